Context: an optimization exercise on an open-source flow, tuned for a short achievable clock period and few clock cycles per item. The choices shown serve that exercise and are no tape-out recipe.
The RTL was checked by simulation tests, not by an equivalence proof against the original design.
Runs are listed by start time; runs that overlapped did not see each other's results, and the first one shown may already differ from the original design.
Some runs may be left out. An edit can pass the tests and still lose a function that they never use.
Power is estimated from default activity; no workload was simulated.

<file path="flow/run.sh">
#!/bin/bash
# synth_recipe.tcl (not shown) runs the flow's synth.tcl, then flattens the netlist and writes it again
# the make line also repeats each setting of config.mk as NAME=value (left out here)
make -C /OpenROAD-flow-scripts/flow DESIGN_CONFIG=/design/flow/config.mk WORK_HOME=/design/flow/orfs CLKGATE_MAP_FILE= SYNTH_SCRIPT=/design/flow/synth_recipe.tcl finish
</file>
<file path="flow/config.mk">
export PLATFORM = sky130hd
export DESIGN_NAME = cp_frame_pipe
export DESIGN_NICKNAME = cp_frame_pipe
export VERILOG_FILES = /design/flow/design.v
export SDC_FILE = /design/flow/constraint.sdc
export NUM_CORES = 4
export LEC_CHECK = 0
export CAP_MARGIN = 20
export CORE_MARGIN = 2
export CORE_UTILIZATION = 40
export SLEW_MARGIN = 20
export SYNTH_MEMORY_MAX_BITS = 16384
</file>
<file path="flow/constraint.sdc">
create_clock -name core_clock -period 10.0 [get_ports {clk}]
set_input_delay 2.0000 -clock core_clock [delete_from_list [all_inputs] [get_ports {clk}]]
set_output_delay 2.0000 -clock core_clock [all_outputs]
set_load 0.01 [all_outputs]
</file>
<file path="flow/design.v">
module cp_crc8_step (
    input  wire [31:0] c,
    input  wire [7:0]  d,
    output reg  [31:0] q
);
    integer i;
    reg [31:0] x;
    always @(*) begin
        x = c ^ {24'd0, d};
        for (i = 0; i < 8; i = i + 1)
            x = (x >> 1) ^ (32'hEDB88320 & {32{x[0]}});
        q = x;
    end
endmodule
module cp_crc32_step (
    input  wire [31:0] c,
    input  wire [31:0] d,
    output reg  [31:0] q
);
    integer i;
    reg [31:0] x;
    always @(*) begin
        x = c ^ {d[7:0], d[15:8], d[23:16], d[31:24]};
        for (i = 0; i < 32; i = i + 1)
            x = (x >> 1) ^ (32'hEDB88320 & {32{x[0]}});
        q = x;
    end
endmodule
module cp_frame_pipe (
    input  wire        clk,
    input  wire        rst,
    input  wire        start,
    input  wire        in_valid,
    input  wire [7:0]  in_data,
    input  wire        in_eos,
    output wire        in_ready,
    output wire        out_valid,
    output wire [31:0] out_data,
    output wire        out_last,
    input  wire        out_ready,
    output reg         busy,
    output reg         done,
    output reg         err,
    output reg         eosf,
    output reg  [3:0]  err_code,
    output reg  [3:0]  err_state,
    output reg  [31:0] result,
    output reg  [31:0] frames,
    output reg  [31:0] incnt
);
    localparam F_HDR = 0, F_TYPE = 1, F_LEN = 2, F_HEX = 3, F_MHDR = 4, F_MVAL = 5;
    function [4:0] hexdec;
        input [7:0] c;
        begin
            if (c >= 8'h30 && c <= 8'h39)
                hexdec = {1'b1, c[3:0]};
            else if ((c >= 8'h41 && c <= 8'h46) || (c >= 8'h61 && c <= 8'h66))
                hexdec = {1'b1, c[3:0] + 4'd9};
            else
                hexdec = 5'd0;
        end
    endfunction
    function [7:0] hdr_char;
        input [2:0] k;
        case (k)
            3'd0:    hdr_char = 8'h6D;  
            3'd1:    hdr_char = 8'h65;  
            3'd2:    hdr_char = 8'h73;  
            3'd3:    hdr_char = 8'h73;  
            default: hdr_char = 8'h3D;  
        endcase
    endfunction
    function [7:0] mhdr_char;
        input [2:0] k;
        case (k)
            3'd0:    mhdr_char = 8'h6D;  
            3'd1:    mhdr_char = 8'h61;  
            3'd2:    mhdr_char = 8'h73;  
            3'd3:    mhdr_char = 8'h6B;  
            default: mhdr_char = 8'h3D;  
        endcase
    endfunction
    reg  [5:0] fst;        
    reg  [2:0] fk;         
    reg  [8:0] fr;         
    reg        fr_gt8;     
    reg        fr_eq1;     
    reg  [3:0] flhi;       
    reg        flhi0;      
    reg  [7:0] fexp;       
    reg        rdy;
    reg        fin;        
    reg        fpar;       
    reg        perr;
    reg  [3:0] pcode, pstate;
    reg  [1:0] pending;    
    reg        crc_ok;     
    assign in_ready = rdy;
    wire       take  = in_valid & rdy;
    wire       endin = rdy & ~in_valid & in_eos;
    wire [4:0] hd    = hexdec(in_data);
    wire       hok   = hd[4];
    wire [3:0] hv    = hd[3:0];
    wire f_hexf   = fst[F_TYPE] | fst[F_LEN] | fst[F_HEX] | fst[F_MVAL];
    wire f_lenchk = fst[F_LEN] & fk[0] & flhi0;
    wire f_last   = fst[F_MVAL] & (fk == 3'd7);
    wire f_k4     = (fk == 3'd4);
    wire f_k1     = fk[0];
    wire lowlen   = f_lenchk & (in_data[7:2] == 6'b001100);    
    wire okc      = f_hexf ? (hok & ~lowlen) : (in_data == fexp);
    wire good     = okc & ~(f_last & ~crc_ok);
    always @(posedge clk) begin
        if (rst) begin
            fst    <= 6'd1;
            fk     <= 3'd0;
            fr     <= 9'd0;
            fr_gt8 <= 1'b0;
            fr_eq1 <= 1'b0;
            flhi   <= 4'd0;
            flhi0  <= 1'b0;
            fexp   <= 8'h6D;
            rdy    <= 1'b0;
            fin    <= 1'b0;
            fpar   <= 1'b0;
            perr   <= 1'b0;
            pcode  <= 4'd0;
            pstate <= 4'd0;
        end else if (!busy) begin
            if (start) begin
                rdy    <= 1'b1;
                fin    <= 1'b0;
                fst    <= 6'd1;
                fk     <= 3'd0;
                fexp   <= 8'h6D;
                perr   <= 1'b0;
                pcode  <= 4'd0;
                pstate <= 4'd0;
            end
        end else if (!fin) begin
            if (take) begin
                if (!good) begin
                    fin  <= 1'b1;
                    rdy  <= 1'b0;
                    perr <= 1'b1;
                    case (1'b1)
                        fst[F_HDR]:  begin pcode <= 4'd1; pstate <= 4'd1; end
                        fst[F_TYPE]: begin pcode <= 4'd2; pstate <= 4'd2; end
                        fst[F_LEN]:  begin pcode <= hok ? 4'd1 : 4'd2; pstate <= 4'd3; end
                        fst[F_HEX]:  begin pcode <= 4'd2; pstate <= fr_gt8 ? 4'd4 : 4'd5; end
                        fst[F_MHDR]: begin pcode <= 4'd1; pstate <= 4'd6; end
                        default:     begin pcode <= okc ? 4'd4 : 4'd2; pstate <= okc ? 4'd8 : 4'd7; end
                    endcase
                end else begin
                    case (1'b1)
                        fst[F_HDR]: begin
                            if (f_k4) begin
                                fst <= 6'd1 << F_TYPE;
                                fk  <= 3'd0;
                            end else begin
                                fk   <= fk + 3'd1;
                                fexp <= hdr_char(fk + 3'd1);
                            end
                        end
                        fst[F_TYPE]: begin
                            if (f_k1) begin
                                fst <= 6'd1 << F_LEN;
                                fk  <= 3'd0;
                            end else
                                fk <= fk + 3'd1;
                        end
                        fst[F_LEN]: begin
                            if (f_k1) begin
                                fst    <= 6'd1 << F_HEX;
                                fk     <= 3'd0;
                                fr     <= {flhi, hv, 1'b0};
                                fr_gt8 <= (flhi != 4'd0) || (hv > 4'd4);
                                fr_eq1 <= 1'b0;
                            end else begin
                                fk    <= fk + 3'd1;
                                flhi  <= hv;
                                flhi0 <= (hv == 4'd0);
                            end
                        end
                        fst[F_HEX]: begin
                            fr     <= fr - 9'd1;
                            fr_gt8 <= (fr > 9'd9);
                            fr_eq1 <= (fr == 9'd2);
                            if (fr_eq1) begin
                                fst  <= 6'd1 << F_MHDR;
                                fk   <= 3'd0;
                                fexp <= 8'h6D;
                            end
                        end
                        fst[F_MHDR]: begin
                            if (f_k4) begin
                                fst <= 6'd1 << F_MVAL;
                                fk  <= 3'd0;
                            end else begin
                                fk   <= fk + 3'd1;
                                fexp <= mhdr_char(fk + 3'd1);
                            end
                        end
                        default: begin  
                            if (f_last) begin
                                fst  <= 6'd1 << F_HDR;
                                fk   <= 3'd0;
                                fexp <= 8'h6D;
                                fpar <= ~fpar;
                                rdy  <= ~pending[~fpar];
                            end else
                                fk <= fk + 3'd1;
                        end
                    endcase
                end
            end else if (endin) begin
                fin <= 1'b1;
                rdy <= 1'b0;
                case (1'b1)
                    fst[F_HDR]:  begin perr <= (fk != 3'd0); pcode <= (fk != 3'd0) ? 4'd1 : 4'd0;
                                       pstate <= (fk != 3'd0) ? 4'd1 : 4'd0; end
                    fst[F_TYPE]: begin perr <= 1'b1; pcode <= 4'd2; pstate <= 4'd2; end
                    fst[F_LEN]:  begin perr <= 1'b1; pcode <= 4'd2; pstate <= 4'd3; end
                    fst[F_HEX]:  begin perr <= 1'b1; pcode <= fr_gt8 ? 4'd3 : 4'd2;
                                       pstate <= fr_gt8 ? 4'd4 : 4'd5; end
                    fst[F_MHDR]: begin perr <= 1'b1; pcode <= 4'd1; pstate <= 4'd6; end
                    default:     begin perr <= 1'b1; pcode <= 4'd2; pstate <= 4'd7; end
                endcase
            end else if (fst[F_HDR] && fk == 3'd0) begin
                rdy <= ~pending[fpar];
            end
        end
    end
    reg  [7:0] d_q;
    reg        tk_q;
    reg        b_type, b_start, b_len, b_dhi, b_dlo, b_dlast, b_crc, b_mval;
    reg        commit_q;
    always @(posedge clk) begin
        d_q     <= in_data;
        b_type  <= fst[F_TYPE];
        b_start <= fst[F_TYPE] & ~fk[0];
        b_len   <= fst[F_LEN];
        b_dhi   <= fst[F_HEX] & fr_gt8 & ~fr[0];
        b_dlo   <= fst[F_HEX] & fr_gt8 & fr[0];
        b_dlast <= (fr == 9'd9);
        b_crc   <= fst[F_HEX] & ~fr_gt8;
        b_mval  <= fst[F_MVAL];
        if (rst) begin
            tk_q     <= 1'b0;
            commit_q <= 1'b0;
        end else begin
            tk_q     <= take & busy & ~fin;
            commit_q <= take & busy & ~fin & good & f_last;
        end
    end
    wire [4:0] bd = hexdec(d_q);
    wire [3:0] bv = bd[3:0];
    reg  [7:0]  type_acc, len_acc;
    reg  [3:0]  dhi;
    reg  [31:0] crc;
    reg  [7:0]  bi;
    reg  [31:0] wbuf;
    reg         wr_q;
    reg  [5:0]  wi_q;
    reg  [31:0] fcrc;
    reg  [31:0] mask_acc;
    reg         fb;        
    reg  [31:0] nf;        
    wire [7:0]  dbyte = {dhi, bv};
    wire [31:0] crc8_q;
    cp_crc8_step u_crc8 (.c(crc), .d(dbyte), .q(crc8_q));
    reg  [7:0]  d_type  [0:1];
    reg  [7:0]  d_len   [0:1];
    reg  [31:0] d_fcrc  [0:1];
    reg  [31:0] d_mask  [0:1];
    reg  [5:0]  d_wm1   [0:1];    
    reg         d_wz    [0:1];    
    reg  [31:0] d_lmask [0:1];    
    wire [7:0]  len_m1 = len_acc - 8'd1;
    always @(posedge clk) begin
        wr_q <= 1'b0;
        if (tk_q) begin
            if (b_type)
                type_acc <= {type_acc[3:0], bv};
            if (b_start) begin
                crc <= 32'hFFFFFFFF;
                bi  <= 8'd0;
            end
            if (b_len)
                len_acc <= {len_acc[3:0], bv};
            if (b_dhi)
                dhi <= bv;
            if (b_dlo) begin
                crc <= crc8_q;
                case (bi[1:0])
                    2'd0: wbuf[31:24] <= dbyte;
                    2'd1: wbuf[23:16] <= dbyte;
                    2'd2: wbuf[15:8]  <= dbyte;
                    default: wbuf[7:0] <= dbyte;
                endcase
                bi <= bi + 8'd1;
                wi_q <= bi[7:2];
                wr_q <= (bi[1:0] == 2'd3) || b_dlast;
            end
            if (b_crc)
                fcrc <= {fcrc[27:0], bv};
            if (b_mval)
                mask_acc <= {mask_acc[27:0], bv};
        end
        crc_ok <= (fcrc == ~crc);
        if (commit_q) begin
            d_type[fb]  <= type_acc;
            d_len[fb]   <= len_acc;
            d_fcrc[fb]  <= fcrc;
            d_mask[fb]  <= {mask_acc[27:0], bv};
            d_wm1[fb]   <= len_m1[7:2] - 6'd1;
            d_wz[fb]    <= (len_m1[7:2] == 6'd0);
            case (len_acc[1:0])
                2'd1:    d_lmask[fb] <= 32'hFF000000;
                2'd2:    d_lmask[fb] <= 32'hFFFF0000;
                2'd3:    d_lmask[fb] <= 32'hFFFFFF00;
                default: d_lmask[fb] <= 32'hFFFFFFFF;
            endcase
        end
    end
    reg  [31:0] bank0 [0:62];
    reg  [31:0] bank1 [0:62];
    always @(posedge clk) begin
        if (wr_q) begin
            if (fb)
                bank1[wi_q] <= wbuf;
            else
                bank0[wi_q] <= wbuf;
        end
    end
    localparam [2:0] O_PH = 3'd0, O_PC = 3'd1, O_PD = 3'd2,
                     O_QH = 3'd3, O_QC = 3'd4, O_QD = 3'd5;
    reg         ovq;
    reg  [31:0] odq;
    reg         olq;
    reg  [2:0]  oph;
    reg         ob;        
    reg  [5:0]  ri;        
    reg  [31:0] nmask;     
    reg  [31:0] cmask;     
    reg  [31:0] pcrc;
    assign out_valid = ovq;
    assign out_data  = odq;
    assign out_last  = olq;
    reg         ri_bank;
    wire [31:0] rdw   = ri_bank ? bank1[ri] : bank0[ri];
    wire [7:0]  o_type  = d_type[ob];
    wire [7:0]  o_len   = d_len[ob];
    wire [5:0]  o_wm1   = d_wm1[ob];
    wire        o_wz    = d_wz[ob];
    wire [31:0] o_mask  = d_mask[ob];
    wire [31:0] o_lmask = d_lmask[ob];
    wire [7:0]  o_n     = o_len - 8'd4;
    wire [7:0]  o_m     = {o_wm1 + 6'd1, 2'b00} & {8{~o_wz}};
    wire [7:0]  n_type  = d_type[~ob];
    wire [7:0]  n_len   = d_len[~ob];
    wire        adv      = ~ovq | out_ready;
    wire        ri_last  = (ri == o_wm1);
    wire [5:0]  ri_n     = ri + 6'd1;
    wire [31:0] nmask_n  = (ri[0] ? 32'hFFFFFFFF : o_mask) &
                           ((ri_n == o_wm1) ? o_lmask : 32'hFFFFFFFF);
    wire [31:0] nmask_0  = o_wz ? 32'hFFFFFFFF : ((o_wm1 == 6'd0) ? o_lmask : 32'hFFFFFFFF);
    wire [31:0] pcrc_q;
    cp_crc32_step u_crc32 (.c(pcrc), .d(odq & cmask), .q(pcrc_q));
    always @(posedge clk) begin
        if (rst) begin
            ovq     <= 1'b0;
            olq     <= 1'b0;
            oph     <= O_PH;
            ob      <= 1'b0;
            ri_bank <= 1'b0;
        end else begin
            if (ovq && out_ready && oph == O_PD)
                pcrc <= pcrc_q;
            if (adv) begin
                if (!ovq) begin
                    if (pending[ob]) begin
                        ovq  <= 1'b1;
                        odq  <= {7'd0, 1'b0, o_type, o_len, o_n};
                        olq  <= 1'b0;
                        oph  <= O_PH;
                        pcrc <= 32'hFFFFFFFF;
                    end
                end else begin
                    case (oph)
                        O_PH: begin
                            odq   <= d_fcrc[ob];
                            olq   <= o_wz;
                            oph   <= O_PC;
                            ri    <= 6'd0;
                            ri_bank <= ob;
                            nmask <= nmask_0;
                        end
                        O_PC, O_PD: begin
                            if ((oph == O_PC) ? !o_wz : !olq) begin
                                odq   <= rdw;
                                olq   <= ri_last;
                                oph   <= O_PD;
                                cmask <= nmask;
                                nmask <= nmask_n;
                                ri    <= ri_n;
                            end else begin
                                odq <= {7'd0, 1'b1, o_type, o_len, o_m};
                                olq <= 1'b0;
                                oph <= O_QH;
                            end
                        end
                        O_QH: begin
                            odq   <= ~pcrc;
                            olq   <= o_wz;
                            oph   <= O_QC;
                            ri    <= 6'd0;
                            nmask <= nmask_0;
                        end
                        default: begin  
                            if ((oph == O_QC) ? !o_wz : !olq) begin
                                odq   <= rdw & nmask;
                                olq   <= ri_last;
                                oph   <= O_QD;
                                nmask <= nmask_n;
                                ri    <= ri_n;
                            end else begin
                                ob <= ~ob;
                                if (pending[~ob]) begin
                                    odq  <= {7'd0, 1'b0, n_type, n_len, n_len - 8'd4};
                                    olq  <= 1'b0;
                                    oph  <= O_PH;
                                    pcrc <= 32'hFFFFFFFF;
                                end else
                                    ovq <= 1'b0;
                            end
                        end
                    endcase
                end
            end
        end
    end
    wire o_finish = ovq && adv && (oph == O_QD || oph == O_QC) &&
                    ((oph == O_QC) ? o_wz : olq);
    always @(posedge clk) begin
        if (rst) begin
            pending   <= 2'b00;
            fb        <= 1'b0;
            nf        <= 32'd0;
            busy      <= 1'b0;
            done      <= 1'b0;
            err       <= 1'b0;
            eosf      <= 1'b0;
            err_code  <= 4'd0;
            err_state <= 4'd0;
            result    <= 32'd0;
            frames    <= 32'd0;
            incnt     <= 32'd0;
        end else begin
            if (take)
                incnt <= incnt + 32'd1;
            if (o_finish)
                pending[ob] <= 1'b0;
            if (commit_q) begin
                pending[fb] <= 1'b1;
                fb          <= ~fb;
                nf          <= nf + 32'd1;
                frames      <= frames + 32'd1;
            end
            if (!busy) begin
                if (start) begin
                    busy      <= 1'b1;
                    done      <= 1'b0;
                    err       <= 1'b0;
                    eosf      <= 1'b0;
                    err_code  <= 4'd0;
                    err_state <= 4'd0;
                    nf        <= 32'd0;
                end
            end else if (fin && pending == 2'b00 && !ovq && !commit_q && !tk_q) begin
                busy      <= 1'b0;
                done      <= ~perr;
                err       <= perr;
                eosf      <= ~perr;
                err_code  <= pcode;
                err_state <= pstate;
                if (!perr)
                    result <= nf;
            end
        end
    end
endmodule
</file>
==> results of run 1 <==
[through the flow]
stage / setup slack (ns) / cell area, µm² / total power, mW / hold slack, ns / std cells
floorplan: 4.890 / 185300 / 24.23 / 0.3622 / 8815
global placement: 3.319 / 196200 / 25.44 / 0.4225 / 14960
detailed placement: 3.388 / 196200 / 25.44 / 0.4355 / 14960
CTS: 4.407 / 210500 / 42.01 / 0.4298 / 15790
global route: 3.898 / 210600 / 42.82 / 0.4531 / 15790
finish: 4.290 / 210600 / 41.75 / 0.4263 / 15800
[power by group through the flow]
stage | Combinational [mW] | Sequential [mW] | Clock (mW)
2_1_floorplan | 2.49 | 21.7 | 0
3_3_place_gp | 3.68 | 21.8 | 0
4_1_cts | 3.72 | 21.3 | 17.0
5_1_grt | 3.82 | 21.3 | 17.7
3_5_place_dp | 3.69 | 21.8 | 0
6_report | 3.71 | 21.3 | 16.7
[final cells by class]
cell class,count,share of cell area
antenna,9,0.0001069
clock buffer,552,0.05669
clock inverter,275,0.01113
inverter,35,0.0006298
multi-input combinational,3611,0.2132
sequential,4718,0.6627
tap,6149,0.03653
timing repair buffer,449,0.01899
[cell families (layout without fill, tap and decap cells)]
kind of cell,count (synthesis),count (layout),synth area share
flops,4718,4718,0.7531
mux,1474,1474,0.1640
simple gates,1040,1040,0.02500
compound gates,588,588,0.01903
buf+inv,486,1311,0.01001
xor+xnor,480,480,0.02701
fa+ha+maj,28,28,0.001891
other cells,1,10,0.00002024
[routing by layer]
layer  share of wire  GRT usage  up-vias
met1            0.40     0.2903    49830
met4           0.029    0.05861        4
met3           0.088    0.04041      651
met5        0.000062          0        -
li1                -          -    37240
met2            0.48     0.3400     4183
[placed cells by master (no fill, tap or decap), drive strengths merged, types with 17 or more instances in the layout]
master	Yosys	final
dfxtp	214	214
a22oi	29	29
nor4	17	17
mux2i	203	203
nand3	63	63
ha	28	28
a21oi	176	176
clkinv	0	214
nand2	378	378
clkbuf	289	552
inv	35	49
xor2	173	173
buf	162	295
clkdlybuf4s50	0	154
o21ai	203	203
o22ai	24	24
xnor2	263	263
edfxtp	4504	4504
nand4	31	31
or3	29	29
o221ai	19	19
nor2b	41	41
bufinv	0	35
nor3	28	28
nor2	350	350
xnor3	40	40
and3	27	27
mux4	1247	1247
o211ai	30	30
and2	24	24
mux2	24	24
a211oi	36	36
[flip-flops by register name (all words and copies together) (netlist names), 64 cells and up, named ones only]
register  count
bank0      2016
d_fcrc       64
d_mask       64
bank1      2016
[worst max path at each step]
stage | endpoint | startpoint | slack, ns | cells past startpoint
CTS | fst[5]$_SDFFE_PP0P_ | in_data[1] | 4.41 | 14
global placement | fst[5]$_SDFFE_PP0P_ | in_data[0] | 3.32 | 14
detailed placement | fst[5]$_SDFFE_PP0P_ | in_data[0] | 3.39 | 14
floorplan | cmask[0]$_DFFE_PP_ | rst | 4.89 | 3
finish | fst[5]$_SDFFE_PP0P_ | in_data[1] | 4.29 | 14
global route | fst[5]$_SDFFE_PP0P_ | in_data[0] | 3.90 | 14
[critical path, stage by stage]
cell,delay [ns]
clkdlybuf4s50_1,0.64
inv_1,0.13
ha_1,0.21
nor3b_1,0.14
a31oi_1,0.17
nand3_1,0.20
a211o_1,0.34
a22oi_1,0.54
o21ai_0,0.42
o21ai_1,0.58
o21ai_1,0.33
nor4_1,0.53
mux2i_1,0.24
nor2_1,0.05
==> flow_summary_export.csv, run 1 <==
group,metric,value,unit
clock_network,post-cts-setup-buffer-count,0,
drt,ant_nets,0,
outcome,outcome,"no timing/DRC/antenna violations",
logic_synthesis,ys.flop_type,"edfxtp_1",
sta,final_hold_viol_count,0,
min_path,hp-start,"type_acc[4]$_DFFE_PP_",
worst_setup_path,crit_fanout,7,
logic_synthesis,yosysSeqAreaShare,0.7531,
final_layout,final_core_util,0.4574,
global_routing,gr-usage-all-layers,0.2095,
worst_setup_path,rr_endpoint,"odq[24]$_SDFFCE_PN0P_",
worst_setup_path,required,10.83,ns
logic_synthesis,synth.most_common_cell,"edfxtp_1",
min_path,hold_path.class,"reg -> reg",
sta,tns,0,ns
clock_network,ctsResizeCount,0,
floorplanning,start_util,0.4024,
worst_setup_path,cp-start-kind,"primary input",
worst_setup_path,reg2reg_slack,4.44,ns
sta,relSlewSlack,0.1659,
logic_synthesis,syn_area_per_cell,21.02,µm²
clock_network,cts_buffers,454,
worst_setup_path,ff2ff_path_depth,9,
power_and_ir_drop,p_seq_frac,0.511,
global_routing,grt_start_max_net_pins,136,
sta,finalSetupViolCount,0,
power_and_ir_drop,p_sw,9.623,mW
logic_synthesis,ys_types,81,
sta,fin_skew,0.06749,ns
final_layout,layout.area.seq,139600,µm²
logic_synthesis,synth_edf_count,4504,
power_and_ir_drop,leakagePower,51.44,nW
clock_network,cts_root_buffer,"clkbuf_16",
clock_network,clk_latency,1.01,ns
drt,wl,500.7,mm
final_layout,multi_input_area,44910,µm²
power_and_ir_drop,irDropWorstVdd,0.4459,mV
logic_synthesis,syn_inst,8815,
floorplanning,num_rows,249,
drt,dr.pass1.iters,6,
floorplanning,die_area,468700,µm²
final_layout,drive_gt1_frac,0.2467,
drt,drt_iter0_markers,12020,
power_and_ir_drop,powerDensity,198.3,nW/µm²
floorplanning,die_w,684.6,µm
global_routing,grt_pass1_vias,91860,
sta,rsz0062_at_grt,"false",
power_and_ir_drop,intPower,32.13,mW
sta,finalCritPeriodShare,0.5710,
sta,drv_slew,0,
power_and_ir_drop,clockPowerShare,0.400,
final_layout,fillers,38270,
drt,drc_errors,0,
clock_network,cts_tree,"done",
logic_synthesis,async_reset_ff_frac,0,
worst_setup_path,worstPathArrival,6.54,ns
clock_network,htreeDepth,5,
logic_synthesis,synthTopCellsByArea,"edfxtp_1, mux4_2, dfxtp_1",
final_layout,final_nets,9311,
logic_synthesis,synth_top_area_share,0.7299,
clock_network,clock-sinks,4718,
global_routing,antenna_found_initial,30,
placed_design,port_buffers,155,
logic_synthesis,synth_common_cells,"edfxtp_1, mux4_2, nand2_1",
clock_network,cts_hold_buffers,0,
sta,min_period,5.710,ns
flow_run,drv_cap,0,
worst_setup_path,path_class,"in -> reg",
power_and_ir_drop,switching_share,0.2305,
placed_design,globalplace.congestion,0.8951,
floorplanning,die_h,684.6,µm
logic_synthesis,syn-num-nets,8857,
drt,vias_per_cell,5.817,
min_path,whs_endpoint,"d_type[1][4]$_DFFE_PP_",
drt,routedWlPerCell,31.69,µm
sta,max_clock_freq,175.1,MHz
global_routing,grt.overflow.total,0,
placed_design,dpl.hpwl,287.9,mm
floorplanning,coreArea,460500,µm²
floorplanning,ioPinCount,157,
logic_synthesis,synth_area,185300,µm²
logic_synthesis,ys_ff_latch,4718,
logic_synthesis,yosysWarnings,3,
clock_network,clkTransAtPathRegs,0.06,ns
logic_synthesis,yosysTopAreaCell,"edfxtp_1",
sta,tightest_slew,1.216,ns
power_and_ir_drop,combPwrFrac,0.089,
clock_network,clk_path_buf_depth,4,
worst_setup_path,end_kind,"flop",
global_routing,grt_pass1_wl,702.1,mm
drt,num_vias,91900,
min_path,min_path_cells,0,
final_layout,areaGrowthSynthToFinish,13.66,%
Testbench counts, summed over its fixed seeds: cycles 26,666, chars 25,794.
==> run 2, diff against run 1 <==
==> flow/design.v (replaced) <==
module cp_crc8_step (
    input  wire [31:0] c,
    input  wire [7:0]  d,
    output reg  [31:0] q
);
    integer i;
    reg [31:0] x;
    always @(*) begin
        x = c ^ {24'd0, d};
        for (i = 0; i < 8; i = i + 1)
            x = (x >> 1) ^ (32'hEDB88320 & {32{x[0]}});
        q = x;
    end
endmodule
module cp_crc32_step (
    input  wire [31:0] c,
    input  wire [31:0] d,
    output reg  [31:0] q
);
    integer i;
    reg [31:0] x;
    always @(*) begin
        x = c ^ {d[7:0], d[15:8], d[23:16], d[31:24]};
        for (i = 0; i < 32; i = i + 1)
            x = (x >> 1) ^ (32'hEDB88320 & {32{x[0]}});
        q = x;
    end
endmodule
module cp_frame_pipe (
    input  wire        clk,
    input  wire        rst,
    input  wire        start,
    input  wire        in_valid,
    input  wire [7:0]  in_data,
    input  wire        in_eos,
    output wire        in_ready,
    output wire        out_valid,
    output wire [31:0] out_data,
    output wire        out_last,
    input  wire        out_ready,
    output reg         busy,
    output reg         done,
    output reg         err,
    output reg         eosf,
    output reg  [3:0]  err_code,
    output reg  [3:0]  err_state,
    output reg  [31:0] result,
    output reg  [31:0] frames,
    output reg  [31:0] incnt
);
    localparam F_HDR = 0, F_TYPE = 1, F_LEN = 2, F_HEX = 3, F_MHDR = 4, F_MVAL = 5;
    function [4:0] hexdec;
        input [7:0] c;
        begin
            if (c >= 8'h30 && c <= 8'h39)
                hexdec = {1'b1, c[3:0]};
            else if ((c >= 8'h41 && c <= 8'h46) || (c >= 8'h61 && c <= 8'h66))
                hexdec = {1'b1, c[3:0] + 4'd9};
            else
                hexdec = 5'd0;
        end
    endfunction
    function [7:0] hdr_char;
        input [2:0] k;
        case (k)
            3'd0:    hdr_char = 8'h6D;  
            3'd1:    hdr_char = 8'h65;  
            3'd2:    hdr_char = 8'h73;  
            3'd3:    hdr_char = 8'h73;  
            default: hdr_char = 8'h3D;  
        endcase
    endfunction
    function [7:0] mhdr_char;
        input [2:0] k;
        case (k)
            3'd0:    mhdr_char = 8'h6D;  
            3'd1:    mhdr_char = 8'h61;  
            3'd2:    mhdr_char = 8'h73;  
            3'd3:    mhdr_char = 8'h6B;  
            default: mhdr_char = 8'h3D;  
        endcase
    endfunction
    localparam RING = 72;           
    localparam [6:0] RING_LAST = RING - 1;
    reg  [5:0] fst;        
    reg  [2:0] fk;         
    reg  [8:0] fr;         
    reg        fr_gt8;     
    reg        fr_eq1;     
    reg  [2:0] fdc;        
    reg  [3:0] flhi;       
    reg        flhi0;      
    reg  [7:0] fexp;       
    reg        rdy_o;      
    reg        rdy_n;
    reg        fin;        
    reg        perr;
    reg  [3:0] pcode, pstate;
    reg  [2:0] fslots;     
    reg  [6:0] fused;      
    reg        crc_ok;     
    reg        busy_n;
    assign in_ready = rdy_o;
    wire       rdy   = ~rdy_n;
    wire       bsy   = ~busy_n;
    wire       take  = in_valid & rdy;
    wire       endin = rdy & ~in_valid & in_eos;
    wire [4:0] hd    = hexdec(in_data);
    wire       hok   = hd[4];
    wire [3:0] hv    = hd[3:0];
    wire f_hexf   = fst[F_TYPE] | fst[F_LEN] | fst[F_HEX] | fst[F_MVAL];
    wire f_lenchk = fst[F_LEN] & fk[0] & flhi0;
    wire f_last   = fst[F_MVAL] & (fk == 3'd7);
    wire f_k4     = (fk == 3'd4);
    wire f_k1     = fk[0];
    wire hdr0     = fst[F_HDR] & (fk == 3'd0);
    wire wc_cur    = fst[F_HEX] & fr_gt8 & ((fdc == 3'd7) | (fr == 9'd9));
    wire wc_nxt    = fst[F_HEX] & (fr > 9'd9) & ((fdc == 3'd6) | (fr == 9'd10));
    reg  fs_q, fu_q, fd_q, ud_q;
    wire ring_full  = fu_q ? (fused >= RING_LAST - 7'd1) : (fused >= RING_LAST);
    wire slots_ge3  = fs_q ? (fslots >= 3'd2) : (fslots >= 3'd3);
    wire slots_ge4  = fs_q ? (fslots >= 3'd3) : (fslots >= 3'd4);
    wire lowlen   = f_lenchk & (in_data[7:2] == 6'b001100);    
    wire okc      = f_hexf ? (hok & ~lowlen) : (in_data == fexp);
    wire crcbad   = f_last & ~crc_ok;
    wire good     = okc & ~crcbad;
    wire rdy_adv  = ~(wc_nxt & ring_full) & ~(f_last & slots_ge3);
    wire rdy_hold = ~fin & ~((hdr0 & slots_ge4) | (wc_cur & ring_full));
    wire rdy_next = bsy ? (take ? (good & rdy_adv) : (~endin & rdy_hold)) : start;
    wire o_finish;         
    wire o_free;           
    wire fs_inc = take & good & f_last;
    wire fu_inc = take & wc_cur;
    wire [2:0] fslots_p = fslots + 3'd1;
    wire [2:0] fslots_m = fslots - 3'd1;
    wire [6:0] fused_p  = fused + 7'd1;
    wire [6:0] fused_m  = fused - 7'd1;
    always @(posedge clk) begin
        if (rst) begin
            rdy_o <= 1'b0;
            rdy_n <= 1'b1;
        end else begin
            rdy_o <= rdy_next;
            rdy_n <= ~rdy_next;
        end
    end
    always @(posedge clk) begin
        if (rst || (!bsy && start)) begin
            fs_q   <= 1'b0;
            fu_q   <= 1'b0;
            fd_q   <= 1'b0;
            ud_q   <= 1'b0;
            fslots <= 3'd0;
            fused  <= 7'd0;
        end else begin
            fs_q <= fs_inc;
            fu_q <= fu_inc;
            fd_q <= o_finish;
            ud_q <= o_free;
            case ({fs_q, fd_q})
                2'b10:   fslots <= fslots_p;
                2'b01:   fslots <= fslots_m;
                default: fslots <= fslots;
            endcase
            case ({fu_q, ud_q})
                2'b10:   fused <= fused_p;
                2'b01:   fused <= fused_m;
                default: fused <= fused;
            endcase
        end
    end
    always @(posedge clk) begin
        if (rst) begin
            fin    <= 1'b0;
            perr   <= 1'b0;
            pcode  <= 4'd0;
            pstate <= 4'd0;
        end else if (!bsy) begin
            if (start) begin
                fin    <= 1'b0;
                perr   <= 1'b0;
                pcode  <= 4'd0;
                pstate <= 4'd0;
            end
        end else if (take && !good) begin
            fin  <= 1'b1;
            perr <= 1'b1;
            case (1'b1)
                fst[F_HDR]:  begin pcode <= 4'd1; pstate <= 4'd1; end
                fst[F_TYPE]: begin pcode <= 4'd2; pstate <= 4'd2; end
                fst[F_LEN]:  begin pcode <= hok ? 4'd1 : 4'd2; pstate <= 4'd3; end
                fst[F_HEX]:  begin pcode <= 4'd2; pstate <= fr_gt8 ? 4'd4 : 4'd5; end
                fst[F_MHDR]: begin pcode <= 4'd1; pstate <= 4'd6; end
                default:     begin pcode <= okc ? 4'd4 : 4'd2; pstate <= okc ? 4'd8 : 4'd7; end
            endcase
        end else if (endin) begin
            fin <= 1'b1;
            case (1'b1)
                fst[F_HDR]:  begin perr <= ~hdr0; pcode <= hdr0 ? 4'd0 : 4'd1;
                                   pstate <= hdr0 ? 4'd0 : 4'd1; end
                fst[F_TYPE]: begin perr <= 1'b1; pcode <= 4'd2; pstate <= 4'd2; end
                fst[F_LEN]:  begin perr <= 1'b1; pcode <= 4'd2; pstate <= 4'd3; end
                fst[F_HEX]:  begin perr <= 1'b1; pcode <= fr_gt8 ? 4'd3 : 4'd2;
                                   pstate <= fr_gt8 ? 4'd4 : 4'd5; end
                fst[F_MHDR]: begin perr <= 1'b1; pcode <= 4'd1; pstate <= 4'd6; end
                default:     begin perr <= 1'b1; pcode <= 4'd2; pstate <= 4'd7; end
            endcase
        end
    end
    always @(posedge clk) begin
        if (rst || (!bsy && start)) begin
            fst  <= 6'd1;
            fk   <= 3'd0;
            fexp <= 8'h6D;
        end else if (take && good) begin
            case (1'b1)
                fst[F_HDR]: begin
                    if (f_k4) begin
                        fst <= 6'd1 << F_TYPE;
                        fk  <= 3'd0;
                    end else begin
                        fk   <= fk + 3'd1;
                        fexp <= hdr_char(fk + 3'd1);
                    end
                end
                fst[F_TYPE]: begin
                    if (f_k1) begin
                        fst <= 6'd1 << F_LEN;
                        fk  <= 3'd0;
                    end else
                        fk <= fk + 3'd1;
                end
                fst[F_LEN]: begin
                    if (f_k1) begin
                        fst    <= 6'd1 << F_HEX;
                        fk     <= 3'd0;
                        fr     <= {flhi, hv, 1'b0};
                        fr_gt8 <= ~flhi0 || (hv > 4'd4);
                        fr_eq1 <= 1'b0;
                        fdc    <= 3'd0;
                    end else begin
                        fk    <= fk + 3'd1;
                        flhi  <= hv;
                        flhi0 <= (in_data == 8'h30);
                    end
                end
                fst[F_HEX]: begin
                    fr     <= fr - 9'd1;
                    fr_gt8 <= (fr > 9'd9);
                    fr_eq1 <= (fr == 9'd2);
                    fdc    <= fdc + 3'd1;
                    if (fr_eq1) begin
                        fst  <= 6'd1 << F_MHDR;
                        fk   <= 3'd0;
                        fexp <= 8'h6D;
                    end
                end
                fst[F_MHDR]: begin
                    if (f_k4) begin
                        fst <= 6'd1 << F_MVAL;
                        fk  <= 3'd0;
                    end else begin
                        fk   <= fk + 3'd1;
                        fexp <= mhdr_char(fk + 3'd1);
                    end
                end
                default: begin  
                    if (f_last) begin
                        fst  <= 6'd1 << F_HDR;
                        fk   <= 3'd0;
                        fexp <= 8'h6D;
                    end else
                        fk <= fk + 3'd1;
                end
            endcase
        end
    end
    reg  [7:0] d_q;
    reg        tk_q;
    reg        b_type, b_start, b_len, b_dhi, b_dlo, b_dlast, b_crc, b_mval;
    reg        commit_q;
    always @(posedge clk) begin
        d_q     <= in_data;
        b_type  <= fst[F_TYPE];
        b_start <= fst[F_TYPE] & ~fk[0];
        b_len   <= fst[F_LEN];
        b_dhi   <= fst[F_HEX] & fr_gt8 & ~fr[0];
        b_dlo   <= fst[F_HEX] & fr_gt8 & fr[0];
        b_dlast <= (fr == 9'd9);
        b_crc   <= fst[F_HEX] & ~fr_gt8;
        b_mval  <= fst[F_MVAL];
        if (rst) begin
            tk_q     <= 1'b0;
            commit_q <= 1'b0;
        end else begin
            tk_q     <= take;
            commit_q <= take & good & f_last;
        end
    end
    wire [4:0] bd = hexdec(d_q);
    wire [3:0] bv = bd[3:0];
    reg  [7:0]  type_acc, len_acc;
    reg  [3:0]  dhi;
    reg  [31:0] crc;
    reg  [1:0]  bl;        
    reg  [31:0] wbuf;
    reg         wr_q;
    reg  [6:0]  wa;        
    reg  [6:0]  fsa;       
    reg  [31:0] fcrc;
    reg  [31:0] mask_acc;
    reg  [1:0]  cw;        
    reg  [31:0] nf;        
    wire [7:0]  dbyte = {dhi, bv};
    wire [31:0] crc8_q;
    cp_crc8_step u_crc8 (.c(crc), .d(dbyte), .q(crc8_q));
    reg  [7:0]  d_type  [0:3];
    reg  [7:0]  d_len   [0:3];
    reg  [31:0] d_fcrc  [0:3];
    reg  [31:0] d_mask  [0:3];
    reg  [6:0]  d_sa    [0:3];    
    reg  [5:0]  d_wm1   [0:3];    
    reg         d_wz    [0:3];    
    reg  [3:0]  cvalid;
    wire [7:0]  len_m1 = len_acc - 8'd1;
    always @(posedge clk) begin
        wr_q <= 1'b0;
        if (tk_q) begin
            if (b_type)
                type_acc <= {type_acc[3:0], bv};
            if (b_start) begin
                crc <= 32'hFFFFFFFF;
                bl  <= 2'd0;
                fsa <= wa;
            end
            if (b_len)
                len_acc <= {len_acc[3:0], bv};
            if (b_dhi)
                dhi <= bv;
            if (b_dlo) begin
                crc <= crc8_q;
                case (bl)
                    2'd0: wbuf[31:24] <= dbyte;
                    2'd1: wbuf[23:16] <= dbyte;
                    2'd2: wbuf[15:8]  <= dbyte;
                    default: wbuf[7:0] <= dbyte;
                endcase
                bl   <= bl + 2'd1;
                wr_q <= (bl == 2'd3) || b_dlast;
            end
            if (b_crc)
                fcrc <= {fcrc[27:0], bv};
            if (b_mval)
                mask_acc <= {mask_acc[27:0], bv};
        end
        crc_ok <= (fcrc == ~crc);
        if (commit_q) begin
            d_type[cw] <= type_acc;
            d_len[cw]  <= len_acc;
            d_fcrc[cw] <= fcrc;
            d_mask[cw] <= {mask_acc[27:0], bv};
            d_sa[cw]   <= fsa;
            d_wm1[cw]  <= len_m1[7:2] - 6'd1;
            d_wz[cw]   <= (len_m1[7:2] == 6'd0);
        end
    end
    reg  [31:0] ring [0:RING-1];
    always @(posedge clk) begin
        if (wr_q)
            ring[wa] <= wbuf;
    end
    always @(posedge clk) begin
        if (rst || (!bsy && start))
            wa <= 7'd0;
        else if (wr_q)
            wa <= (wa == RING_LAST) ? 7'd0 : wa + 7'd1;
    end
    localparam [2:0] O_PH = 3'd0, O_PC = 3'd1, O_PD = 3'd2,
                     O_QH = 3'd3, O_QC = 3'd4, O_QD = 3'd5;
    reg         ovq_o;     
    reg         ovq_n;
    reg  [31:0] odq;       
    reg         olq_o;     
    reg         olq_n;
    reg  [2:0]  oph;
    reg  [1:0]  cr;        
    reg  [5:0]  ri;        
    reg  [31:0] pf;        
    reg  [6:0]  ra1;       
    reg  [31:0] nmask;     
    reg  [31:0] ce;        
    reg  [31:0] pcrc;
    assign out_valid = ovq_o;
    assign out_data  = odq;
    assign out_last  = olq_o;
    wire        ovq = ~ovq_n;
    wire        olq = ~olq_n;
    wire [31:0] rdw     = ring[ra1];
    wire [6:0]  ra1_n   = (ra1 == RING_LAST) ? 7'd0 : ra1 + 7'd1;
    wire [7:0]  o_type  = d_type[cr];
    wire [7:0]  o_len   = d_len[cr];
    wire [5:0]  o_wm1   = d_wm1[cr];
    wire        o_wz    = d_wz[cr];
    wire [31:0] o_mask  = d_mask[cr];
    wire [6:0]  o_sa    = d_sa[cr];
    wire [7:0]  o_n     = o_len - 8'd4;
    wire [7:0]  o_m     = {o_wm1 + 6'd1, 2'b00} & {8{~o_wz}};
    reg  [31:0] o_lmask;
    always @(*) begin
        case (o_len[1:0])
            2'd1:    o_lmask = 32'hFF000000;
            2'd2:    o_lmask = 32'hFFFF0000;
            2'd3:    o_lmask = 32'hFFFFFF00;
            default: o_lmask = 32'hFFFFFFFF;
        endcase
    end
    wire [1:0]  cr1     = cr + 2'd1;
    wire [7:0]  n_type  = d_type[cr1];
    wire [7:0]  n_len   = d_len[cr1];
    wire [6:0]  n_sa    = d_sa[cr1];
    wire        adv      = ~ovq | out_ready;
    wire        ri_last  = (ri == o_wm1);
    wire [5:0]  ri_n     = ri + 6'd1;
    wire [31:0] nmask_n  = (ri[0] ? 32'hFFFFFFFF : o_mask) &
                           ((ri_n == o_wm1) ? o_lmask : 32'hFFFFFFFF);
    wire [31:0] nmask_0  = (o_wm1 == 6'd0) ? o_lmask : 32'hFFFFFFFF;
    wire [31:0] pfm      = pf & nmask;
    wire [31:0] pcrc_z, ce_n;
    cp_crc32_step u_crcz (.c(pcrc), .d(32'd0), .q(pcrc_z));
    cp_crc32_step u_crcd (.c(32'd0), .d(pfm), .q(ce_n));
    assign o_finish = ovq && out_ready && (oph == O_QD || oph == O_QC) &&
                      ((oph == O_QC) ? o_wz : olq);
    assign o_free   = ovq && out_ready && (oph == O_QD);
    reg         nb_valid;
    reg  [31:0] nb_data;
    reg         nb_last;
    always @(*) begin
        nb_valid = ovq;
        nb_data  = odq;
        nb_last  = olq;
        if (!ovq) begin
            if (cvalid[cr]) begin
                nb_valid = 1'b1;
                nb_data  = {7'd0, 1'b0, o_type, o_len, o_n};
                nb_last  = 1'b0;
            end
        end else begin
            case (oph)
                O_PH: begin
                    nb_data = d_fcrc[cr];
                    nb_last = o_wz;
                end
                O_PC, O_PD: begin
                    if ((oph == O_PC) ? !o_wz : !olq) begin
                        nb_data = pf;
                        nb_last = ri_last;
                    end else begin
                        nb_data = {7'd0, 1'b1, o_type, o_len, o_m};
                        nb_last = 1'b0;
                    end
                end
                O_QH: begin
                    nb_data = ~pcrc;
                    nb_last = o_wz;
                end
                default: begin
                    if ((oph == O_QC) ? !o_wz : !olq) begin
                        nb_data = pfm;
                        nb_last = ri_last;
                    end else if (cvalid[cr1]) begin
                        nb_data = {7'd0, 1'b0, n_type, n_len, n_len - 8'd4};
                        nb_last = 1'b0;
                    end else
                        nb_valid = 1'b0;
                end
            endcase
        end
    end
    always @(posedge clk) begin
        if (rst) begin
            ovq_o <= 1'b0;
            ovq_n <= 1'b1;
            olq_o <= 1'b0;
            olq_n <= 1'b1;
            odq   <= 32'd0;
        end else if (adv) begin
            ovq_o <= nb_valid;
            ovq_n <= ~nb_valid;
            olq_o <= nb_last;
            olq_n <= ~nb_last;
            odq   <= nb_data;
        end
    end
    always @(posedge clk) begin
        if (rst) begin
            oph  <= O_PH;
            cr   <= 2'd0;
            pcrc <= 32'hFFFFFFFF;
            ce   <= 32'd0;
        end else begin
            if (ovq && out_ready && oph == O_PD)
                pcrc <= pcrc_z ^ ce;
            if (!bsy && start)
                cr <= 2'd0;
            if (adv) begin
                if (!ovq) begin
                    if (cvalid[cr]) begin
                        oph  <= O_PH;
                        pcrc <= 32'hFFFFFFFF;
                        ra1  <= o_sa;
                    end
                end else begin
                    case (oph)
                        O_PH, O_QH: begin
                            oph   <= (oph == O_PH) ? O_PC : O_QC;
                            ri    <= 6'd0;
                            nmask <= nmask_0;
                            pf    <= rdw;
                            ra1   <= ra1_n;
                        end
                        O_PC, O_PD: begin
                            if ((oph == O_PC) ? !o_wz : !olq) begin
                                oph   <= O_PD;
                                ce    <= ce_n;
                                nmask <= nmask_n;
                                ri    <= ri_n;
                                pf    <= rdw;
                                ra1   <= ra1_n;
                            end else begin
                                oph <= O_QH;
                                ra1 <= o_sa;
                            end
                        end
                        default: begin  
                            if ((oph == O_QC) ? !o_wz : !olq) begin
                                oph   <= O_QD;
                                nmask <= nmask_n;
                                ri    <= ri_n;
                                pf    <= rdw;
                                ra1   <= ra1_n;
                            end else begin
                                cr <= cr1;
                                if (cvalid[cr1]) begin
                                    oph  <= O_PH;
                                    pcrc <= 32'hFFFFFFFF;
                                    ra1  <= n_sa;
                                end
                            end
                        end
                    endcase
                end
            end
        end
    end
    reg  [31:0] frm_n;     
    reg  [31:0] inc_n;     
    wire [31:0] frm_p = ~frm_n + 32'd1;
    wire [31:0] inc_p = ~inc_n + 32'd1;
    always @(posedge clk) begin
        if (rst) begin
            incnt <= 32'd0;
            inc_n <= 32'hFFFFFFFF;
        end else if (take) begin
            incnt <= inc_p;
            inc_n <= ~inc_p;
        end
    end
    wire run_end = fin && cvalid == 4'd0 && !ovq && !commit_q && !tk_q;
    always @(posedge clk) begin
        if (rst) begin
            cvalid    <= 4'd0;
            cw        <= 2'd0;
            nf        <= 32'd0;
            busy      <= 1'b0;
            busy_n    <= 1'b1;
            done      <= 1'b0;
            err       <= 1'b0;
            eosf      <= 1'b0;
            err_code  <= 4'd0;
            err_state <= 4'd0;
            result    <= 32'd0;
            frames    <= 32'd0;
            frm_n     <= 32'hFFFFFFFF;
        end else begin
            if (o_finish)
                cvalid[cr] <= 1'b0;
            if (commit_q) begin
                cvalid[cw] <= 1'b1;
                cw         <= cw + 2'd1;
                nf         <= nf + 32'd1;
                frames     <= frm_p;
                frm_n      <= ~frm_p;
            end
            if (!bsy) begin
                if (start) begin
                    busy      <= 1'b1;
                    busy_n    <= 1'b0;
                    done      <= 1'b0;
                    err       <= 1'b0;
                    eosf      <= 1'b0;
                    err_code  <= 4'd0;
                    err_state <= 4'd0;
                    nf        <= 32'd0;
                    cw        <= 2'd0;
                end
            end else if (run_end) begin
                busy      <= 1'b0;
                busy_n    <= 1'b1;
                done      <= ~perr;
                err       <= perr;
                eosf      <= ~perr;
                err_code  <= pcode;
                err_state <= pstate;
                if (!perr)
                    result <= nf;
            end
        end
    end
endmodule
==> flow/flow/run.sh (new file) <==
#!/bin/bash
# Layout flow: the standard ORFS flow (standard.sh, unchanged synthesis,
# floorplan, placement, CTS and routing), with the timing repair steps told
# to aim for a setup slack margin of 6.8 ns under the unchanged 10 ns
# constraint, so that they keep shortening paths down to about 3.2 ns.
# All of make's output goes to standard.log; each ORFS step keeps its own
# log under orfs/logs/.
set -uo pipefail
bash standard.sh SETUP_SLACK_MARGIN=6.8 finish > standard.log 2>&1
==> flow/standard.sh (new file) <==
#!/bin/bash
# synth_recipe.tcl (not shown) runs the flow's synth.tcl, then flattens the netlist and writes it again
# the make line also repeats each setting of config.mk as NAME=value (left out here)
make -C /OpenROAD-flow-scripts/flow DESIGN_CONFIG=/design/flow/config.mk WORK_HOME=/design/flow/orfs CLKGATE_MAP_FILE= SYNTH_SCRIPT=/design/flow/synth_recipe.tcl "${@:-finish}"
--- a/flow/config.mk
+++ b/flow/config.mk
@@ -7,6 +7,8 @@
 export LEC_CHECK = 0
 export CAP_MARGIN = 20
 export CORE_MARGIN = 2
-export CORE_UTILIZATION = 40
+export CORE_UTILIZATION = 65
+export CTS_CLUSTER_DIAMETER = 60
+export CTS_CLUSTER_SIZE = 20
 export SLEW_MARGIN = 20
 export SYNTH_MEMORY_MAX_BITS = 16384
removed: flow/run.sh
==> run 2 against run 1 <==
  * Die area shrank 55%
  * Synthesized area shrank 27%
  * Highest routed layer unchanged
  * Synthesized cell count shrank 16%
  * Wire length shrank 24%
  * Setup slack gained 2.1 ns
==> flow_summary_export.csv, run 2 <==
group,metric,value,unit
floorplanning,coreArea,207300,µm²
floorplanning,die_w,460.7,µm
final_layout,drive_gt1_frac,0.3165,
clock_network,clock-sinks,3314,
global_routing,grt.overflow.total,0,
clock_network,htreeDepth,4,
worst_setup_path,path_class,"reg -> reg",
drt,ant_nets,0,
logic_synthesis,yosysWarnings,3,
logic_synthesis,yosysSeqAreaShare,0.7056,
worst_setup_path,worstPathArrival,4.38,ns
logic_synthesis,synthTopCellsByArea,"edfxtp_1, mux4_2, dfxtp_1",
final_layout,largest_register_ffs,2304,
outcome,outcome,"no timing/DRC/antenna violations",
sta,max_clock_freq,275.6,MHz
drt,drc_errors,0,
sta,tightest_slew,1.231,ns
sta,final_hold_viol_count,0,
logic_synthesis,ys.flop_type,"edfxtp_1",
logic_synthesis,ys_ff_latch,3314,
drt,drt_iter0_markers,11320,
floorplanning,die_h,460.7,µm
logic_synthesis,syn-num-nets,7440,
clock_network,clk_latency,0.90,ns
final_layout,multi_input_area,41420,µm²
sta,fin_skew,0.03766,ns
clock_network,cts_tree,"done",
final_layout,final_common_cell,"edfxtp_1",
drt,routedWlPerCell,34.58,µm
floorplanning,num_rows,167,
worst_setup_path,rr_endpoint,"ce[19]$_SDFFE_PP0P_",
floorplanning,ioPinCount,157,
clock_network,cts_hold_buffers,0,
global_routing,antenna_found_initial,15,
logic_synthesis,synth_common_cells,"edfxtp_1, mux4_2, xnor2_1",
sta,tns,0,ns
worst_setup_path,end_kind,"flop",
final_layout,fillers,11610,
sta,finalSetupViolCount,0,
drt,dr.pass1.iters,8,
worst_setup_path,cp_slowest_stage_delay,0.53,ns
logic_synthesis,syn_inst,7368,
global_routing,grt_pass1_vias,71710,
final_layout,regMostFlops,"ring",
placed_design,globalplace.congestion,0.9459,
logic_synthesis,synth_area,135600,µm²
worst_setup_path,required,10.76,ns
final_layout,final_nets,8102,
clock_network,cts_root_buffer,"clkbuf_16",
global_routing,gr-usage-all-layers,0.3533,
sta,relSlewSlack,0.1792,
drt,num_vias,75120,
worst_setup_path,cp-start-kind,"flop",
logic_synthesis,synth_top_area_share,0.6488,
final_layout,final_cell_mix,"edfxtp_1, mux4_2, buf_4, nand2_1, xnor2_1",
min_path,min_path_cells,0,
clock_network,clk_path_buf_depth,3,
sta,finalCritPeriodShare,0.3628,
placed_design,place_ws,4.867,ns
final_layout,largestRegisters,"ring x2304, d_fcrc x128, d_mask x128",
worst_setup_path,path_delay_family,"XOR/XNOR gates",
sta,drv_slew,0,
worst_setup_path,worstReg2RegStart,"pf[22]$_DFFE_PP_",
worst_setup_path,ff2ff_path_depth,12,
worst_setup_path,cp_common_cell,"xnor3_2",
logic_synthesis,yosysTopAreaCell,"edfxtp_1",
clock_network,clkTransAtPathRegs,0.08,ns
worst_setup_path,reg2reg_slack,6.37,ns
drt,vias_per_cell,6.849,
floorplanning,start_util,0.6540,
min_path,hold_path.class,"reg -> reg",
sta,min_period,3.628,ns
final_layout,areaGrowthSynthToFinish,15.89,%
global_routing,grt_start_max_net_pins,79,
worst_setup_path,crit_fanout,4,
placed_design,port_buffers,155,
logic_synthesis,ys_types,83,
logic_synthesis,syn_area_per_cell,18.40,µm²
flow_run,drv_cap,0,
worst_setup_path,path_buf_inv,3,
min_path,whs_endpoint,"b_mval$_DFF_P_",
logic_synthesis,synth.most_common_cell,"edfxtp_1",
clock_network,cts_buffers,205,
worst_setup_path,crit_slowest_cell,"edfxtp_1",
worst_setup_path,crit_chain,"nand2_1 > xnor3_2 > buf_6 > xnor3_2 > xnor2_2 > buf_4 > xnor3_2 > buf_12 > xnor3_1 > xor2_2 > and3_4 > a311o_1",
logic_synthesis,synth_edf_count,2929,
global_routing,grt_pass1_wl,524.2,mm
final_layout,layout.area.seq,95950,µm²
floorplanning,die_area,212200,µm²
placed_design,dpl.hpwl,203.1,mm
sta,layout_setup_ws,6.372,ns
sta,rsz0062_at_grt,"true",
min_path,hp-start,"fst[5]$_SDFFE_PP0P_",
drt,wl,379.3,mm
logic_synthesis,async_reset_ff_frac,0,
## run 2: changes by cell type after synthesis, sizes merged, moves of 45 or more
| cell | previous run | this run |
|---|---|---|
| mux2i | 203 | 86 |
| nor2 | 350 | 417 |
| o21ai | 203 | 134 |
| nor3 | 28 | 73 |
| dfxtp | 214 | 385 |
| mux4 | 1247 | 845 |
| xnor2 | 263 | 485 |
| edfxtp | 4504 | 2929 |
| nand2 | 378 | 434 |
| a21oi | 176 | 248 |
## run 2: cell type report
class                      instances  area share
clock inverter                    81    0.005431
sequential                      3314      0.6107
antenna                           31   0.0004937
multi-input combinational       3600      0.2636
timing repair buffer             830     0.06126
inverter                          79    0.002007
clock buffer                     245     0.03434
tap                             2788     0.02220
## run 2: metrics by stage
stage          instances  hold slack, ns  cell area [µm²]    util
3_3_place_gp       10110          0.4023           141600  0.6831
6_report           10970          0.4178           157100  0.7580
3_5_place_dp       10110          0.4110           141600  0.6832
5_1_grt            10960          0.4281           157100  0.7579
2_1_floorplan       7368          0.3634           136200       -
4_1_cts            10760          0.4173           154100  0.7433
## run 2: worst max-delay path by stage
stage | start | to | slack, ns | cells after the start
2_1_floorplan | in_data[7] | fdc[0]$_SDFFCE_PP0P_ | 6.13 | 7
3_3_place_gp | flop | pf[29]$_DFFE_PP_ | 4.83 | 7
3_5_place_dp | flop | pf[29]$_DFFE_PP_ | 4.87 | 7
4_1_cts | pf[19]$_DFFE_PP_ | ce[19]$_SDFFE_PP0P_ | 6.47 | 9
5_1_grt | pf[22]$_DFFE_PP_ | ce[19]$_SDFFE_PP0P_ | 6.34 | 12
6_report | pf[22]$_DFFE_PP_ | ce[19]$_SDFFE_PP0P_ | 6.37 | 12
## run 2: what timing repair did
action	CTS	global route
setup buffers	271	159
gates cloned	50	19
setup endpoints to repair	1061	628
pin swaps	128	112
resized for setup	1347	219
## run 2: cells by family (layout without fill, tap and decap cells)
kind of cell,after synthesis,count (layout),synth area share
muxes,943,944,0.1477
AOI/OAI and AO/OA,610,610,0.02734
other,1,32,0.00002766
and+or+nand+nor,1227,1228,0.04019
xor gates and xnor gates,758,758,0.06053
DFF,3314,3314,0.7056
buffers and inverters,456,1235,0.01303
adders and majority gates,59,59,0.005538
## run 2: metal layers
| metal | vias to the layer above | wire length (µm) | global-route usage |
|---|---|---|---|
| met2 | 4794 | 181500 | 0.5522 |
| li1 | 30310 | - | - |
| met1 | 39150 | 137700 | 0.4966 |
| met4 | 8 | 18860 | 0.1500 |
| met3 | 862 | 41230 | 0.06840 |
| met5 | - | 75 | 0 |
## run 2: worst reg2reg max path, cell delays in order, from the launching register on
cell      delay [ns]
edfxtp_1        0.53
nand2_1         0.16
xnor3_2         0.46
buf_6           0.16
xnor3_2         0.27
xnor2_2         0.23
buf_4           0.15
xnor3_2         0.48
buf_12          0.18
xnor3_1         0.25
xor2_2          0.19
and3_4          0.19
a311o_1         0.28
Testbench counts for the RTL of run 2, summed over its fixed seeds: cycles 26,346, chars 25,794.
Power of run 2 is not shown: the default activity estimate is doubtful for this run.
==> run 3, diff against run 2 <==
--- a/flow/design.v
+++ b/flow/design.v
@@ -1,30 +1,151 @@
 module cp_crc8_step (
     input  wire [31:0] c,
-    input  wire [7:0]  d,
-    output reg  [31:0] q
+    input  wire [7:0] d,
+    output wire [31:0] q
 );
-    integer i;
-    reg [31:0] x;
-    always @(*) begin
-        x = c ^ {24'd0, d};
-        for (i = 0; i < 8; i = i + 1)
-            x = (x >> 1) ^ (32'hEDB88320 & {32{x[0]}});
-        q = x;
-    end
+    assign q[0] = ^(c & 32'h00000104) ^ ^(d & 8'h04);
+    assign q[1] = ^(c & 32'h00000209) ^ ^(d & 8'h09);
+    assign q[2] = ^(c & 32'h00000413) ^ ^(d & 8'h13);
+    assign q[3] = ^(c & 32'h00000826) ^ ^(d & 8'h26);
+    assign q[4] = ^(c & 32'h0000104D) ^ ^(d & 8'h4D);
+    assign q[5] = ^(c & 32'h0000209A) ^ ^(d & 8'h9A);
+    assign q[6] = ^(c & 32'h00004030) ^ ^(d & 8'h30);
+    assign q[7] = ^(c & 32'h00008061) ^ ^(d & 8'h61);
+    assign q[8] = ^(c & 32'h000100C2) ^ ^(d & 8'hC2);
+    assign q[9] = ^(c & 32'h00020080) ^ ^(d & 8'h80);
+    assign q[10] = ^(c & 32'h00040004) ^ ^(d & 8'h04);
+    assign q[11] = ^(c & 32'h00080008) ^ ^(d & 8'h08);
+    assign q[12] = ^(c & 32'h00100011) ^ ^(d & 8'h11);
+    assign q[13] = ^(c & 32'h00200023) ^ ^(d & 8'h23);
+    assign q[14] = ^(c & 32'h00400046) ^ ^(d & 8'h46);
+    assign q[15] = ^(c & 32'h0080008C) ^ ^(d & 8'h8C);
+    assign q[16] = ^(c & 32'h0100001D) ^ ^(d & 8'h1D);
+    assign q[17] = ^(c & 32'h0200003B) ^ ^(d & 8'h3B);
+    assign q[18] = ^(c & 32'h04000077) ^ ^(d & 8'h77);
+    assign q[19] = ^(c & 32'h080000EE) ^ ^(d & 8'hEE);
+    assign q[20] = ^(c & 32'h100000D8) ^ ^(d & 8'hD8);
+    assign q[21] = ^(c & 32'h200000B4) ^ ^(d & 8'hB4);
+    assign q[22] = ^(c & 32'h4000006C) ^ ^(d & 8'h6C);
+    assign q[23] = ^(c & 32'h800000D8) ^ ^(d & 8'hD8);
+    assign q[24] = ^(c & 32'h000000B5) ^ ^(d & 8'hB5);
+    assign q[25] = ^(c & 32'h0000006F) ^ ^(d & 8'h6F);
+    assign q[26] = ^(c & 32'h000000DF) ^ ^(d & 8'hDF);
+    assign q[27] = ^(c & 32'h000000BA) ^ ^(d & 8'hBA);
+    assign q[28] = ^(c & 32'h00000071) ^ ^(d & 8'h71);
+    assign q[29] = ^(c & 32'h000000E3) ^ ^(d & 8'hE3);
+    assign q[30] = ^(c & 32'h000000C3) ^ ^(d & 8'hC3);
+    assign q[31] = ^(c & 32'h00000082) ^ ^(d & 8'h82);
+endmodule
+module cp_crc_m32 (
+    input  wire [31:0] c,
+    output wire [31:0] q
+);
+    assign q[0] = ^(c & 32'h04D101DF);
+    assign q[1] = ^(c & 32'h09A203BE);
+    assign q[2] = ^(c & 32'h1344077D);
+    assign q[3] = ^(c & 32'h26880EFA);
+    assign q[4] = ^(c & 32'h4D101DF4);
+    assign q[5] = ^(c & 32'h9A203BE9);
+    assign q[6] = ^(c & 32'h3091760D);
+    assign q[7] = ^(c & 32'h6122EC1A);
+    assign q[8] = ^(c & 32'hC245D835);
+    assign q[9] = ^(c & 32'h805AB1B5);
+    assign q[10] = ^(c & 32'h046462B5);
+    assign q[11] = ^(c & 32'h08C8C56A);
+    assign q[12] = ^(c & 32'h11918AD4);
+    assign q[13] = ^(c & 32'h232315A9);
+    assign q[14] = ^(c & 32'h46462B53);
+    assign q[15] = ^(c & 32'h8C8C56A6);
+    assign q[16] = ^(c & 32'h1DC9AC92);
+    assign q[17] = ^(c & 32'h3B935924);
+    assign q[18] = ^(c & 32'h7726B249);
+    assign q[19] = ^(c & 32'hEE4D6493);
+    assign q[20] = ^(c & 32'hD84BC8F9);
+    assign q[21] = ^(c & 32'hB446902D);
+    assign q[22] = ^(c & 32'h6C5C2184);
+    assign q[23] = ^(c & 32'hD8B84309);
+    assign q[24] = ^(c & 32'hB5A187CC);
+    assign q[25] = ^(c & 32'h6F920E46);
+    assign q[26] = ^(c & 32'hDF241C8C);
+    assign q[27] = ^(c & 32'hBA9938C7);
+    assign q[28] = ^(c & 32'h71E37051);
+    assign q[29] = ^(c & 32'hE3C6E0A3);
+    assign q[30] = ^(c & 32'hC35CC098);
+    assign q[31] = ^(c & 32'h826880EF);
 endmodule
-module cp_crc32_step (
+module cp_crc_m64 (
     input  wire [31:0] c,
+    output wire [31:0] q
+);
+    assign q[0] = ^(c & 32'h481B4E5A);
+    assign q[1] = ^(c & 32'h90369CB5);
+    assign q[2] = ^(c & 32'h206D396B);
+    assign q[3] = ^(c & 32'h40DA72D7);
+    assign q[4] = ^(c & 32'h81B4E5AF);
+    assign q[5] = ^(c & 32'h0369CB5E);
+    assign q[6] = ^(c & 32'h4EC8D8E6);
+    assign q[7] = ^(c & 32'h9D91B1CD);
+    assign q[8] = ^(c & 32'h3B23639A);
+    assign q[9] = ^(c & 32'h3E5D896E);
+    assign q[10] = ^(c & 32'h34A05C86);
+    assign q[11] = ^(c & 32'h6940B90C);
+    assign q[12] = ^(c & 32'hD2817218);
+    assign q[13] = ^(c & 32'hA502E430);
+    assign q[14] = ^(c & 32'h4A05C860);
+    assign q[15] = ^(c & 32'h940B90C0);
+    assign q[16] = ^(c & 32'h600C6FDA);
+    assign q[17] = ^(c & 32'hC018DFB5);
+    assign q[18] = ^(c & 32'h8031BF6A);
+    assign q[19] = ^(c & 32'h00637ED5);
+    assign q[20] = ^(c & 32'h48DDB3F0);
+    assign q[21] = ^(c & 32'hD9A029BB);
+    assign q[22] = ^(c & 32'hFB5B1D2C);
+    assign q[23] = ^(c & 32'hF6B63A59);
+    assign q[24] = ^(c & 32'hA5773AE8);
+    assign q[25] = ^(c & 32'h02F53B8A);
+    assign q[26] = ^(c & 32'h05EA7715);
+    assign q[27] = ^(c & 32'h43CFA071);
+    assign q[28] = ^(c & 32'hCF840EB8);
+    assign q[29] = ^(c & 32'h9F081D70);
+    assign q[30] = ^(c & 32'h760B74BB);
+    assign q[31] = ^(c & 32'hA40DA72D);
+endmodule
+module cp_crc_d32 (
     input  wire [31:0] d,
-    output reg  [31:0] q
+    output wire [31:0] q
 );
-    integer i;
-    reg [31:0] x;
-    always @(*) begin
-        x = c ^ {d[7:0], d[15:8], d[23:16], d[31:24]};
-        for (i = 0; i < 32; i = i + 1)
-            x = (x >> 1) ^ (32'hEDB88320 & {32{x[0]}});
-        q = x;
-    end
+    assign q[0] = ^(d & 32'hDF01D104);
+    assign q[1] = ^(d & 32'hBE03A209);
+    assign q[2] = ^(d & 32'h7D074413);
+    assign q[3] = ^(d & 32'hFA0E8826);
+    assign q[4] = ^(d & 32'hF41D104D);
+    assign q[5] = ^(d & 32'hE93B209A);
+    assign q[6] = ^(d & 32'h0D769130);
+    assign q[7] = ^(d & 32'h1AEC2261);
+    assign q[8] = ^(d & 32'h35D845C2);
+    assign q[9] = ^(d & 32'hB5B15A80);
+    assign q[10] = ^(d & 32'hB5626404);
+    assign q[11] = ^(d & 32'h6AC5C808);
+    assign q[12] = ^(d & 32'hD48A9111);
+    assign q[13] = ^(d & 32'hA9152323);
+    assign q[14] = ^(d & 32'h532B4646);
+    assign q[15] = ^(d & 32'hA6568C8C);
+    assign q[16] = ^(d & 32'h92ACC91D);
+    assign q[17] = ^(d & 32'h2459933B);
+    assign q[18] = ^(d & 32'h49B22677);
+    assign q[19] = ^(d & 32'h93644DEE);
+    assign q[20] = ^(d & 32'hF9C84BD8);
+    assign q[21] = ^(d & 32'h2D9046B4);
+    assign q[22] = ^(d & 32'h84215C6C);
+    assign q[23] = ^(d & 32'h0943B8D8);
+    assign q[24] = ^(d & 32'hCC87A1B5);
+    assign q[25] = ^(d & 32'h460E926F);
+    assign q[26] = ^(d & 32'h8C1C24DF);
+    assign q[27] = ^(d & 32'hC73899BA);
+    assign q[28] = ^(d & 32'h5170E371);
+    assign q[29] = ^(d & 32'hA3E0C6E3);
+    assign q[30] = ^(d & 32'h98C05CC3);
+    assign q[31] = ^(d & 32'hEF806882);
 endmodule
 module cp_frame_pipe (
     input  wire        clk,
@@ -304,6 +425,9 @@
     reg  [31:0] crc;
     reg  [1:0]  bl;        
     reg  [31:0] wbuf;
+    reg         wpar;      
+    reg  [31:0] ecrc;      
+    reg  [1:0]  padn;      
     reg         wr_q;
     reg  [6:0]  wa;        
     reg  [6:0]  fsa;       
@@ -314,9 +438,13 @@
     wire [7:0]  dbyte = {dhi, bv};
     wire [31:0] crc8_q;
     cp_crc8_step u_crc8 (.c(crc), .d(dbyte), .q(crc8_q));
+    wire        e_feed = tk_q & b_dlo;
+    wire [31:0] ecrc8_q;
+    cp_crc8_step u_ecrc8 (.c(ecrc), .d((e_feed & ~wpar) ? dbyte : 8'd0), .q(ecrc8_q));
     reg  [7:0]  d_type  [0:3];
     reg  [7:0]  d_len   [0:3];
     reg  [31:0] d_fcrc  [0:3];
+    reg  [31:0] d_ecrc  [0:3];    
     reg  [31:0] d_mask  [0:3];
     reg  [6:0]  d_sa    [0:3];    
     reg  [5:0]  d_wm1   [0:3];    
@@ -325,13 +453,23 @@
     wire [7:0]  len_m1 = len_acc - 8'd1;
     always @(posedge clk) begin
         wr_q <= 1'b0;
+        if (wr_q)
+            wbuf <= 32'd0;
+        if (padn != 2'd0) begin
+            ecrc <= ecrc8_q;
+            padn <= padn - 2'd1;
+        end
         if (tk_q) begin
             if (b_type)
                 type_acc <= {type_acc[3:0], bv};
             if (b_start) begin
-                crc <= 32'hFFFFFFFF;
-                bl  <= 2'd0;
-                fsa <= wa;
+                crc  <= 32'hFFFFFFFF;
+                ecrc <= 32'hFFFFFFFF;
+                bl   <= 2'd0;
+                wpar <= 1'b0;
+                padn <= 2'd0;
+                wbuf <= 32'd0;
+                fsa  <= wa;
             end
             if (b_len)
                 len_acc <= {len_acc[3:0], bv};
@@ -347,6 +485,11 @@
                 endcase
                 bl   <= bl + 2'd1;
                 wr_q <= (bl == 2'd3) || b_dlast;
+                ecrc <= ecrc8_q;
+                if (bl == 2'd3)
+                    wpar <= ~wpar;
+                if (b_dlast)
+                    padn <= 2'd3 - bl;
             end
             if (b_crc)
                 fcrc <= {fcrc[27:0], bv};
@@ -358,6 +501,7 @@
             d_type[cw] <= type_acc;
             d_len[cw]  <= len_acc;
             d_fcrc[cw] <= fcrc;
+            d_ecrc[cw] <= ecrc;
             d_mask[cw] <= {mask_acc[27:0], bv};
             d_sa[cw]   <= fsa;
             d_wm1[cw]  <= len_m1[7:2] - 6'd1;
@@ -386,17 +530,30 @@
     reg  [1:0]  cr;        
     reg  [5:0]  ri;        
     reg  [31:0] pf;        
-    reg  [6:0]  ra1;       
+    reg  [RING-1:0] rsel;  
     reg  [31:0] nmask;     
-    reg  [31:0] ce;        
-    reg  [31:0] pcrc;
+    reg  [31:0] zq;        
+    reg         zv;        
+    reg  [31:0] ocrc;
+    reg  [31:0] ocrc2;     
+    reg  [31:0] ocrc1;     
     assign out_valid = ovq_o;
     assign out_data  = odq;
     assign out_last  = olq_o;
     wire        ovq = ~ovq_n;
     wire        olq = ~olq_n;
-    wire [31:0] rdw     = ring[ra1];
-    wire [6:0]  ra1_n   = (ra1 == RING_LAST) ? 7'd0 : ra1 + 7'd1;
+    reg  [31:0] rdw;
+    integer     rj;
+    always @(*) begin
+        rdw = 32'd0;
+        for (rj = 0; rj < RING; rj = rj + 1)
+            rdw = rdw | (ring[rj] & {32{rsel[rj]}});
+    end
+    wire [RING-1:0] rsel_n = {rsel[RING-2:0], rsel[RING-1]};
+    function [RING-1:0] onehot;
+        input [6:0] a;
+        onehot = {{(RING-1){1'b0}}, 1'b1} << a;
+    endfunction
     wire [7:0]  o_type  = d_type[cr];
     wire [7:0]  o_len   = d_len[cr];
     wire [5:0]  o_wm1   = d_wm1[cr];
@@ -405,15 +562,7 @@
     wire [6:0]  o_sa    = d_sa[cr];
     wire [7:0]  o_n     = o_len - 8'd4;
     wire [7:0]  o_m     = {o_wm1 + 6'd1, 2'b00} & {8{~o_wz}};
-    reg  [31:0] o_lmask;
-    always @(*) begin
-        case (o_len[1:0])
-            2'd1:    o_lmask = 32'hFF000000;
-            2'd2:    o_lmask = 32'hFFFF0000;
-            2'd3:    o_lmask = 32'hFFFFFF00;
-            default: o_lmask = 32'hFFFFFFFF;
-        endcase
-    end
+    wire [31:0] o_ecrc  = d_ecrc[cr];
     wire [1:0]  cr1     = cr + 2'd1;
     wire [7:0]  n_type  = d_type[cr1];
     wire [7:0]  n_len   = d_len[cr1];
@@ -421,13 +570,18 @@
     wire        adv      = ~ovq | out_ready;
     wire        ri_last  = (ri == o_wm1);
     wire [5:0]  ri_n     = ri + 6'd1;
-    wire [31:0] nmask_n  = (ri[0] ? 32'hFFFFFFFF : o_mask) &
-                           ((ri_n == o_wm1) ? o_lmask : 32'hFFFFFFFF);
-    wire [31:0] nmask_0  = (o_wm1 == 6'd0) ? o_lmask : 32'hFFFFFFFF;
+    wire [31:0] nmask_n  = ri[0] ? 32'hFFFFFFFF : o_mask;
     wire [31:0] pfm      = pf & nmask;
-    wire [31:0] pcrc_z, ce_n;
-    cp_crc32_step u_crcz (.c(pcrc), .d(32'd0), .q(pcrc_z));
-    cp_crc32_step u_crcd (.c(32'd0), .d(pfm), .q(ce_n));
+    wire [31:0] z_n, o1_n, o2_n;
+    cp_crc_d32 u_crcz  (.d(pfm), .q(z_n));
+    cp_crc_m32 u_crco1 (.c(ocrc), .q(o1_n));
+    cp_crc_m64 u_crco2 (.c(ocrc), .q(o2_n));
+    wire [31:0] post_crc = ~(o_ecrc ^ ((~o_wz & ~o_wm1[0]) ? ocrc1 : ocrc));
+    always @(posedge clk) begin
+        zq    <= z_n;
+        ocrc1 <= o1_n;
+        ocrc2 <= o2_n;
+    end
     assign o_finish = ovq && out_ready && (oph == O_QD || oph == O_QC) &&
                       ((oph == O_QC) ? o_wz : olq);
     assign o_free   = ovq && out_ready && (oph == O_QD);
@@ -460,7 +614,7 @@
                     end
                 end
                 O_QH: begin
-                    nb_data = ~pcrc;
+                    nb_data = post_crc;
                     nb_last = o_wz;
                 end
                 default: begin
@@ -495,40 +649,45 @@
         if (rst) begin
             oph  <= O_PH;
             cr   <= 2'd0;
-            pcrc <= 32'hFFFFFFFF;
-            ce   <= 32'd0;
+            ocrc  <= 32'd0;
+            zv    <= 1'b0;
+            pf    <= 32'd0;
+            nmask <= 32'd0;
+            ri    <= 6'd0;
+            rsel  <= {{(RING-1){1'b0}}, 1'b1};
         end else begin
-            if (ovq && out_ready && oph == O_PD)
-                pcrc <= pcrc_z ^ ce;
+            zv <= adv && ovq && (oph == O_PC || oph == O_PD) &&
+                  ((oph == O_PC) ? !o_wz : !olq) && ri[0];
+            if (zv)
+                ocrc <= ocrc2 ^ zq;
             if (!bsy && start)
                 cr <= 2'd0;
             if (adv) begin
                 if (!ovq) begin
                     if (cvalid[cr]) begin
                         oph  <= O_PH;
-                        pcrc <= 32'hFFFFFFFF;
-                        ra1  <= o_sa;
+                        ocrc <= 32'd0;
+                        rsel <= onehot(o_sa);
                     end
                 end else begin
                     case (oph)
                         O_PH, O_QH: begin
                             oph   <= (oph == O_PH) ? O_PC : O_QC;
                             ri    <= 6'd0;
-                            nmask <= nmask_0;
+                            nmask <= 32'hFFFFFFFF;
                             pf    <= rdw;
-                            ra1   <= ra1_n;
+                            rsel  <= rsel_n;
                         end
                         O_PC, O_PD: begin
                             if ((oph == O_PC) ? !o_wz : !olq) begin
                                 oph   <= O_PD;
-                                ce    <= ce_n;
                                 nmask <= nmask_n;
                                 ri    <= ri_n;
                                 pf    <= rdw;
-                                ra1   <= ra1_n;
+                                rsel  <= rsel_n;
                             end else begin
                                 oph <= O_QH;
-                                ra1 <= o_sa;
+                                rsel <= onehot(o_sa);
                             end
                         end
                         default: begin  
@@ -537,13 +696,13 @@
                                 nmask <= nmask_n;
                                 ri    <= ri_n;
                                 pf    <= rdw;
-                                ra1   <= ra1_n;
+                                rsel  <= rsel_n;
                             end else begin
                                 cr <= cr1;
                                 if (cvalid[cr1]) begin
                                     oph  <= O_PH;
-                                    pcrc <= 32'hFFFFFFFF;
-                                    ra1  <= n_sa;
+                                    ocrc <= 32'd0;
+                                    rsel <= onehot(n_sa);
                                 end
                             end
                         end
==> run 3 against run 2 <==
  * Synthesized area up 6.0%
  * Non-clock buffer count fell by 209
  * Global-route usage grew 12 points
  * Setup slack gained 0.16 ns
  * Hold slack better by 0.013 ns
  * Largest cell class unchanged
  * Highest routed layer unchanged
==> flow_summary_export.csv, run 3 <==
group,metric,value,unit
clock_network,clkTransAtPathRegs,0.08,ns
sta,relSlewSlack,0.06623,
clock_network,cts_tree,"done",
sta,final_hold_viol_count,0,
sta,rsz0062_at_grt,"true",
final_layout,final_nets,9922,
sta,min_period,3.466,ns
logic_synthesis,syn_inst,9661,
logic_synthesis,ys.flop_type,"edfxtp_1",
logic_synthesis,synth_top_area_share,0.6162,
drt,drt_iter0_markers,22490,
drt,routedWlPerCell,41.80,µm
logic_synthesis,syn-num-nets,9728,
placed_design,dpl.hpwl,307.8,mm
logic_synthesis,synth_edf_count,2949,
worst_setup_path,worstPathArrival,1.47,ns
logic_synthesis,yosysWarnings,1,
worst_setup_path,path_class,"reg -> out",
clock_network,cts_root_buffer,"clkbuf_16",
global_routing,use_met3,0.2226,
clock_network,clock-sinks,3600,
logic_synthesis,async_reset_ff_frac,0,
clock_network,htreeDepth,4,
final_layout,final_common_cell,"edfxtp_1",
logic_synthesis,yosysTopAreaCell,"edfxtp_1",
floorplanning,start_util,0.6540,
sta,fin_skew,0.1045,ns
global_routing,antenna_found_initial,42,
global_routing,use_met1,0.6296,
global_routing,grt_pass1_wl,730.8,mm
worst_setup_path,crit_fanout,2,
floorplanning,coreArea,219700,µm²
sta,finalCritPeriodShare,0.3466,
logic_synthesis,ys_ff_latch,3600,
final_layout,layout.area.seq,102100,µm²
global_routing,gr-usage-all-layers,0.4782,
final_layout,drive_gt1_frac,0.1636,
sta,drv_slew,0,
global_routing,grt_pass1_vias,90720,
logic_synthesis,synth_common_cells,"edfxtp_1, xnor2_1, dfxtp_1",
logic_synthesis,synth_area,143700,µm²
floorplanning,ioPinCount,157,
global_routing,grt.busiest_layer,"met2",
worst_setup_path,cp-start-kind,"flop",
worst_setup_path,end_kind,"output pin",
drt,drc_errors,0,
logic_synthesis,yosysSeqAreaShare,0.7069,
drt,ant_nets,0,
sta,finalSetupViolCount,0,
final_layout,regMostFlops,"ring",
min_path,hold_path.class,"reg -> reg",
global_routing,use_met2,0.6433,
floorplanning,die_area,224900,µm²
sta,tns,0,ns
clock_network,cts_buffers,218,
logic_synthesis,ys_types,87,
floorplanning,die_h,474.2,µm
clock_network,cts_hold_buffers,0,
final_layout,final_cell_mix,"edfxtp_1, xnor2_1, a221oi_1, a22o_1, nand2_1",
drt,dr.pass1.iters,13,
placed_design,globalplace.congestion,0.9452,
sta,tightest_slew,1.401,ns
floorplanning,num_rows,172,
sta,max_clock_freq,288.5,MHz
logic_synthesis,synth.most_common_cell,"edfxtp_1",
drt,wl,546.0,mm
flow_run,drv_cap,0,
outcome,outcome,"no timing/DRC/antenna violations",
final_layout,areaGrowthSynthToFinish,11.74,%
final_layout,fillers,13820,
final_layout,multi_input_area,41260,µm²
clock_network,clk_latency,0.96,ns
worst_setup_path,required,8.00,ns
logic_synthesis,synthTopCellsByArea,"edfxtp_1, dfxtp_1, xnor2_1",
global_routing,grt.overflow.total,0,
placed_design,port_buffers,155,
global_routing,grt_start_max_net_pins,118,
drt,vias_per_cell,7.671,
clock_network,clk_path_buf_depth,3,
floorplanning,die_w,474.2,µm
drt,num_vias,100200,
logic_synthesis,syn_area_per_cell,14.87,µm²
final_layout,largest_register_ffs,2304,
==> run 3: cell count changes after synthesis, moves of 144 or more <==
cell      delta
mux4_2     -695
a221oi_1   +544
a22o_1     +502
xnor2_1    +303
clkbuf_1   +300
dfxtp_1    +266
a22oi_1    +171
nand3_1    +168
xor2_1     +158
nor2_1     +144
==> run 3: cell families after synthesis <==
group	share of synthesized area
xor gates and xnor gates	0.06878
DFF	0.7069
AOI/OAI and AO/OA	0.1073
and+or+nand+nor	0.06335
adders and majority gates	0.004719
buffers and inverters	0.01942
muxes	0.02947
other	0.00002610
==> run 3: area by class of cell <==
class / count / share of cell area
inverter: 62 / 0.001629
tap: 2958 / 0.02305
antenna: 61 / 0.0009506
clock buffer: 351 / 0.03820
timing repair buffer: 621 / 0.03886
multi-input combinational: 5352 / 0.2570
sequential: 3600 / 0.6357
clock inverter: 58 / 0.004621
==> run 3: through the flow <==
stage	util	area [µm²]	hold slack (ns)	std cells	setup slack [ns]
after global routing	0.7302	160400	0.4330	13010	6.489
after global placement	0.6834	150200	0.3847	12410	4.925
after floorplan	-	144800	0.3602	9661	5.975
final	0.7308	160600	0.4305	13060	6.534
after CTS	0.7249	159300	0.4194	12940	6.480
after detailed placement	0.6835	150200	0.3895	12410	4.902
==> run 3: final timing paths <==
check                        startpoint  cells past startpoint                  to  slack [ns]
setup / recovery      eosf$_SDFFE_PP0P_                      2                done        6.53
hold reg to reg     fst[5]$_SDFFE_PP0P_                      0      b_mval$_DFF_P_        0.43
hold / removal      fst[5]$_SDFFE_PP0P_                      0      b_mval$_DFF_P_        0.43
setup reg to reg  rsel[27]$_SDFFE_PP0P_                      7  pf[5]$_SDFFE_PP0P_        6.75
==> run 3: layer usage <==
metal	wire (µm)	up-vias
li1	-	37870
met1	179900	48640
met2	218500	10880
met3	102100	2768
met4	44320	50
met5	1094	-
==> run 3: worst max-delay path, stage by stage, from the launching register on <==
cell and delay (ns):
dfxtp_2 0.34, buf_6 0.12, buf_6 0.11
==> run 3: repair_timing <==
action / 4_1_cts / 5_1_grt
gates cloned: 9 / 5
setup buffers: 106 / 59
pin swaps: 49 / 69
endpoints found under the setup margin: 1450 / 946
gates resized for setup: 1064 / 123
Testbench counts for the RTL of run 3, summed over its fixed seeds: cycles 26,346, chars 25,794.
Power of run 3 is not shown: the default activity estimate is doubtful for this run.
==> run 4, diff against run 3 <==
--- a/flow/design.v
+++ b/flow/design.v
@@ -215,8 +215,8 @@
     reg        rdy_o;      
     reg        rdy_n;
     reg        fin;        
-    reg        perr;
-    reg  [3:0] pcode, pstate;
+    reg        perr, perr_n;    
+    reg  [3:0] pcode_n, pstate;
     reg  [2:0] fslots;     
     reg  [6:0] fused;      
     reg        crc_ok;     
@@ -292,39 +292,42 @@
     end
     always @(posedge clk) begin
         if (rst) begin
-            fin    <= 1'b0;
-            perr   <= 1'b0;
-            pcode  <= 4'd0;
-            pstate <= 4'd0;
+            fin     <= 1'b0;
+            perr    <= 1'b0;
+            perr_n  <= 1'b1;
+            pcode_n <= 4'hF;
+            pstate  <= 4'd0;
         end else if (!bsy) begin
             if (start) begin
-                fin    <= 1'b0;
-                perr   <= 1'b0;
-                pcode  <= 4'd0;
-                pstate <= 4'd0;
+                fin     <= 1'b0;
+                perr    <= 1'b0;
+                perr_n  <= 1'b1;
+                pcode_n <= 4'hF;
+                pstate  <= 4'd0;
             end
         end else if (take && !good) begin
-            fin  <= 1'b1;
-            perr <= 1'b1;
+            fin    <= 1'b1;
+            perr   <= 1'b1;
+            perr_n <= 1'b0;
             case (1'b1)
-                fst[F_HDR]:  begin pcode <= 4'd1; pstate <= 4'd1; end
-                fst[F_TYPE]: begin pcode <= 4'd2; pstate <= 4'd2; end
-                fst[F_LEN]:  begin pcode <= hok ? 4'd1 : 4'd2; pstate <= 4'd3; end
-                fst[F_HEX]:  begin pcode <= 4'd2; pstate <= fr_gt8 ? 4'd4 : 4'd5; end
-                fst[F_MHDR]: begin pcode <= 4'd1; pstate <= 4'd6; end
-                default:     begin pcode <= okc ? 4'd4 : 4'd2; pstate <= okc ? 4'd8 : 4'd7; end
+                fst[F_HDR]:  begin pcode_n <= ~4'd1; pstate <= 4'd1; end
+                fst[F_TYPE]: begin pcode_n <= ~4'd2; pstate <= 4'd2; end
+                fst[F_LEN]:  begin pcode_n <= hok ? ~4'd1 : ~4'd2; pstate <= 4'd3; end
+                fst[F_HEX]:  begin pcode_n <= ~4'd2; pstate <= fr_gt8 ? 4'd4 : 4'd5; end
+                fst[F_MHDR]: begin pcode_n <= ~4'd1; pstate <= 4'd6; end
+                default:     begin pcode_n <= okc ? ~4'd4 : ~4'd2; pstate <= okc ? 4'd8 : 4'd7; end
             endcase
         end else if (endin) begin
-            fin <= 1'b1;
+            fin    <= 1'b1;
+            perr   <= ~hdr0;
+            perr_n <= hdr0;
             case (1'b1)
-                fst[F_HDR]:  begin perr <= ~hdr0; pcode <= hdr0 ? 4'd0 : 4'd1;
-                                   pstate <= hdr0 ? 4'd0 : 4'd1; end
-                fst[F_TYPE]: begin perr <= 1'b1; pcode <= 4'd2; pstate <= 4'd2; end
-                fst[F_LEN]:  begin perr <= 1'b1; pcode <= 4'd2; pstate <= 4'd3; end
-                fst[F_HEX]:  begin perr <= 1'b1; pcode <= fr_gt8 ? 4'd3 : 4'd2;
-                                   pstate <= fr_gt8 ? 4'd4 : 4'd5; end
-                fst[F_MHDR]: begin perr <= 1'b1; pcode <= 4'd1; pstate <= 4'd6; end
-                default:     begin perr <= 1'b1; pcode <= 4'd2; pstate <= 4'd7; end
+                fst[F_HDR]:  begin pcode_n <= hdr0 ? ~4'd0 : ~4'd1; pstate <= hdr0 ? 4'd0 : 4'd1; end
+                fst[F_TYPE]: begin pcode_n <= ~4'd2; pstate <= 4'd2; end
+                fst[F_LEN]:  begin pcode_n <= ~4'd2; pstate <= 4'd3; end
+                fst[F_HEX]:  begin pcode_n <= fr_gt8 ? ~4'd3 : ~4'd2; pstate <= fr_gt8 ? 4'd4 : 4'd5; end
+                fst[F_MHDR]: begin pcode_n <= ~4'd1; pstate <= 4'd6; end
+                default:     begin pcode_n <= ~4'd2; pstate <= 4'd7; end
             endcase
         end
     end
@@ -509,15 +512,21 @@
         end
     end
     reg  [31:0] ring [0:RING-1];
+    reg  [RING-1:0] wsel;      
+    integer     wj;
     always @(posedge clk) begin
-        if (wr_q)
-            ring[wa] <= wbuf;
+        for (wj = 0; wj < RING; wj = wj + 1)
+            if (wr_q && wsel[wj])
+                ring[wj] <= wbuf;
     end
     always @(posedge clk) begin
-        if (rst || (!bsy && start))
-            wa <= 7'd0;
-        else if (wr_q)
-            wa <= (wa == RING_LAST) ? 7'd0 : wa + 7'd1;
+        if (rst || (!bsy && start)) begin
+            wa   <= 7'd0;
+            wsel <= {{(RING-1){1'b0}}, 1'b1};
+        end else if (wr_q) begin
+            wa   <= (wa == RING_LAST) ? 7'd0 : wa + 7'd1;
+            wsel <= {wsel[RING-2:0], wsel[RING-1]};
+        end
     end
     localparam [2:0] O_PH = 3'd0, O_PC = 3'd1, O_PD = 3'd2,
                      O_QH = 3'd3, O_QC = 3'd4, O_QD = 3'd5;
@@ -767,8 +776,8 @@
                 busy_n    <= 1'b1;
                 done      <= ~perr;
                 err       <= perr;
-                eosf      <= ~perr;
-                err_code  <= pcode;
+                eosf      <= perr_n;
+                err_code  <= ~pcode_n;
                 err_state <= pstate;
                 if (!perr)
                     result <= nf;
--- a/flow/config.mk
+++ b/flow/config.mk
@@ -7,7 +7,7 @@
 export LEC_CHECK = 0
 export CAP_MARGIN = 20
 export CORE_MARGIN = 2
-export CORE_UTILIZATION = 65
+export CORE_UTILIZATION = 55
 export CTS_CLUSTER_DIAMETER = 60
 export CTS_CLUSTER_SIZE = 20
 export SLEW_MARGIN = 20
==> run 4 against run 3 <==
  * Global-route usage fell by 6.7 points
  * Hold slack improved by 0.0013 ns
  * Still clean
  * Flip-flop and latch count rose by 76
  * Via count fell by 2.2%
  * Non-clock buffer count fell by 71
  * Setup slack got worse by 0.011 ns
  * Largest cell class unchanged
  * Critical path depth fell by 1
  * Critical path type unchanged
  * Wire length rose by 4.0%
  * First-iteration DRC count fell by 9.4%
  * Synthesized cell count barely moved
  * Critical endpoint is now out_data[14]
==> flow_summary_export.csv, run 4 <==
group,metric,value,unit
outcome,outcome,"no timing/DRC/antenna violations",
sta,rsz0062_at_grt,"true",
clock_network,htreeDepth,4,
flow_run,drv_cap,0,
worst_setup_path,crit_chain,"buf_6",
global_routing,grt.overflow.total,0,
sta,max_clock_freq,287.6,MHz
worst_setup_path,path_buf_inv,1,
clock_network,clk_path_buf_depth,4,
global_routing,grt_pass1_vias,89150,
sta,finalCritPeriodShare,0.3477,
floorplanning,coreArea,262500,µm²
logic_synthesis,synth_comb_area_leader,"compound AO/OA/AOI/OAI gates",
global_routing,antenna_found_initial,39,
final_layout,drive_gt1_frac,0.1586,
sta,relSlewSlack,0.1333,
worst_setup_path,cp-start-kind,"flop",
worst_setup_path,critPathLaunch,"odq[14]$_SDFFE_PP0P_",
final_layout,regMostFlops,"ring",
min_path,min_path_cells,0,
logic_synthesis,synth_top_area_share,0.6094,
drt,dr.pass1.iters,9,
logic_synthesis,ys_types,103,
logic_synthesis,synth_compound_gate_area_share,0.1105,
logic_synthesis,yosys.area_share.simple,0.05968,
clock_network,clk_latency,1.01,ns
final_layout,fin_area,161700,µm²
global_routing,grt_start_max_net_pins,82,
clock_network,cts_tree,"done",
worst_setup_path,path_class,"reg -> out",
worst_setup_path,cp_slowest_stage_delay,0.43,ns
drt,drt_iter0_markers,20370,
worst_setup_path,ff2ff_path_depth,3,
min_path,hp-start,"fst[5]$_SDFFE_PP0P_",
logic_synthesis,synth_common_cells,"edfxtp_1, xnor2_1, dfxtp_1",
floorplanning,ioPinCount,157,
logic_synthesis,ys_ff_latch,3676,
drt,ant_nets,0,
drt,vias_per_cell,7.237,
worst_setup_path,required,8.00,ns
logic_synthesis,syn-num-nets,9737,
global_routing,grt_pass1_wl,757.3,mm
logic_synthesis,syn_area_per_cell,15.03,µm²
sta,tightest_slew,1.300,ns
sta,drv_slew,0,
min_path,hold_path.class,"reg -> reg",
worst_setup_path,worstPathArrival,1.48,ns
logic_synthesis,yosysSeqAreaShare,0.7096,
sta,tns,0,ns
global_routing,gr-usage-all-layers,0.4116,
clock_network,clock-sinks,3676,
final_layout,largest_register_ffs,2304,
logic_synthesis,synth-xor-area-share,0.06734,
final_layout,areaGrowthSynthToFinish,11.25,%
worst_setup_path,end_kind,"output pin",
clock_network,cts_hold_buffers,0,
logic_synthesis,yosysTopAreaCell,"edfxtp_1",
final_layout,final_cell_mix,"edfxtp_1, xnor2_1, a221oi_1, a22o_1, nor2_1",
logic_synthesis,async_reset_ff_frac,0,
logic_synthesis,synthMuxAreaShare,0.02841,
worst_setup_path,worstReg2RegStart,"wr_q$_SDFF_PN0_",
drt,routedWlPerCell,41.91,µm
drt,num_vias,98030,
logic_synthesis,synth_area,145300,µm²
sta,final_hold_viol_count,0,
drt,drc_errors,0,
logic_synthesis,synth.most_common_cell,"edfxtp_1",
worst_setup_path,path_delay_family,"flip-flops",
logic_synthesis,ys.flop_type,"edfxtp_1",
logic_synthesis,syn_inst,9670,
floorplanning,die_w,518.0,µm
floorplanning,die_h,518.0,µm
logic_synthesis,synth_edf_count,2949,
floorplanning,die_area,268300,µm²
floorplanning,num_rows,188,
clock_network,cts_root_buffer,"clkbuf_16",
final_layout,final_nets,9878,
logic_synthesis,synthAdderAreaFrac,0.004667,
floorplanning,start_util,0.5535,
worst_setup_path,crit_slowest_cell,"dfxtp_4",
clock_network,clkTransAtPathRegs,0.08,ns
logic_synthesis,yosysWarnings,2,
sta,finalSetupViolCount,0,
sta,min_period,3.477,ns
placed_design,dpl.hpwl,325.0,mm
placed_design,placed_area,151500,µm²
placed_design,port_buffers,155,
placed_design,globalplace.congestion,0.9063,
worst_setup_path,path_depth,1,
worst_setup_path,crit_fanout,2,
clock_network,cts_buffers,241,
final_layout,final_common_cell,"edfxtp_1",
sta,fin_skew,0.1160,ns
drt,wl,567.6,mm
logic_synthesis,synthTopCellsByArea,"edfxtp_1, dfxtp_1, xnor2_1",
run 4: stage by stage:
stage,cells,hold WS [ns],util,worst slack [ns]
after floorplan,9670,0.3258,-,6.144
after global placement,12980,0.4367,0.5772,4.820
after detailed placement,12980,0.4392,0.5773,4.730
after CTS,13480,0.4441,0.6130,6.490
after global routing,13530,0.4392,0.6157,6.493
final,13550,0.4318,0.6158,6.523
run 4: metal layers:
layer | track usage | vias to the layer above | part of all wire
met3 | 0.1361 | 1705 | 0.16
li1 | - | 37820 | -
met2 | 0.5716 | 8653 | 0.41
met1 | 0.5858 | 49820 | 0.37
met5 | 0.004090 | - | 0.00052
met4 | 0.1935 | 28 | 0.061
run 4: cells by family (layout without fill, tap and decap cells):
| group | Yosys count | after routing |
|---|---|---|
| muxes | 222 | 222 |
| and+or+nand+nor | 1804 | 1807 |
| xor gates and xnor gates | 1107 | 1107 |
| DFF | 3676 | 3676 |
| buffers and inverters | 719 | 1054 |
| adders and majority gates | 53 | 53 |
| other | 1 | 22 |
| AOI/OAI and AO/OA | 2088 | 2089 |
run 4: area by class of cell:
class,instances,area [µm²]
multi-input cells,5279,40280
diodes,21,52.55
fillers,19760,100800
well taps,3515,4398
flip-flops and latches,3676,103600
clock inverters,102,1205
repair buffers,550,5265
inverters,63,252.7
clock buffers,339,6649
run 4: what timing repair did:
| item | CTS | global route |
|---|---|---|
| setup buffers | 53 | 39 |
| gates resized for setup | 1014 | 75 |
| gates cloned | 10 | 4 |
| setup endpoints to repair | 800 | 537 |
| pin swaps | 10 | 27 |
run 4: worst paths after layout:
| check | to | slack (ns) |
|---|---|---|
| worst max-delay path | out_data[14] | 6.52 |
| worst min register to register | b_mval$_DFF_P_ | 0.43 |
| worst max register to register | ring[35][8]$_DFFE_PP_ | 6.65 |
| worst min-delay path | b_mval$_DFF_P_ | 0.43 |
run 4: worst register-to-register path: cells and delay by family (launching register included):
kind          cells  cell delay, ns
simple gates      1            0.68
buf+inv           2            1.59
flops             1            0.64
Testbench counts for the RTL of run 4, summed over its fixed seeds: cycles 26,346, chars 25,794.
Power of run 4 is not shown: the default activity estimate is doubtful for this run.
==> run 5, diff against run 4 <==
--- a/flow/config.mk
+++ b/flow/config.mk
@@ -7,7 +7,7 @@
 export LEC_CHECK = 0
 export CAP_MARGIN = 20
 export CORE_MARGIN = 2
-export CORE_UTILIZATION = 55
+export CORE_UTILIZATION = 60
 export CTS_CLUSTER_DIAMETER = 60
 export CTS_CLUSTER_SIZE = 20
 export SLEW_MARGIN = 20
==> run 5 against run 4 <==
  * Critical endpoint is now out_data[30]
  * Still clean
  * Synthesized area unchanged
  * Via count increased by 0.32%
  * Clock skew decreased by 0.027 ns
  * Critical path depth unchanged
  * Register-to-register slack got worse by 0.03 ns
  * Setup slack better by 0.011 ns
  * Non-clock buffer count is 10 lower
  * Utilization grew 5.0 points
==> flow_summary_export.csv, run 5 <==
group,metric,value,unit
logic_synthesis,synth_common_cells,"edfxtp_1, xnor2_1, dfxtp_1",
final_layout,multi_input_area,40190,µm²
logic_synthesis,yosysWarnings,2,
worst_setup_path,crit_chain,"buf_6",
floorplanning,ioPinCount,157,
flow_run,drv_cap,0,
clock_network,cts_root_buffer,"clkbuf_16",
final_layout,fillers,16940,
sta,max_clock_freq,288.6,MHz
placed_design,place_ws,4.502,ns
logic_synthesis,async_reset_ff_frac,0,
sta,min_period,3.465,ns
worst_setup_path,cp-start-kind,"flop",
clock_network,clk_latency,0.96,ns
clock_network,cts_hold_buffers,0,
global_routing,grt_pass1_vias,89650,
final_layout,regMostFlops,"ring",
final_layout,drive_gt1_frac,0.1526,
logic_synthesis,synth_area,145300,µm²
worst_setup_path,required,8.00,ns
clock_network,cts_tree,"done",
logic_synthesis,synth.most_common_cell,"edfxtp_1",
placed_design,dpl.hpwl,319.0,mm
worst_setup_path,cp_slowest_stage_delay,0.42,ns
logic_synthesis,syn_area_per_cell,15.03,µm²
logic_synthesis,ys.flop_type,"edfxtp_1",
global_routing,gr-usage-all-layers,0.4465,
final_layout,final_common_cell,"edfxtp_1",
final_layout,largest_register_ffs,2304,
sta,tns,0,ns
final_layout,final_nets,9853,
logic_synthesis,yosysSeqAreaShare,0.7096,
clock_network,htreeDepth,4,
placed_design,globalplace.congestion,0.9430,
worst_setup_path,path_delay_family,"flip-flops",
worst_setup_path,reg2reg_slack,6.62,ns
floorplanning,coreArea,240800,µm²
worst_setup_path,crit_slowest_cell,"dfxtp_4",
sta,drv_slew,0,
worst_setup_path,path_class,"reg -> out",
drt,dr.pass1.iters,12,
logic_synthesis,synthTopCellsByArea,"edfxtp_1, dfxtp_1, xnor2_1",
drt,routedWlPerCell,42.29,µm
final_layout,areaGrowthSynthToFinish,10.33,%
floorplanning,die_area,246100,µm²
clock_network,clkTransAtPathRegs,0.09,ns
logic_synthesis,synth_edf_count,2949,
drt,wl,557.8,mm
global_routing,antenna_found_initial,33,
logic_synthesis,ys_ff_latch,3676,
sta,relSlewSlack,0.1086,
global_routing,grt_pass1_wl,745.3,mm
worst_setup_path,end_kind,"output pin",
logic_synthesis,syn_inst,9670,
sta,rsz0062_at_grt,"true",
drt,num_vias,98340,
logic_synthesis,syn-num-nets,9737,
outcome,outcome,"no timing/DRC/antenna violations",
logic_synthesis,ys_types,103,
floorplanning,die_h,496.1,µm
logic_synthesis,synth_top_area_share,0.6094,
clock_network,cts_buffers,224,
placed_design,port_buffers,155,
drt,drc_errors,0,
min_path,hold_path.class,"reg -> reg",
global_routing,grt_start_max_net_pins,78,
clock_network,clock-sinks,3676,
sta,final_hold_viol_count,0,
clock_network,clk_path_buf_depth,3,
worst_setup_path,crit_fanout,2,
global_routing,grt.overflow.total,0,
drt,ant_nets,0,
worst_setup_path,path_buf_inv,1,
global_routing,use_met2,0.6109,
drt,drt_iter0_markers,21580,
floorplanning,num_rows,180,
sta,finalSetupViolCount,0,
sta,fin_skew,0.08866,ns
global_routing,grt.busiest_layer,"met1",
logic_synthesis,yosysTopAreaCell,"edfxtp_1",
floorplanning,die_w,496.1,µm
sta,layout_setup_ws,6.535,ns
worst_setup_path,worstPathArrival,1.47,ns
final_layout,layout.area.seq,103600,µm²
drt,vias_per_cell,7.456,
floorplanning,start_util,0.6036,
global_routing,use_met1,0.6255,
sta,finalCritPeriodShare,0.3465,
global_routing,use_met3,0.1696,
final_layout,final_cell_mix,"edfxtp_1, xnor2_1, a221oi_1, a22o_1, nor2_1",
sta,tightest_slew,1.337,ns
-- run 5: metrics by stage --
step	cell area [µm²]	utilization	hold slack [ns]	instances
global route	160300	0.6657	0.4634	13160
detailed placement	151200	0.6279	0.4460	12650
global placement	151200	0.6278	0.4401	12650
CTS	159800	0.6637	0.4587	13130
floorplan	146000	-	0.3258	9670
finish	160300	0.6659	0.4426	13190
-- run 5: final timing paths --
| path | from | end | cells after the start |
|---|---|---|---|
| max | odq[30]$_SDFFE_PP0P_ | out_data[30] | 1 |
| min | fst[5]$_SDFFE_PP0P_ | b_mval$_DFF_P_ | 0 |
| max reg2reg | rsel[39]$_SDFFE_PP0P_ | pf[2]$_SDFFE_PP0P_ | 7 |
| min reg2reg | fst[5]$_SDFFE_PP0P_ | b_mval$_DFF_P_ | 0 |
-- run 5: layer usage --
metal  up-vias  share of wire
met3      1923           0.18
met5         -        0.00064
met1     49170           0.35
met2      9440           0.41
li1      37780              -
met4        34          0.065
-- run 5: logic make-up (layout without fill, tap and decap cells) --
family / Yosys count / in the layout / synth area share
simple gates: 1804 / 1810 / 0.05968
flops: 3676 / 3676 / 0.7096
compound gates: 2088 / 2088 / 0.1105
other cells: 1 / 28 / 0.00002581
fa+ha+maj: 53 / 53 / 0.004667
xor+xnor: 1107 / 1107 / 0.06734
buf+inv: 719 / 1021 / 0.01981
mux: 222 / 222 / 0.02841
-- run 5: final cells by class --
cell class / instances / share of cell area
clock inverter: 70 / 0.005268
tap: 3185 / 0.02486
inverter: 63 / 0.001561
timing repair buffer: 540 / 0.03213
sequential: 3676 / 0.6461
multi-input combinational: 5281 / 0.2507
clock buffer: 348 / 0.03897
antenna: 27 / 0.0004214
-- run 5: timing repair --
action	in CTS	in global routing
setup buffers	48	34
pin swaps	18	16
setup endpoints to repair	1118	359
gates cloned	13	1
resized for setup	1016	45
Power of run 5 is not shown: the default activity estimate is doubtful for this run.
==> run 6, diff against run 5 <==
--- a/flow/design.v
+++ b/flow/design.v
@@ -530,11 +530,13 @@
     end
     localparam [2:0] O_PH = 3'd0, O_PC = 3'd1, O_PD = 3'd2,
                      O_QH = 3'd3, O_QC = 3'd4, O_QD = 3'd5;
-    reg         ovq_o;     
     reg         ovq_n;
+    reg  [31:0] oda;
+    reg         olq_n;
+    reg         ovq_o;     
+    reg         ovb_n;
     reg  [31:0] odq;       
     reg         olq_o;     
-    reg         olq_n;
     reg  [2:0]  oph;
     reg  [1:0]  cr;        
     reg  [5:0]  ri;        
@@ -551,6 +553,8 @@
     assign out_last  = olq_o;
     wire        ovq = ~ovq_n;
     wire        olq = ~olq_n;
+    wire        ovb = ~ovb_n;
+    wire        advb = ~ovb | out_ready;
     reg  [31:0] rdw;
     integer     rj;
     always @(*) begin
@@ -576,7 +580,7 @@
     wire [7:0]  n_type  = d_type[cr1];
     wire [7:0]  n_len   = d_len[cr1];
     wire [6:0]  n_sa    = d_sa[cr1];
-    wire        adv      = ~ovq | out_ready;
+    wire        adv      = ~ovq | advb;
     wire        ri_last  = (ri == o_wm1);
     wire [5:0]  ri_n     = ri + 6'd1;
     wire [31:0] nmask_n  = ri[0] ? 32'hFFFFFFFF : o_mask;
@@ -591,15 +595,15 @@
         ocrc1 <= o1_n;
         ocrc2 <= o2_n;
     end
-    assign o_finish = ovq && out_ready && (oph == O_QD || oph == O_QC) &&
+    assign o_finish = ovq && advb && (oph == O_QD || oph == O_QC) &&
                       ((oph == O_QC) ? o_wz : olq);
-    assign o_free   = ovq && out_ready && (oph == O_QD);
+    assign o_free   = ovq && advb && (oph == O_QD);
     reg         nb_valid;
     reg  [31:0] nb_data;
     reg         nb_last;
     always @(*) begin
         nb_valid = ovq;
-        nb_data  = odq;
+        nb_data  = oda;
         nb_last  = olq;
         if (!ovq) begin
             if (cvalid[cr]) begin
@@ -641,17 +645,26 @@
     end
     always @(posedge clk) begin
         if (rst) begin
-            ovq_o <= 1'b0;
             ovq_n <= 1'b1;
-            olq_o <= 1'b0;
             olq_n <= 1'b1;
-            odq   <= 32'd0;
+            oda   <= 32'd0;
         end else if (adv) begin
-            ovq_o <= nb_valid;
             ovq_n <= ~nb_valid;
-            olq_o <= nb_last;
             olq_n <= ~nb_last;
-            odq   <= nb_data;
+            oda   <= nb_data;
+        end
+    end
+    always @(posedge clk) begin
+        if (rst) begin
+            ovq_o <= 1'b0;
+            ovb_n <= 1'b1;
+            olq_o <= 1'b0;
+            odq   <= 32'd0;
+        end else if (advb) begin
+            ovq_o <= ovq;
+            ovb_n <= ~ovq;
+            olq_o <= olq;
+            odq   <= oda;
         end
     end
     always @(posedge clk) begin
@@ -733,7 +746,7 @@
             inc_n <= ~inc_p;
         end
     end
-    wire run_end = fin && cvalid == 4'd0 && !ovq && !commit_q && !tk_q;
+    wire run_end = fin && cvalid == 4'd0 && !ovq && !ovb && !commit_q && !tk_q;
     always @(posedge clk) begin
         if (rst) begin
             cvalid    <= 4'd0;
--- a/flow/config.mk
+++ b/flow/config.mk
@@ -7,7 +7,7 @@
 export LEC_CHECK = 0
 export CAP_MARGIN = 20
 export CORE_MARGIN = 2
-export CORE_UTILIZATION = 60
+export CORE_UTILIZATION = 55
 export CTS_CLUSTER_DIAMETER = 60
 export CTS_CLUSTER_SIZE = 20
 export SLEW_MARGIN = 20
==> run 6 against run 5 <==
  * Global-route usage fell by 2.7 points
  * Fmax up 0.21%
  * Utilization is 4.9 points lower
  * Still clean
  * Synthesized cell count increased by 2.2%
  * Die area increased by 9.9%
  * Largest cell class unchanged
  * Synthesized area is 0.86% higher
  * Flip-flop and latch count rose by 33
  * Cell count up 4.5%
==> flow_summary_export.csv, run 6 <==
group,metric,value,unit
sta,min_period,3.458,ns
worst_setup_path,cp_slowest_stage_delay,0.41,ns
min_path,hold_path.class,"reg -> reg",
worst_setup_path,cp-start-kind,"flop",
floorplanning,die_w,520.2,µm
sta,relSlewSlack,0.1104,
drt,num_vias,99290,
placed_design,placed_area,153300,µm²
final_layout,regMostFlops,"ring",
outcome,outcome,"no timing/DRC/antenna violations",
final_layout,final_common_cell,"edfxtp_1",
final_layout,fin_area,163500,µm²
worst_setup_path,path_buf_inv,1,
drt,drt_iter0_markers,20790,
logic_synthesis,synth.most_common_cell,"edfxtp_1",
worst_setup_path,reg2reg_slack,6.62,ns
drt,ant_nets,0,
floorplanning,ioPinCount,157,
logic_synthesis,synthTopCellsByArea,"edfxtp_1, dfxtp_1, xnor2_1",
sta,finalCritPeriodShare,0.3458,
final_layout,largest_register_ffs,2304,
global_routing,antenna_found_initial,38,
drt,vias_per_cell,7.201,
logic_synthesis,ys_types,90,
worst_setup_path,path_delay_family,"flip-flops",
flow_run,drv_cap,0,
worst_setup_path,path_class,"reg -> out",
worst_setup_path,crit_chain,"buf_6",
final_layout,final_core_util,0.6166,
logic_synthesis,synth_edf_count,2949,
logic_synthesis,synth_area,146600,µm²
final_layout,final_cell_mix,"edfxtp_1, xnor2_1, nand2_1, a22o_1, dfxtp_1",
logic_synthesis,syn_area_per_cell,14.83,µm²
worst_setup_path,crit_slowest_cell,"dfxtp_4",
clock_network,htreeDepth,4,
clock_network,clk_latency,1.00,ns
clock_network,clkTransAtPathRegs,0.08,ns
final_layout,drive_gt1_frac,0.1567,
logic_synthesis,synth_common_cells,"edfxtp_1, xnor2_1, dfxtp_1",
logic_synthesis,yosysWarnings,2,
drt,routedWlPerCell,42.06,µm
placed_design,globalplace.congestion,0.9072,
sta,tightest_slew,1.334,ns
placed_design,dpl.hpwl,330.4,mm
drt,wl,579.9,mm
clock_network,clk_path_buf_depth,4,
logic_synthesis,ys_ff_latch,3709,
sta,drv_slew,0,
final_layout,areaGrowthSynthToFinish,11.52,%
clock_network,cts_buffers,244,
placed_design,port_buffers,155,
global_routing,grt_pass1_vias,90510,
global_routing,grt_start_max_net_pins,108,
logic_synthesis,syn_inst,9882,
floorplanning,coreArea,265100,µm²
sta,tns,0,ns
logic_synthesis,yosysSeqAreaShare,0.7080,
logic_synthesis,syn-num-nets,9949,
clock_network,clock-sinks,3709,
floorplanning,die_h,520.2,µm
worst_setup_path,worstPathArrival,1.46,ns
logic_synthesis,yosysTopAreaCell,"edfxtp_1",
global_routing,grt.overflow.total,0,
logic_synthesis,ys.flop_type,"edfxtp_1",
sta,rsz0062_at_grt,"true",
drt,dr.pass1.iters,9,
sta,final_hold_viol_count,0,
floorplanning,num_rows,189,
global_routing,gr-usage-all-layers,0.4193,
clock_network,cts_tree,"done",
drt,drc_errors,0,
floorplanning,start_util,0.5529,
sta,fin_skew,0.1005,ns
logic_synthesis,synth_top_area_share,0.6042,
worst_setup_path,required,8.00,ns
sta,max_clock_freq,289.2,MHz
logic_synthesis,async_reset_ff_frac,0,
worst_setup_path,crit_fanout,2,
worst_setup_path,end_kind,"output pin",
sta,finalSetupViolCount,0,
floorplanning,die_area,270600,µm²
final_layout,final_nets,10090,
clock_network,cts_root_buffer,"clkbuf_16",
global_routing,grt_pass1_wl,772.4,mm
[run 6: cell count changes after synthesis, sizes merged, moves of 43 or more]
cell,previous run,this run
nor2,509,466
o21ai,125,223
xnor2,774,824
a32o,9,66
buf,152,98
nand2,434,634
nor3,253,163
nand3,170,213
xor2,330,283
clkbuf,504,557
a211oi,108,51
a22oi,271,210
[run 6: repair_timing]
item                                    4_1_cts  5_1_grt
endpoints found under the setup margin      794      510
setup buffers                                58       26
hold endpoints to repair                      0        0
resized for setup                           988       58
hold buffers                                  0        0
pin swaps                                    17       16
cloned                                        9        1
[run 6: routing by layer]
| metal | up-vias | track usage | share of wire |
|---|---|---|---|
| met2 | 8939 | 0.5908 | 0.41 |
| li1 | 38520 | - | - |
| met5 | - | 0.0005265 | 0.00014 |
| met1 | 50060 | 0.5893 | 0.36 |
| met3 | 1757 | 0.1272 | 0.16 |
| met4 | 12 | 0.2162 | 0.065 |
[run 6: logic make-up after synthesis]
| group | count (synthesis) | synth area share |
|---|---|---|
| AOI/OAI and AO/OA | 2123 | 0.1115 |
| xor gates and xnor gates | 1111 | 0.06695 |
| adders and majority gates | 53 | 0.004627 |
| buffers and inverters | 738 | 0.01925 |
| DFF | 3709 | 0.7080 |
| muxes | 231 | 0.02860 |
| other | 1 | 0.00002559 |
| and+or+nand+nor | 1916 | 0.06100 |
[run 6: metrics by stage]
step,hold slack (ns),worst slack [ns],std cells
final,0.4291,6.542,13790
after global routing,0.4363,6.496,13760
after CTS,0.4212,6.486,13730
after detailed placement,0.4101,4.714,13210
after global placement,0.4296,4.795,13210
after floorplan,0.3507,5.896,9882
[run 6: worst paths after layout]
check / startpoint / to / cells past startpoint
setup / recovery: odq[30]$_SDFFE_PP0N_ / out_data[30] / 1
hold / removal: fst[5]$_SDFFE_PP0P_ / b_mval$_DFF_P_ / 0
setup reg to reg: rsel[9]$_SDFFE_PP0P_ / pf[6]$_SDFFE_PP0P_ / 7
hold reg to reg: fst[5]$_SDFFE_PP0P_ / b_mval$_DFF_P_ / 0
[run 6: area by class of cell]
type | instances | area, µm²
diodes | 29 | 72.57
fillers | 19960 | 101600
flip-flops and latches | 3709 | 104200
clock inverters | 108 | 1297
multi-input cells | 5437 | 41150
inverters | 83 | 344.1
clock buffers | 346 | 6716
well taps | 3533 | 4420
repair buffers | 543 | 5289
Testbench counts for the RTL of run 6, summed over its fixed seeds: cycles 26,354, chars 25,794.
Power of run 6 is not shown: the default activity estimate is doubtful for this run.

## port drivers added, routing unchanged
Ports are ideal in the flow. The routed layouts listed here were re-timed in OpenROAD.
Step 1: set_driving_cell puts a clkbuf_16 on clk and a buf_2 on each other input, an assumption about the parent block.
Step 2 times the ports against the registers' clock, not the clock port: input delays grow and output delays shrink by t, the midpoint of the rising clock arrivals with the driver on.
a / b / c = ideal ports / drivers / drivers and shift; a / b = the first two.
run | t, ns | setup WS [ns] | hold slack, ns
run 1 | 1.092 | 4.290 / 4.369 / 3.277 | 0.426 / 0.426 / 0.426
run 2 | 0.970 | 6.372 / 6.372 / 5.771 | 0.418 / 0.418 / 0.418
run 3 | 1.013 | 6.534 / 6.432 / 5.675 | 0.430 / 0.430 / 0.430
run 4 | 1.059 | 6.523 / 6.416 / 5.769 | 0.432 / 0.432 / 0.432
run 5 | 1.016 | 6.535 / 6.435 / 5.826 | 0.443 / 0.443 / 0.443
run 6 | 1.058 | 6.542 / 6.435 / 5.720 | 0.429 / 0.429 / 0.429
After both steps every run listed still meets setup and hold. The setup slack of run 1, which loses most, moves by +0.079 ns with the drivers and by -1.013 ns with both steps.
